Context: an optimization exercise on an open-source flow, tuned for small area, a short achievable clock period and few clock cycles. The choices shown serve that exercise and are no tape-out recipe.
In this exercise RTL edits were held to simulation tests only and were not proved equivalent to the original.
Runs are listed by start time; runs that overlapped did not see each other's results, and the first one shown may already differ from the original design.
Some runs may be left out. An edit can pass the tests and still lose a function that they never use.
Power figures rest on the tool's default switching activity, not on a simulated workload.

$ cat flow/design.v
module plc_core (
    input  wire        clk,
    input  wire        rst,
    input  wire        scan_start,
    input  wire [15:0] raw_di,
    output wire        busy,
    output reg         done,
    output reg  [15:0] raw_do,
    output reg  [15:0] imem_addr,
    input  wire [31:0] imem_rdata,
    input  wire        host_valid,
    input  wire [3:0]  host_op,
    input  wire [7:0]  host_idx,
    input  wire        host_val,
    output reg  [63:0] host_rdata,
    output reg         host_bad
);
    localparam OP_LD = 4'h0, OP_AND = 4'h1, OP_OR = 4'h2, OP_ANDN = 4'h3, OP_ORN = 4'h4,
               OP_ST = 4'h5, OP_SET = 4'h6, OP_RST = 4'h7, OP_JMP = 4'h8;
    localparam K_DI = 4'h0, K_RE = 4'h1, K_FE = 4'h2, K_DO = 4'h3, K_AI = 4'h4,
               K_AO = 4'h5, K_M = 4'h6, K_MR = 4'h7, K_T = 4'h8;
    localparam [3:0] E_NONE = 4'd0, E_OPERAND = 4'd3, E_INDEX = 4'd4, E_COIL = 4'd5,
                     E_OPERATOR = 4'd6, E_PROG = 4'd9;
    localparam [1:0] ST_STOPPED = 2'd0, ST_RUNNING = 2'd1, ST_TERM = 2'd2;
    localparam H_START = 4'd0, H_STOP = 4'd1, H_SHUTDOWN = 4'd2, H_FORCE_DI = 4'd3,
               H_UNFORCE_DI = 4'd4, H_FORCE_DO = 4'd5, H_UNFORCE_DO = 4'd6,
               H_IS_IN_FORCED = 4'd7, H_IS_OUT_FORCED = 4'd8, H_READ_CSR = 4'd9,
               H_READ_SNAP = 4'd10;
    localparam [1:0] PH_IDLE = 2'd0, PH_EXEC = 2'd1, PH_TICK = 2'd2, PH_ENC = 2'd3;
    localparam [1:0] FK_NONE = 2'd0, FK_INS = 2'd1, FK_DESC = 2'd2, FK_NR = 2'd3;
    localparam [1:0] NS_NONE = 2'd0, NS_NEED = 2'd1, NS_PEND = 2'd2, NS_VALID = 2'd3;
    localparam [2:0] VC_M0 = 3'd0, VC_M1 = 3'd1, VC_M2 = 3'd2, VC_7 = 3'd3,
                     VC_0 = 3'd4, VC_1 = 3'd5;
    localparam [63:0] M0_INIT = 64'd0, M1_INIT = 64'd3, M2_INIT = 64'hFFFF_FFFF_FFFF_FFFE;
    reg [1:0]  ph;
    reg        busy_r;
    reg        dl_pend;           
    reg        ticked;
    reg        ch_mem;
    reg [15:0] di_i, di_re, di_fe;
    reg [15:0] do_q, do_setf, do_resetf;
    reg [63:0] m0, m1, m2;        
    reg [2:0]  mc0, mc1, mc2;     
    reg [2:0]  m_nz;              
    reg [2:0]  m_pulse, m_edge, m_setf, m_resetf;
    reg [2:0]  t0v;               
    reg        t1c;               
    reg [1:0]  t1v;
    reg [1:0]  t2c, t2v;          
    reg [3:0]  t_q, t_start;      
    reg [1:0]  b1c;               
    reg [1:0]  b_q;
    reg [15:0] fmi, fvi, fmo, fvo;
    reg [15:0] p_do_q;
    reg [2:0]  p_m_pulse;
    reg [3:0]  p_t_start;
    reg [1:0]  p_state;
    reg [3:0]  p_err;
    reg [1:0]  state;
    reg        shutdown_req;
    reg [3:0]  err;
    reg [15:0] err_rung;
    reg [15:0] err_pc;
    reg [31:0] err_word;
    reg [4:0]  delta;
    reg [1:0]  f_kind;            
    reg [1:0]  r_kind;            
    reg [15:0] f_addr, f_pc;      
    reg        f_on;              
    reg        f_next;            
    reg [31:0] ir;
    reg        ir_v;
    reg        p_ld, p_ldm, p_comb, p_st_do, p_st_m, p_sr_do, p_sr_m, p_sr_t, p_jmp;
    reg        p_needacc, p_bad, p_sr_m3, p_hi;
    reg [3:0]  p_serr;
    reg [15:0] n_base, n_len, n_idx;
    reg [1:0]  n_st;
    reg        n_wrap;            
    reg        nr_v, nr_pend;
    reg [15:0] n_rung;
    reg [15:0] e_base, e_len, ri, pc;
    reg [6:0]  steps;
    reg        e_on;
    reg        acc_e;             
    reg [2:0]  acc_c;             
    reg        acc_t;             
    assign busy = busy_r;
    wire running    = (ph == PH_EXEC);
    wire acc_scan   = ~busy_r & scan_start;
    wire term_or_sd = (state == ST_TERM) | shutdown_req;
    wire accept_run = acc_scan & ~term_or_sd & (state == ST_RUNNING);
    wire [3:0]  d_op = imem_rdata[31:28];
    wire [3:0]  d_kd = imem_rdata[27:24];
    wire        d_lt16 = (imem_rdata[23:4] == 20'd0);
    wire        d_lt4  = d_lt16 & ~imem_rdata[3] & ~imem_rdata[2];
    wire        d_i3   = (imem_rdata[1:0] == 2'd3);
    wire        d_st   = (d_op == OP_ST);
    wire        d_sr   = (d_op == OP_SET) | (d_op == OP_RST);
    wire        d_kdo  = (d_kd == K_DO);
    wire        d_km   = (d_kd == K_M);
    wire        d_kt   = (d_kd == K_T);
    wire        d_st_adm = d_kdo | (d_kd == K_AO) | d_km | (d_kd == K_MR);
    wire        d_sr_adm = d_st_adm | d_kt;
    reg         d_ibad;
    always @(*) begin
        case (d_kd)
            K_DI, K_RE, K_FE, K_DO: d_ibad = ~d_lt16;
            K_M, K_T:               d_ibad = ~d_lt4;
            default:                d_ibad = 1'b1;
        endcase
    end
    reg [3:0] d_serr;
    always @(*) begin
        d_serr = E_NONE;
        if (d_op > OP_JMP)                      d_serr = E_OPERATOR;
        else if (d_op == OP_JMP) begin
            if (d_kd != 4'h0)                   d_serr = E_OPERAND;
        end else begin
            if (d_kd > K_T)                     d_serr = E_OPERAND;
            else if (d_st && !d_st_adm)         d_serr = E_COIL;
            else if (d_sr && !d_sr_adm)         d_serr = E_COIL;
            else if (d_ibad)                    d_serr = E_INDEX;
        end
    end
    wire [3:0]  kd  = ir[27:24];
    wire [23:0] ix  = ir[23:0];
    wire [3:0]  s4  = ix[3:0];
    wire [1:0]  s2  = ix[1:0];
    wire        op_set = ~ir[28];   
    reg opnd;
    always @(*) begin
        case (kd)
            K_DI:    opnd = di_i[s4];
            K_RE:    opnd = di_re[s4];
            K_FE:    opnd = di_fe[s4];
            K_DO:    opnd = do_q[s4];
            K_M:     opnd = (s2 == 2'd3) ? 1'b1 : m_nz[s2];
            default: opnd = t_q[s2];
        endcase
    end
    reg [2:0] opnd_c;             
    always @(*) begin
        case (s2)
            2'd0:    opnd_c = mc0;
            2'd1:    opnd_c = mc1;
            2'd2:    opnd_c = mc2;
            default: opnd_c = VC_7;
        endcase
    end
    reg comb_r;
    always @(*) begin
        case (ir[29:28])
            2'b01:   comb_r = acc_t &  opnd;    
            2'b10:   comb_r = acc_t |  opnd;    
            2'b11:   comb_r = acc_t & ~opnd;    
            default: comb_r = acc_t | ~opnd;    
        endcase
    end
    wire        tgt_bad  = p_hi | (ix[15:0] >= e_len);
    wire        ex_ok    = ~steps[6] & ~p_bad & ~(p_jmp & tgt_bad) & ~(p_needacc & acc_e)
                           & ~(p_sr_m3 & acc_t);
    reg [3:0] ex_err;
    always @(*) begin
        if (steps[6])                    ex_err = E_PROG;
        else if (p_serr != E_NONE)       ex_err = p_serr;
        else if (p_jmp & tgt_bad)        ex_err = E_PROG;
        else if (p_needacc & acc_e)      ex_err = E_PROG;
        else                             ex_err = E_OPERAND;    
    end
    wire ex_fire  = running & e_on & ir_v;
    wire exok     = ex_fire & ex_ok;
    wire ex_flush = ex_fire & ~ex_ok;
    wire taken    = p_jmp & acc_t;
    wire [15:0] pc_inc = pc + 16'd1;
    wire e_last   = (pc_inc == e_len);
    wire redirect = exok & taken & (ix[15:0] != pc_inc);
    wire rung_end = exok & ~taken & e_last;
    wire need_nx  = rung_end | (running & ~e_on);
    wire n_valid  = (n_st == NS_VALID);
    wire ex_switch = (need_nx & n_valid & ~n_wrap) | (accept_run & n_valid);
    wire ex_end   = need_nx & ((n_st == NS_NONE) | n_wrap);
    wire [15:0] jt_addr = e_base + ix[15:0];
    function [63:0] resolve;
        input [2:0]  c;
        input [63:0] v0, v1, v2;
        case (c)
            VC_M0:   resolve = v0;
            VC_M1:   resolve = v1;
            VC_M2:   resolve = v2;
            VC_7:    resolve = 64'd7;
            VC_1:    resolve = 64'd1;
            default: resolve = 64'd0;
        endcase
    endfunction
    wire        is_tick = (ph == PH_TICK);
    wire [2:0]  m_step  = {3{is_tick}} & m_pulse & ~p_m_pulse;
    wire [63:0] r0 = resolve(mc0, m0, m1, m2);
    wire [63:0] r1 = resolve(mc1, m0, m1, m2);
    wire [63:0] r2 = resolve(mc2, m0, m1, m2);
    wire [63:0] f0 = r0 + {63'd0, m_step[0]};
    wire [63:0] f1 = r1 - {63'd0, m_step[1]};
    wire [63:0] f2 = r2 + {63'd0, m_step[2]};
    wire        ch_mem_new = (f0 != m0) | (f1 != m1) | (f2 != m2);
    wire [15:0] flen     = f_next ? n_len : e_len;
    wire [15:0] f_pc_inc = f_pc + 16'd1;
    wire        f_more   = f_on & (f_pc_inc != flen);
    wire        wrapf    = f_next & n_wrap;
    wire        seq_ok   = f_more & (~wrapf | (f_pc == 16'd0) | accept_run);
    wire        start_ok = ~f_more & ~f_next & n_valid;
    wire        rd_desc  = (r_kind == FK_DESC);
    wire        rd_len_nz = (imem_rdata[15:0] != 16'd0);
    wire        byp_ok   = rd_desc & rd_len_nz & ~f_more & ~f_next;
    wire        desc_ok  = (n_st == NS_NEED) & ~n_wrap;
    wire        prep_ok  = (n_st == NS_NEED) & n_wrap;
    wire        ir_free  = ~ir_v | ex_fire;
    wire [15:0] n_idx_inc = n_idx + 16'd1;
    wire        n_idx_last = (n_idx_inc == n_rung);
    reg [63:0] snap_data;
    reg        snap_bad;
    always @(*) begin
        snap_data = 64'd0;
        snap_bad  = 1'b0;
        case (host_idx)
            8'h00: snap_data = {16'd0, di_fe, di_re, di_i};
            8'h01: snap_data = {16'd0, do_resetf, do_setf, do_q};
            8'h02: snap_data = {fvo, fmo, fvi, fmi};
            8'h03: snap_data = {52'd0,
                                4'b0000,
                                m_resetf[2], m_setf[2], m_edge[2], m_pulse[2],
                                m_resetf[1], m_setf[1], m_edge[1], m_pulse[1],
                                m_resetf[0], m_setf[0], m_edge[0], m_pulse[0]};
            8'h04: snap_data = {46'd0, b_q, 8'd0,
                                t_start[3], t_q[3], t_start[2], t_q[2],
                                t_start[1], t_q[1], t_start[0], t_q[0]};
            8'h10: snap_data = m0;
            8'h11: snap_data = m1;
            8'h12: snap_data = m2;
            8'h13: snap_data = 64'd7;
            8'h20: snap_data = {61'd0, t0v};
            8'h21: snap_data = {62'd0, t1v};
            8'h22: snap_data = {62'd0, t2v};
            8'h23: snap_data = 64'd0;
            8'h28: snap_data = 64'd0;
            8'h29: snap_data = {63'd0, t1c};
            8'h2A: snap_data = {62'd0, t2c};
            8'h2B: snap_data = 64'd0;
            8'h30: snap_data = 64'd0;
            8'h31: snap_data = {62'd0, b1c};
            default: snap_bad = 1'b1;
        endcase
    end
    wire [4:0] delta_new = {(state != p_state) | (err != p_err),
                            ticked | (t_start != p_t_start),
                            ch_mem,
                            (do_q != p_do_q),
                            |(di_re | di_fe)};
    wire [4:0] delta_vis = dl_pend ? delta_new : delta;
    reg [63:0] csr_data;
    reg        csr_bad;
    always @(*) begin
        csr_data = 64'd0;
        csr_bad  = 1'b0;
        case (host_idx)
            8'd0: csr_data = {52'd0, err, 5'd0, shutdown_req, state};
            8'd1: csr_data = {48'd0, err_rung};
            8'd2: csr_data = {48'd0, err_pc};
            8'd3: csr_data = {32'd0, err_word};
            8'd4: csr_data = {59'd0, delta_vis};
            default: csr_bad = 1'b1;
        endcase
    end
    wire [15:0] di_val = (fmi & fvi) | (~fmi & raw_di);
    wire [15:0] do_enc = (fmo & fvo) | (~fmo & do_q);
    always @(posedge clk) begin
        if (rst) begin
            ph           <= PH_IDLE;
            busy_r       <= 1'b0;
            dl_pend      <= 1'b0;
            ticked       <= 1'b0;
            ch_mem       <= 1'b0;
            done         <= 1'b0;
            raw_do       <= 16'd0;
            imem_addr    <= 16'd0;
            host_rdata   <= 64'd0;
            host_bad     <= 1'b0;
            di_i         <= 16'd0;
            di_re        <= 16'd0;
            di_fe        <= 16'd0;
            do_q         <= 16'd0;
            do_setf      <= 16'd0;
            do_resetf    <= 16'd0;
            m0           <= M0_INIT;
            m1           <= M1_INIT;
            m2           <= M2_INIT;
            mc0          <= VC_M0;
            mc1          <= VC_M1;
            mc2          <= VC_M2;
            m_nz         <= 3'b110;
            m_pulse      <= 3'd0;
            m_edge       <= 3'd0;
            m_setf       <= 3'd0;
            m_resetf     <= 3'd0;
            t0v          <= 3'd0;
            t1c          <= 1'b0;
            t1v          <= 2'd0;
            t2c          <= 2'd0;
            t2v          <= 2'd0;
            t_q          <= 4'd0;
            t_start      <= 4'd0;
            b1c          <= 2'd0;
            b_q          <= 2'd0;
            fmi          <= 16'd0;
            fvi          <= 16'd0;
            fmo          <= 16'd0;
            fvo          <= 16'd0;
            p_do_q       <= 16'd0;
            p_m_pulse    <= 3'd0;
            p_t_start    <= 4'd0;
            p_state      <= ST_STOPPED;
            p_err        <= E_NONE;
            state        <= ST_STOPPED;
            shutdown_req <= 1'b0;
            err          <= E_NONE;
            err_rung     <= 16'd0;
            err_pc       <= 16'd0;
            err_word     <= 32'd0;
            delta        <= 5'd0;
            f_kind       <= FK_NONE;
            r_kind       <= FK_NONE;
            f_addr       <= 16'd0;
            f_pc         <= 16'd0;
            f_on         <= 1'b0;
            f_next       <= 1'b0;
            ir           <= 32'd0;
            ir_v         <= 1'b0;
            p_ld         <= 1'b0;
            p_ldm        <= 1'b0;
            p_comb       <= 1'b0;
            p_st_do      <= 1'b0;
            p_st_m       <= 1'b0;
            p_sr_do      <= 1'b0;
            p_sr_m       <= 1'b0;
            p_sr_t       <= 1'b0;
            p_jmp        <= 1'b0;
            p_needacc    <= 1'b0;
            p_bad        <= 1'b0;
            p_sr_m3      <= 1'b0;
            p_hi         <= 1'b0;
            p_serr       <= E_NONE;
            n_base       <= 16'd0;
            n_len        <= 16'd0;
            n_idx        <= 16'd0;
            n_st         <= NS_PEND;
            n_wrap       <= 1'b1;
            nr_v         <= 1'b0;
            nr_pend      <= 1'b0;
            n_rung       <= 16'd0;
            e_base       <= 16'd0;
            e_len        <= 16'd0;
            ri           <= 16'd0;
            pc           <= 16'd0;
            steps        <= 7'd0;
            e_on         <= 1'b0;
            acc_e        <= 1'b1;
            acc_c        <= VC_0;
            acc_t        <= 1'b0;
        end else begin
            done <= 1'b0;
            dl_pend <= 1'b0;
            if (dl_pend) begin
                delta     <= delta_new;
                p_do_q    <= do_q;
                p_m_pulse <= m_pulse;
                p_t_start <= t_start;
                p_state   <= state;
                p_err     <= err;
                m_nz      <= {|m2, |m1, |m0};
            end
            if (acc_scan) begin
                if (state == ST_TERM) begin
                    done <= 1'b1;
                end else if (shutdown_req) begin
                    state <= ST_TERM;
                    done  <= 1'b1;
                end else begin
                    do_setf   <= 16'd0;
                    do_resetf <= 16'd0;
                    m_setf    <= 3'd0;
                    m_resetf  <= 3'd0;
                    di_i      <= di_val;
                    di_re     <= di_val & ~di_i;
                    di_fe     <= ~di_val & di_i;
                    if (state == ST_RUNNING) begin
                        ph     <= PH_EXEC;
                        busy_r <= 1'b1;
                        e_on   <= 1'b0;
                    end else begin
                        raw_do  <= do_enc;
                        ticked  <= 1'b0;
                        ch_mem  <= 1'b0;
                        done    <= 1'b1;
                        dl_pend <= 1'b1;
                    end
                end
            end else if (~busy_r & host_valid) begin
                host_rdata <= 64'd0;
                host_bad   <= 1'b0;
                case (host_op)
                    H_START:    if (state == ST_STOPPED) begin state <= ST_RUNNING; err <= E_NONE; end
                    H_STOP:     if (state == ST_RUNNING) state <= ST_STOPPED;
                    H_SHUTDOWN: if (state != ST_TERM) shutdown_req <= 1'b1;
                    H_FORCE_DI, H_UNFORCE_DI: begin
                        if (host_idx[7:4] != 4'd0) host_bad <= 1'b1;
                        else if (state != ST_TERM) begin
                            fmi[host_idx[3:0]] <= (host_op == H_FORCE_DI);
                            fvi[host_idx[3:0]] <= (host_op == H_FORCE_DI) && host_val;
                        end
                    end
                    H_FORCE_DO, H_UNFORCE_DO: begin
                        if (host_idx[7:4] != 4'd0) host_bad <= 1'b1;
                        else if (state != ST_TERM) begin
                            fmo[host_idx[3:0]] <= (host_op == H_FORCE_DO);
                            fvo[host_idx[3:0]] <= (host_op == H_FORCE_DO) && host_val;
                        end
                    end
                    H_IS_IN_FORCED: begin
                        if (host_idx[7:4] != 4'd0) host_bad <= 1'b1;
                        else host_rdata <= {63'd0, fmi[host_idx[3:0]]};
                    end
                    H_IS_OUT_FORCED: begin
                        if (host_idx[7:4] != 4'd0) host_bad <= 1'b1;
                        else host_rdata <= {63'd0, fmo[host_idx[3:0]]};
                    end
                    H_READ_CSR: begin
                        host_rdata <= csr_data;
                        host_bad   <= csr_bad;
                    end
                    H_READ_SNAP: begin
                        host_rdata <= snap_data;
                        host_bad   <= snap_bad;
                    end
                    default: host_bad <= 1'b1;
                endcase
            end
            if (ex_flush) begin
                err      <= ex_err;
                err_rung <= ri;
                err_pc   <= pc;
                err_word <= ir;
                state    <= ST_STOPPED;
                e_on     <= 1'b0;
                ph       <= PH_ENC;
            end
            if (exok) begin
                steps <= steps + 7'd1;
                pc    <= taken ? ix[15:0] : pc_inc;
                if (p_ld) begin
                    acc_e <= 1'b0;
                    acc_c <= p_ldm ? opnd_c : (opnd ? VC_1 : VC_0);
                    acc_t <= opnd;
                end
                if (p_comb) begin
                    acc_c <= comb_r ? VC_1 : VC_0;
                    acc_t <= comb_r;
                end
                if (p_st_do)
                    do_q[s4] <= acc_t;
                if (p_st_m) begin
                    case (s2)
                        2'd0:    mc0 <= acc_c;
                        2'd1:    mc1 <= acc_c;
                        default: mc2 <= acc_c;
                    endcase
                    m_nz[s2] <= acc_t;
                end
                if (p_sr_do && acc_t) begin
                    do_q[s4] <= op_set;
                    if (op_set) do_setf[s4]   <= 1'b1;
                    else        do_resetf[s4] <= 1'b1;
                end
                if (p_sr_m && acc_t) begin
                    m_pulse[s2] <= op_set;
                    if (op_set) m_setf[s2]   <= 1'b1;
                    else        m_resetf[s2] <= 1'b1;
                end
                if (p_sr_t && acc_t)
                    t_start[s2] <= op_set;
            end
            if (ex_switch) begin
                e_base  <= n_base;
                e_len   <= n_len;
                ri      <= n_idx;
                pc      <= 16'd0;
                steps   <= 7'd0;
                e_on    <= 1'b1;
                acc_e   <= 1'b1;
                acc_t   <= 1'b0;
            end else if (rung_end) begin
                e_on    <= 1'b0;
            end
            if (ex_end) begin
                ph <= PH_TICK;
                e_on <= 1'b0;
            end
            if (ph == PH_TICK || ph == PH_ENC) begin
                raw_do  <= do_enc;
                done    <= 1'b1;
                dl_pend <= 1'b1;
                busy_r  <= 1'b0;
                ph      <= PH_IDLE;
                ticked  <= is_tick;
                m0      <= f0;
                m1      <= f1;
                m2      <= f2;
                mc0     <= VC_M0;
                mc1     <= VC_M1;
                mc2     <= VC_M2;
                ch_mem  <= ch_mem_new;
            end
            if (is_tick) begin
                if (!t_start[0]) begin t0v <= 3'd0; t_q[0] <= 1'b0; end
                else if (t0v >= 3'd5) t_q[0] <= 1'b1;
                else begin
                    t0v <= t0v + 3'd1;
                    if (t0v + 3'd1 >= 3'd5) t_q[0] <= 1'b1;
                end
                if (!t_start[1]) begin t1c <= 1'b0; t1v <= 2'd0; t_q[1] <= 1'b0; end
                else if (t1v >= 2'd3) t_q[1] <= 1'b1;
                else if (t1c) begin
                    t1c <= 1'b0;
                    t1v <= t1v + 2'd1;
                    if (t1v + 2'd1 >= 2'd3) t_q[1] <= 1'b1;
                end else
                    t1c <= 1'b1;
                if (!t_start[2]) begin t2c <= 2'd0; t2v <= 2'd0; t_q[2] <= 1'b0; end
                else if (t2v >= 2'd2) t_q[2] <= 1'b1;
                else if (t2c == 2'd2) begin
                    t2c <= 2'd0;
                    t2v <= t2v + 2'd1;
                    if (t2v + 2'd1 >= 2'd2) t_q[2] <= 1'b1;
                end else
                    t2c <= t2c + 2'd1;
                t_q[3] <= t_start[3];
                b_q[0] <= ~b_q[0];
                if (b1c == 2'd2) begin b_q[1] <= ~b_q[1]; b1c <= 2'd0; end
                else b1c <= b1c + 2'd1;
                m_edge <= m_step;
            end
            if (r_kind == FK_NR) begin
                n_rung  <= imem_rdata[15:0];
                nr_v    <= 1'b1;
                nr_pend <= 1'b0;
                n_idx   <= 16'd0;
                n_st    <= (imem_rdata[15:0] == 16'd0) ? NS_NONE : NS_NEED;
            end else if (rd_desc) begin
                if (rd_len_nz) begin
                    n_base <= imem_rdata[31:16];
                    n_len  <= imem_rdata[15:0];
                    n_st   <= NS_VALID;
                end else if (n_idx_last) begin
                    n_st   <= NS_NONE;
                end else begin
                    n_idx  <= n_idx_inc;
                    n_st   <= NS_NEED;
                end
            end else if (ex_switch) begin
                n_idx  <= n_idx_inc;
                n_st   <= n_idx_last ? NS_NONE : NS_NEED;
                n_wrap <= 1'b0;
            end else if (n_st == NS_NONE && !n_wrap) begin
                n_idx  <= 16'd0;
                n_wrap <= 1'b1;
                n_st   <= (n_rung == 16'd0) ? NS_NONE : NS_NEED;
            end
            if (accept_run && !n_valid) n_wrap <= 1'b0;
            if (ir_free) begin
                ir        <= imem_rdata;
                ir_v      <= (r_kind == FK_INS);
                p_ld      <= (d_op == OP_LD);
                p_ldm     <= (d_op == OP_LD) & d_km;
                p_jmp     <= (d_op == OP_JMP);
                p_comb    <= (d_op >= OP_AND) & (d_op <= OP_ORN);
                p_st_do   <= d_st & d_kdo;
                p_st_m    <= d_st & d_km;
                p_sr_do   <= d_sr & d_kdo;
                p_sr_m    <= d_sr & d_km & ~d_i3;
                p_sr_t    <= d_sr & d_kt;
                p_needacc <= (d_op != OP_LD);
                p_serr    <= d_serr;
                p_bad     <= (d_serr != E_NONE) | (d_st & d_km & d_i3);
                p_sr_m3   <= d_sr & d_km & d_i3;
                p_hi      <= (imem_rdata[23:16] != 8'd0);
            end
            r_kind <= (r_kind == FK_INS && !ir_free) ? r_kind : f_kind;
            f_kind <= FK_NONE;
            if (ex_switch) f_next <= 1'b0;
            if (ex_flush) begin
                ir_v    <= 1'b0;
                r_kind  <= FK_NONE;
                f_on    <= 1'b0;
                f_next  <= 1'b0;
                n_idx   <= 16'd0;
                n_wrap  <= 1'b1;
                n_st    <= (n_rung == 16'd0) ? NS_NONE : NS_NEED;
            end else if (redirect) begin
                ir_v      <= 1'b0;
                r_kind    <= (f_kind == FK_INS) ? FK_NONE : f_kind;
                imem_addr <= jt_addr;
                f_kind    <= FK_INS;
                f_addr    <= jt_addr;
                f_pc      <= ix[15:0];
                f_on      <= 1'b1;
                f_next    <= 1'b0;
            end else if (desc_ok) begin
                imem_addr <= n_idx_inc;
                f_kind    <= FK_DESC;
                n_st      <= NS_PEND;
            end else if (seq_ok) begin
                imem_addr <= f_addr + 16'd1;
                f_kind    <= FK_INS;
                f_addr    <= f_addr + 16'd1;
                f_pc      <= f_pc_inc;
            end else if (byp_ok) begin
                imem_addr <= imem_rdata[31:16];
                f_kind    <= FK_INS;
                f_addr    <= imem_rdata[31:16];
                f_pc      <= 16'd0;
                f_on      <= 1'b1;
                f_next    <= 1'b1;
            end else if (start_ok) begin
                imem_addr <= n_base;
                f_kind    <= FK_INS;
                f_addr    <= n_base;
                f_pc      <= 16'd0;
                f_on      <= 1'b1;
                f_next    <= ~ex_switch;
            end else if (prep_ok) begin
                imem_addr <= n_idx_inc;
                f_kind    <= FK_DESC;
                n_st      <= NS_PEND;
            end else if (!nr_v && !nr_pend) begin
                imem_addr <= 16'd0;
                f_kind    <= FK_NR;
                nr_pend   <= 1'b1;
            end
        end
    end
endmodule
$ cat flow/run.sh
#!/bin/bash
# synth_recipe.tcl (not shown) runs the flow's synth.tcl, then flattens the netlist and writes it again
# the make line also repeats each setting of config.mk as NAME=value (left out here)
make -C /OpenROAD-flow-scripts/flow DESIGN_CONFIG=/design/flow/config.mk WORK_HOME=/design/flow/orfs CLKGATE_MAP_FILE= SYNTH_SCRIPT=/design/flow/synth_recipe.tcl finish
$ cat flow/config.mk
export PLATFORM = sky130hd
export DESIGN_NAME = plc_core
export DESIGN_NICKNAME = plc_core
export VERILOG_FILES = /design/flow/design.v
export SDC_FILE = /design/flow/constraint.sdc
export NUM_CORES = 4
export LEC_CHECK = 0
export CAP_MARGIN = 20
export CORE_MARGIN = 2
export CORE_UTILIZATION = 40
export PLACE_DENSITY = 0.6
export SETUP_SLACK_MARGIN = 5
export SLEW_MARGIN = 20
$ cat flow/constraint.sdc
create_clock -name core_clock -period 10.0 [get_ports {clk}]
set_input_delay 2.0000 -clock core_clock [delete_from_list [all_inputs] [get_ports {clk}]]
set_output_delay 2.0000 -clock core_clock [all_outputs]
set_load 0.01 [all_outputs]
==> results of run 1 <==
==> power by group <==
part	switching, mW	total (mW)	internal, mW
Combinational	0.884	1.36	0.474
Clock	1.72	4.03	2.31
Sequential	0.171	3.65	3.48
Total	2.77	9.04	6.26
==> per-stage QoR <==
| stage | cells | utilization [%] |
|---|---|---|
| floorplan | 7293 | - |
| global placement | 8753 | 42.2 |
| detailed placement | 8753 | 42.2 |
| CTS | 8970 | 45.3 |
| global route | 9009 | 45.8 |
| finish | 9013 | 45.9 |
==> critical path, stage by stage, from the launching register on <==
cell	delay, ns
dfxtp_4	0.38
buf_2	0.18
buf_6	0.17
buf_6	0.18
nor3b_1	0.16
a211oi_2	0.24
buf_4	0.16
and3_1	0.36
nand4_1	0.34
nor4_2	0.41
xor2_1	0.15
o21ai_0	0.66
nand4_1	0.18
nor4_1	0.35
nand4_1	0.14
or4_4	0.61
nor4_2	0.32
a41oi_1	0.14
==> state kept, by name, summed over array words and instances, names as in the netlist, 32 cells and up <==
signal and cells:
m0 64, err_word 32, host_rdata 64, m1 64, ir 32, m2 64
==> final timing paths <==
kind | start | endpoint | slack [ns] | cells past startpoint
max | mc0[1] | ch_mem | 4.71 | 17
min | ri[5] | err_rung[5] | 0.45 | 2
max reg2reg | mc0[1] | ch_mem | 4.71 | 17
min reg2reg | ri[5] | err_rung[5] | 0.45 | 2
==> routing by layer <==
layer  vias up  global-route usage [%]
met5         -                       0
met4        14                    30.6
met3      1157                    8.93
met2      3788                    60.0
met1     28364                    47.8
li1      26015                       -
==> repair_timing <==
| item | 4_1_cts | 5_1_grt |
|---|---|---|
| pin swaps | 11 | 21 |
| setup endpoints to repair | 120 | 88 |
| resized for setup | 96 | 82 |
| gates cloned | 4 | 4 |
| hold endpoints to repair | 0 | 0 |
| setup buffers | 25 | 34 |
==> cells in the final DEF (no fill, tap or decap), types with 66 or more instances in the layout <==
cell and n:
clkbuf_16 105, xnor2_1 262, nor3_1 192, dfxtp_1 827, a31oi_1 91, o21ai_0 288, nor2_1 877, clkdlybuf4s50_1 158
nand3_1 187, a21oi_1 584, inv_1 98, and3b_1 89, and3_1 70, a211oi_1 217, buf_4 201, mux2i_1 236
nand4_1 106, nand2_1 810, xor2_1 169, nor4_1 114, a22oi_1 245, and2_1 66, mux2_2 121
==> area by class of cell <==
type / count / area [µm²] / share of cell area (%)
Clock buffer: 138 / 2940 / 4.67
Timing Repair Buffer: 399 / 3660 / 5.81
Inverter: 107 / 428 / 0.680
Clock inverter: 50 / 666 / 1.06
Sequential cell: 840 / 16800 / 26.8
Antenna cell: 4 / 10.0 / 0.0159
Multi-Input combinational cell: 5681 / 36200 / 57.4
Tap cell: 1794 / 2240 / 3.56
==> cell families (layout without fill, tap and decap cells) <==
group                      after synthesis  count (layout)  share of synthesized area (%)
and+or+nand+nor                       2917            2919                           25.6
AOI/OAI and AO/OA                     1872            1874                           22.0
DFF                                    840             840                           30.4
buffers and inverters                  776             694                           5.60
xor gates and xnor gates               453             453                           7.63
muxes                                  374             374                           7.33
adders and majority gates               61              61                           1.39
other                                    0               4                              0
==> impl_metrics.ini, run 1 <==
[sta]
report.final.hold_viol_count = 0
worst_pin_slew_ns = 1.29
rsz0062_at_grt = true
fin_ws_ns = 4.71
setup_viol = 0
maxSlewViolCount = 0
fmax_ghz = 0.189
max_slew_margin_pct = 12.9
timing.hold.ws_ns = 0.450
period_minus_slack_ns = 5.29
fin_setup_tns_ns = 0
clock_skew_ns = 0.0608
fin_crit_sh_pct = 52.9

[clock_network]
cts_tree = built
htree_levels = 3
numCtsBuffers = 101
path_clk_slew_ns = 0.06
cts.sinks = 840
cts_hold_buf = 0
clkLatencyLatePin_ns = 0.77
clock_path_buffers = 3
clock-root-buffer = clkbuf_16

[die]
boundaryPins = 164
die_y_um = 376
die_area_um2 = 141000
num_rows = 136
die_w_um = 376
start_util_pct = 40.2
fp.coreArea_um2 = 137000

[power_and_ir_drop]
power_density_nw_per_um2 = 144
p_leak_nw = 22.4
vdd_drop_max_v = 0.000148
power_mw = 9.04

[route]
wl_met3_um = 29100
drt-initial-drc-count = 8530
drtPass1Iterations = 8
vias_per_cell = 6.58
routed-via-count = 59338
route.detailed.drc = 0
top_layer = met5
finalWirelength_um = 291000
avgRoutedWirePerCell_um = 32.3
wl_met2_um = 125000
ant_nets = 0
wl_met1_um = 109000

[synth]
async_flop_share_pct = 0
synth_fp_nets = 7419
synth.top_cells.by_count = nor2_1 (885), dfxtp_1 (840), nand2_1 (815)
ys_warn_count = 1
synth_cell_types = 104
avgSynthCellArea_um2 = 7.58
syn_area_um2 = 55300
yosys.area.top_type_share_pct = 30.4
synth_cells = 7293
synth_ff_type = dfxtp_1
yosysMostFrequentCell = nor2_1
synth-edff-count = 0
seq_area_frac_synth_pct = 30.4
synth_area_leader_cell = dfxtp_1
netlist_top_cells_area = dfxtp_1 (30%), nor2_1 (6.0%), nand2_1 (5.5%)
ys_ff_latch = 840

[place]
pre_cts_ws_ns = 3.46
dp_hpwl_um = 215000
place_area_um2 = 58000
portBuffers = 163
place_congestion = 1.10

[critical_path]
cp-start-kind = flop
required_ns = 10.60
worstPathMaxFanout = 19
endpoint_kind = flop
worstSetupPathType = reg2reg
crit_arrival_ns = 5.89

[flow_run]
cap_violations = 0

[finish]
syn_to_final_growth_pct = 13.9
fillers = 13817
drive_above_1_share_pct = 10.5
nNetsFinal = 7256
fin_area_um2 = 63000

[global_route]
grt_remaining_overflow = 0
grt_usage_pct = 39.3
antenna_found_initial = 11
grt_pass1_wl_um = 405000
grt_max_degree = 172
grt_pass1_vias = 53669

[run_status]
status = complete, no violations

[min_path]
hold_class = reg2reg
Testbench counts, summed over its fixed seeds: cycles 110,462.
==> inputs of run 2 (changes only) <==
--- a/flow/design.v
+++ b/flow/design.v
@@ -27,5 +27,5 @@
                H_IS_IN_FORCED = 4'd7, H_IS_OUT_FORCED = 4'd8, H_READ_CSR = 4'd9,
                H_READ_SNAP = 4'd10;
-    localparam [1:0] PH_IDLE = 2'd0, PH_EXEC = 2'd1, PH_TICK = 2'd2, PH_ENC = 2'd3;
+    localparam [2:0] PH_IDLE = 3'd0, PH_EXEC = 3'd1, PH_TICK = 3'd2, PH_ENC = 3'd3, PH_STEP = 3'd4;
     localparam [1:0] FK_NONE = 2'd0, FK_INS = 2'd1, FK_DESC = 2'd2, FK_NR = 2'd3;
     localparam [1:0] NS_NONE = 2'd0, NS_NEED = 2'd1, NS_PEND = 2'd2, NS_VALID = 2'd3;
@@ -33,13 +33,12 @@
                      VC_0 = 3'd4, VC_1 = 3'd5;
     localparam [63:0] M0_INIT = 64'd0, M1_INIT = 64'd3, M2_INIT = 64'hFFFF_FFFF_FFFF_FFFE;
-    reg [1:0]  ph;
+    reg [2:0]  ph;
     reg        busy_r;
     reg        dl_pend;           
     reg        ticked;
-    reg        ch_mem;
     reg [15:0] di_i, di_re, di_fe;
     reg [15:0] do_q, do_setf, do_resetf;
     reg [63:0] m0, m1, m2;        
-    reg [2:0]  mc0, mc1, mc2;     
+    reg [63:0] p_m0, p_m1, p_m2;  
     reg [2:0]  m_nz;              
     reg [2:0]  m_pulse, m_edge, m_setf, m_resetf;
@@ -66,5 +65,7 @@
     reg [1:0]  f_kind;            
     reg [1:0]  r_kind;            
-    reg [15:0] f_addr, f_pc;      
+    reg [15:0] f_addr;            
+    reg [15:0] f_rem;             
+    reg        f_first;           
     reg        f_on;              
     reg        f_next;            
@@ -79,5 +80,7 @@
     reg        nr_v, nr_pend;
     reg [15:0] n_rung;
-    reg [15:0] e_base, e_len, ri, pc;
+    reg [15:0] e_base, e_len, ri, pc1;   
+    reg        e_last;            
+    reg        f_last;            
     reg [6:0]  steps;
     reg        e_on;
@@ -142,7 +145,7 @@
     always @(*) begin
         case (s2)
-            2'd0:    opnd_c = mc0;
-            2'd1:    opnd_c = mc1;
-            2'd2:    opnd_c = mc2;
+            2'd0:    opnd_c = VC_M0;
+            2'd1:    opnd_c = VC_M1;
+            2'd2:    opnd_c = VC_M2;
             default: opnd_c = VC_7;
         endcase
@@ -158,6 +161,6 @@
     end
     wire        tgt_bad  = p_hi | (ix[15:0] >= e_len);
-    wire        ex_ok    = ~steps[6] & ~p_bad & ~(p_jmp & tgt_bad) & ~(p_needacc & acc_e)
-                           & ~(p_sr_m3 & acc_t);
+    wire        wr_ok    = ~steps[6] & ~p_bad & ~(p_needacc & acc_e) & ~(p_sr_m3 & acc_t);
+    wire        ex_ok    = wr_ok & ~(p_jmp & tgt_bad);
     reg [3:0] ex_err;
     always @(*) begin
@@ -170,14 +173,15 @@
     wire ex_fire  = running & e_on & ir_v;
     wire exok     = ex_fire & ex_ok;
+    wire wr_en    = ex_fire & wr_ok;
     wire ex_flush = ex_fire & ~ex_ok;
     wire taken    = p_jmp & acc_t;
-    wire [15:0] pc_inc = pc + 16'd1;
-    wire e_last   = (pc_inc == e_len);
-    wire redirect = exok & taken & (ix[15:0] != pc_inc);
-    wire rung_end = exok & ~taken & e_last;
+    wire [15:0] tgt_inc  = ix[15:0] + 16'd1;
+    wire redirect = ex_fire & taken & (ix[15:0] != pc1);
+    wire rung_end = ex_fire & ~taken & e_last;
     wire need_nx  = rung_end | (running & ~e_on);
     wire n_valid  = (n_st == NS_VALID);
     wire ex_switch = (need_nx & n_valid & ~n_wrap) | (accept_run & n_valid);
-    wire ex_end   = need_nx & ((n_st == NS_NONE) | n_wrap);
+    wire ex_end   = ((exok & ~taken & e_last) | (running & ~e_on))
+                    & ((n_st == NS_NONE) | n_wrap);
     wire [15:0] jt_addr = e_base + ix[15:0];
     function [63:0] resolve;
@@ -195,20 +199,12 @@
     wire        is_tick = (ph == PH_TICK);
     wire [2:0]  m_step  = {3{is_tick}} & m_pulse & ~p_m_pulse;
-    wire [63:0] r0 = resolve(mc0, m0, m1, m2);
-    wire [63:0] r1 = resolve(mc1, m0, m1, m2);
-    wire [63:0] r2 = resolve(mc2, m0, m1, m2);
-    wire [63:0] f0 = r0 + {63'd0, m_step[0]};
-    wire [63:0] f1 = r1 - {63'd0, m_step[1]};
-    wire [63:0] f2 = r2 + {63'd0, m_step[2]};
-    wire        ch_mem_new = (f0 != m0) | (f1 != m1) | (f2 != m2);
-    wire [15:0] flen     = f_next ? n_len : e_len;
-    wire [15:0] f_pc_inc = f_pc + 16'd1;
-    wire        f_more   = f_on & (f_pc_inc != flen);
+    wire [63:0] acc_val = resolve(acc_c, m0, m1, m2);
+    wire        f_more   = f_on & ~f_last;
     wire        wrapf    = f_next & n_wrap;
-    wire        seq_ok   = f_more & (~wrapf | (f_pc == 16'd0) | accept_run);
+    wire        seq_ok   = f_more & (~wrapf | f_first | accept_run);
     wire        start_ok = ~f_more & ~f_next & n_valid;
     wire        rd_desc  = (r_kind == FK_DESC);
     wire        rd_len_nz = (imem_rdata[15:0] != 16'd0);
-    wire        byp_ok   = rd_desc & rd_len_nz & ~f_more & ~f_next;
+    wire        byp_ok   = rd_desc & ~f_more & ~f_next;    
     wire        desc_ok  = (n_st == NS_NEED) & ~n_wrap;
     wire        prep_ok  = (n_st == NS_NEED) & n_wrap;
@@ -216,58 +212,66 @@
     wire [15:0] n_idx_inc = n_idx + 16'd1;
     wire        n_idx_last = (n_idx_inc == n_rung);
-    reg [63:0] snap_data;
-    reg        snap_bad;
-    always @(*) begin
-        snap_data = 64'd0;
-        snap_bad  = 1'b0;
-        case (host_idx)
-            8'h00: snap_data = {16'd0, di_fe, di_re, di_i};
-            8'h01: snap_data = {16'd0, do_resetf, do_setf, do_q};
-            8'h02: snap_data = {fvo, fmo, fvi, fmi};
-            8'h03: snap_data = {52'd0,
-                                4'b0000,
-                                m_resetf[2], m_setf[2], m_edge[2], m_pulse[2],
-                                m_resetf[1], m_setf[1], m_edge[1], m_pulse[1],
-                                m_resetf[0], m_setf[0], m_edge[0], m_pulse[0]};
-            8'h04: snap_data = {46'd0, b_q, 8'd0,
-                                t_start[3], t_q[3], t_start[2], t_q[2],
-                                t_start[1], t_q[1], t_start[0], t_q[0]};
-            8'h10: snap_data = m0;
-            8'h11: snap_data = m1;
-            8'h12: snap_data = m2;
-            8'h13: snap_data = 64'd7;
-            8'h20: snap_data = {61'd0, t0v};
-            8'h21: snap_data = {62'd0, t1v};
-            8'h22: snap_data = {62'd0, t2v};
-            8'h23: snap_data = 64'd0;
-            8'h28: snap_data = 64'd0;
-            8'h29: snap_data = {63'd0, t1c};
-            8'h2A: snap_data = {62'd0, t2c};
-            8'h2B: snap_data = 64'd0;
-            8'h30: snap_data = 64'd0;
-            8'h31: snap_data = {62'd0, b1c};
-            default: snap_bad = 1'b1;
-        endcase
-    end
     wire [4:0] delta_new = {(state != p_state) | (err != p_err),
                             ticked | (t_start != p_t_start),
-                            ch_mem,
+                            (m0 != p_m0) | (m1 != p_m1) | (m2 != p_m2),
                             (do_q != p_do_q),
                             |(di_re | di_fe)};
     wire [4:0] delta_vis = dl_pend ? delta_new : delta;
-    reg [63:0] csr_data;
-    reg        csr_bad;
-    always @(*) begin
-        csr_data = 64'd0;
-        csr_bad  = 1'b0;
-        case (host_idx)
-            8'd0: csr_data = {52'd0, err, 5'd0, shutdown_req, state};
-            8'd1: csr_data = {48'd0, err_rung};
-            8'd2: csr_data = {48'd0, err_pc};
-            8'd3: csr_data = {32'd0, err_word};
-            8'd4: csr_data = {59'd0, delta_vis};
-            default: csr_bad = 1'b1;
-        endcase
-    end
+    wire        h_snap = (host_op == H_READ_SNAP);
+    wire        h_csr  = (host_op == H_READ_CSR);
+    wire        h_lo   = (host_idx[7:4] == 4'd0);
+    wire        i_0x   = (host_idx[7:3] == 5'b00000);
+    wire        i_1x   = (host_idx[7:2] == 6'b000100);
+    wire        i_2x   = (host_idx[7:3] == 5'b00100);
+    wire        i_3x   = (host_idx[7:1] == 7'b0011000);
+    wire [2:0]  il     = host_idx[2:0];
+    wire s_di   = h_snap & i_0x & (il == 3'd0);
+    wire s_do   = h_snap & i_0x & (il == 3'd1);
+    wire s_frc  = h_snap & i_0x & (il == 3'd2);
+    wire s_cnt  = h_snap & i_0x & (il == 3'd3);
+    wire s_tim  = h_snap & i_0x & (il == 3'd4);
+    wire s_m0   = h_snap & i_1x & (il[1:0] == 2'd0);
+    wire s_m1   = h_snap & i_1x & (il[1:0] == 2'd1);
+    wire s_m2   = h_snap & i_1x & (il[1:0] == 2'd2);
+    wire s_m3   = h_snap & i_1x & (il[1:0] == 2'd3);
+    wire s_t0v  = h_snap & i_2x & (il == 3'd0);
+    wire s_t1v  = h_snap & i_2x & (il == 3'd1);
+    wire s_t2v  = h_snap & i_2x & (il == 3'd2);
+    wire s_t1cc = h_snap & (host_idx == 8'h29);
+    wire s_t2cc = h_snap & (host_idx == 8'h2A);
+    wire s_b1c  = h_snap & (host_idx == 8'h31);
+    wire c_st   = h_csr & i_0x & (il == 3'd0);
+    wire c_rung = h_csr & i_0x & (il == 3'd1);
+    wire c_pc   = h_csr & i_0x & (il == 3'd2);
+    wire c_word = h_csr & i_0x & (il == 3'd3);
+    wire c_dl   = h_csr & i_0x & (il == 3'd4);
+    wire q_i    = (host_op == H_IS_IN_FORCED) & h_lo;
+    wire q_o    = (host_op == H_IS_OUT_FORCED) & h_lo;
+    wire [63:0] h_data =
+          ({64{s_m0}} & m0) | ({64{s_m1}} & m1) | ({64{s_m2}} & m2)
+        | ({64{s_frc}} & {fvo, fmo, fvi, fmi})
+        | {16'd0, ({16{s_di}} & di_fe) | ({16{s_do}} & do_resetf),
+                  ({16{s_di}} & di_re) | ({16{s_do}} & do_setf) | ({16{c_word}} & err_word[31:16]),
+                  ({16{s_di}} & di_i)  | ({16{s_do}} & do_q)    | ({16{c_word}} & err_word[15:0])
+                                       | ({16{c_rung}} & err_rung) | ({16{c_pc}} & err_pc)}
+        | {46'd0, {2{s_tim}} & b_q, 16'd0}
+        | {52'd0, {12{s_cnt}} & {m_resetf[2], m_setf[2], m_edge[2], m_pulse[2],
+                                 m_resetf[1], m_setf[1], m_edge[1], m_pulse[1],
+                                 m_resetf[0], m_setf[0], m_edge[0], m_pulse[0]}}
+        | {56'd0, {8{s_tim}} & {t_start[3], t_q[3], t_start[2], t_q[2],
+                                t_start[1], t_q[1], t_start[0], t_q[0]}}
+        | {61'd0, {3{s_m3}} & 3'd7}
+        | {61'd0, {3{s_t0v}} & t0v}
+        | {62'd0, ({2{s_t1v}} & t1v) | ({2{s_t2v}} & t2v) | ({2{s_t2cc}} & t2c) | ({2{s_b1c}} & b1c)}
+        | {63'd0, s_t1cc & t1c}
+        | {52'd0, {12{c_st}} & {err, 5'd0, shutdown_req, state}}
+        | {59'd0, {5{c_dl}} & delta_vis}
+        | {63'd0, (q_i & fmi[host_idx[3:0]]) | (q_o & fmo[host_idx[3:0]])};
+    wire snap_ok2 = i_0x & (il <= 3'd4) | i_1x | (host_idx[7:2] == 6'b001000)
+                  | (host_idx[7:2] == 6'b001010) | i_3x;
+    wire h_bad = (host_op >= 4'd11)
+               | ((host_op >= H_FORCE_DI) & (host_op <= H_IS_OUT_FORCED) & ~h_lo)
+               | (h_csr & ~(i_0x & (il <= 3'd4)))
+               | (h_snap & ~snap_ok2);
     wire [15:0] di_val = (fmi & fvi) | (~fmi & raw_di);
     wire [15:0] do_enc = (fmo & fvo) | (~fmo & do_q);
@@ -278,10 +282,6 @@
             dl_pend      <= 1'b0;
             ticked       <= 1'b0;
-            ch_mem       <= 1'b0;
             done         <= 1'b0;
             raw_do       <= 16'd0;
-            imem_addr    <= 16'd0;
-            host_rdata   <= 64'd0;
-            host_bad     <= 1'b0;
             di_i         <= 16'd0;
             di_re        <= 16'd0;
@@ -293,7 +293,7 @@
             m1           <= M1_INIT;
             m2           <= M2_INIT;
-            mc0          <= VC_M0;
-            mc1          <= VC_M1;
-            mc2          <= VC_M2;
+            p_m0         <= M0_INIT;
+            p_m1         <= M1_INIT;
+            p_m2         <= M2_INIT;
             m_nz         <= 3'b110;
             m_pulse      <= 3'd0;
@@ -328,26 +328,7 @@
             f_kind       <= FK_NONE;
             r_kind       <= FK_NONE;
-            f_addr       <= 16'd0;
-            f_pc         <= 16'd0;
             f_on         <= 1'b0;
             f_next       <= 1'b0;
-            ir           <= 32'd0;
             ir_v         <= 1'b0;
-            p_ld         <= 1'b0;
-            p_ldm        <= 1'b0;
-            p_comb       <= 1'b0;
-            p_st_do      <= 1'b0;
-            p_st_m       <= 1'b0;
-            p_sr_do      <= 1'b0;
-            p_sr_m       <= 1'b0;
-            p_sr_t       <= 1'b0;
-            p_jmp        <= 1'b0;
-            p_needacc    <= 1'b0;
-            p_bad        <= 1'b0;
-            p_sr_m3      <= 1'b0;
-            p_hi         <= 1'b0;
-            p_serr       <= E_NONE;
-            n_base       <= 16'd0;
-            n_len        <= 16'd0;
             n_idx        <= 16'd0;
             n_st         <= NS_PEND;
@@ -355,13 +336,7 @@
             nr_v         <= 1'b0;
             nr_pend      <= 1'b0;
-            n_rung       <= 16'd0;
-            e_base       <= 16'd0;
-            e_len        <= 16'd0;
-            ri           <= 16'd0;
-            pc           <= 16'd0;
             steps        <= 7'd0;
             e_on         <= 1'b0;
             acc_e        <= 1'b1;
-            acc_c        <= VC_0;
             acc_t        <= 1'b0;
         end else begin
@@ -376,4 +351,7 @@
                 p_err     <= err;
                 m_nz      <= {|m2, |m1, |m0};
+                p_m0      <= m0;
+                p_m1      <= m1;
+                p_m2      <= m2;
             end
             if (acc_scan) begin
@@ -398,5 +376,4 @@
                         raw_do  <= do_enc;
                         ticked  <= 1'b0;
-                        ch_mem  <= 1'b0;
                         done    <= 1'b1;
                         dl_pend <= 1'b1;
@@ -404,6 +381,4 @@
                 end
             end else if (~busy_r & host_valid) begin
-                host_rdata <= 64'd0;
-                host_bad   <= 1'b0;
                 case (host_op)
                     H_START:    if (state == ST_STOPPED) begin state <= ST_RUNNING; err <= E_NONE; end
@@ -411,5 +386,5 @@
                     H_SHUTDOWN: if (state != ST_TERM) shutdown_req <= 1'b1;
                     H_FORCE_DI, H_UNFORCE_DI: begin
-                        if (host_idx[7:4] != 4'd0) host_bad <= 1'b1;
+                        if (host_idx[7:4] != 4'd0) begin end
                         else if (state != ST_TERM) begin
                             fmi[host_idx[3:0]] <= (host_op == H_FORCE_DI);
@@ -418,5 +393,5 @@
                     end
                     H_FORCE_DO, H_UNFORCE_DO: begin
-                        if (host_idx[7:4] != 4'd0) host_bad <= 1'b1;
+                        if (host_idx[7:4] != 4'd0) begin end
                         else if (state != ST_TERM) begin
                             fmo[host_idx[3:0]] <= (host_op == H_FORCE_DO);
@@ -425,20 +400,13 @@
                     end
                     H_IS_IN_FORCED: begin
-                        if (host_idx[7:4] != 4'd0) host_bad <= 1'b1;
-                        else host_rdata <= {63'd0, fmi[host_idx[3:0]]};
+                        if (host_idx[7:4] != 4'd0) begin end
                     end
                     H_IS_OUT_FORCED: begin
-                        if (host_idx[7:4] != 4'd0) host_bad <= 1'b1;
-                        else host_rdata <= {63'd0, fmo[host_idx[3:0]]};
+                        if (host_idx[7:4] != 4'd0) begin end
                     end
                     H_READ_CSR: begin
-                        host_rdata <= csr_data;
-                        host_bad   <= csr_bad;
                     end
                     H_READ_SNAP: begin
-                        host_rdata <= snap_data;
-                        host_bad   <= snap_bad;
                     end
-                    default: host_bad <= 1'b1;
                 endcase
             end
@@ -446,5 +414,5 @@
                 err      <= ex_err;
                 err_rung <= ri;
-                err_pc   <= pc;
+                err_pc   <= pc1 - 16'd1;
                 err_word <= ir;
                 state    <= ST_STOPPED;
@@ -452,14 +420,12 @@
                 ph       <= PH_ENC;
             end
-            if (exok) begin
+            if (ex_fire)
                 steps <= steps + 7'd1;
-                pc    <= taken ? ix[15:0] : pc_inc;
+            if (wr_en) begin
                 if (p_ld) begin
                     acc_e <= 1'b0;
-                    acc_c <= p_ldm ? opnd_c : (opnd ? VC_1 : VC_0);
                     acc_t <= opnd;
                 end
                 if (p_comb) begin
-                    acc_c <= comb_r ? VC_1 : VC_0;
                     acc_t <= comb_r;
                 end
@@ -468,7 +434,7 @@
                 if (p_st_m) begin
                     case (s2)
-                        2'd0:    mc0 <= acc_c;
-                        2'd1:    mc1 <= acc_c;
-                        default: mc2 <= acc_c;
+                        2'd0:    m0 <= acc_val;
+                        2'd1:    m1 <= acc_val;
+                        default: m2 <= acc_val;
                     endcase
                     m_nz[s2] <= acc_t;
@@ -488,8 +454,4 @@
             end
             if (ex_switch) begin
-                e_base  <= n_base;
-                e_len   <= n_len;
-                ri      <= n_idx;
-                pc      <= 16'd0;
                 steps   <= 7'd0;
                 e_on    <= 1'b1;
@@ -503,4 +465,9 @@
                 e_on <= 1'b0;
             end
+            if (is_tick) begin
+                if (m_step[0]) m0 <= m0 + 64'd1;
+                if (m_step[1]) m1 <= m1 - 64'd1;
+                if (m_step[2]) m2 <= m2 + 64'd1;
+            end
             if (ph == PH_TICK || ph == PH_ENC) begin
                 raw_do  <= do_enc;
@@ -510,11 +477,4 @@
                 ph      <= PH_IDLE;
                 ticked  <= is_tick;
-                m0      <= f0;
-                m1      <= f1;
-                m2      <= f2;
-                mc0     <= VC_M0;
-                mc1     <= VC_M1;
-                mc2     <= VC_M2;
-                ch_mem  <= ch_mem_new;
             end
             if (is_tick) begin
@@ -548,5 +508,4 @@
             end
             if (r_kind == FK_NR) begin
-                n_rung  <= imem_rdata[15:0];
                 nr_v    <= 1'b1;
                 nr_pend <= 1'b0;
@@ -555,6 +514,4 @@
             end else if (rd_desc) begin
                 if (rd_len_nz) begin
-                    n_base <= imem_rdata[31:16];
-                    n_len  <= imem_rdata[15:0];
                     n_st   <= NS_VALID;
                 end else if (n_idx_last) begin
@@ -575,20 +532,5 @@
             if (accept_run && !n_valid) n_wrap <= 1'b0;
             if (ir_free) begin
-                ir        <= imem_rdata;
                 ir_v      <= (r_kind == FK_INS);
-                p_ld      <= (d_op == OP_LD);
-                p_ldm     <= (d_op == OP_LD) & d_km;
-                p_jmp     <= (d_op == OP_JMP);
-                p_comb    <= (d_op >= OP_AND) & (d_op <= OP_ORN);
-                p_st_do   <= d_st & d_kdo;
-                p_st_m    <= d_st & d_km;
-                p_sr_do   <= d_sr & d_kdo;
-                p_sr_m    <= d_sr & d_km & ~d_i3;
-                p_sr_t    <= d_sr & d_kt;
-                p_needacc <= (d_op != OP_LD);
-                p_serr    <= d_serr;
-                p_bad     <= (d_serr != E_NONE) | (d_st & d_km & d_i3);
-                p_sr_m3   <= d_sr & d_km & d_i3;
-                p_hi      <= (imem_rdata[23:16] != 8'd0);
             end
             r_kind <= (r_kind == FK_INS && !ir_free) ? r_kind : f_kind;
@@ -606,39 +548,26 @@
                 ir_v      <= 1'b0;
                 r_kind    <= (f_kind == FK_INS) ? FK_NONE : f_kind;
-                imem_addr <= jt_addr;
                 f_kind    <= FK_INS;
-                f_addr    <= jt_addr;
-                f_pc      <= ix[15:0];
                 f_on      <= 1'b1;
                 f_next    <= 1'b0;
             end else if (desc_ok) begin
-                imem_addr <= n_idx_inc;
                 f_kind    <= FK_DESC;
                 n_st      <= NS_PEND;
             end else if (seq_ok) begin
-                imem_addr <= f_addr + 16'd1;
                 f_kind    <= FK_INS;
-                f_addr    <= f_addr + 16'd1;
-                f_pc      <= f_pc_inc;
             end else if (byp_ok) begin
-                imem_addr <= imem_rdata[31:16];
-                f_kind    <= FK_INS;
-                f_addr    <= imem_rdata[31:16];
-                f_pc      <= 16'd0;
-                f_on      <= 1'b1;
-                f_next    <= 1'b1;
+                if (rd_len_nz) begin
+                    f_kind    <= FK_INS;
+                    f_on      <= 1'b1;
+                    f_next    <= 1'b1;
+                end
             end else if (start_ok) begin
-                imem_addr <= n_base;
                 f_kind    <= FK_INS;
-                f_addr    <= n_base;
-                f_pc      <= 16'd0;
                 f_on      <= 1'b1;
                 f_next    <= ~ex_switch;
             end else if (prep_ok) begin
-                imem_addr <= n_idx_inc;
                 f_kind    <= FK_DESC;
                 n_st      <= NS_PEND;
             end else if (!nr_v && !nr_pend) begin
-                imem_addr <= 16'd0;
                 f_kind    <= FK_NR;
                 nr_pend   <= 1'b1;
@@ -646,3 +575,74 @@
         end
     end
+    always @(posedge clk) begin
+        host_rdata <= h_data;
+        host_bad   <= h_bad;
+        if (ex_fire) begin
+            pc1    <= taken ? tgt_inc : pc1 + 16'd1;
+            e_last <= taken ? (tgt_inc == e_len) : (pc1 + 16'd1 == e_len);
+            if (p_ld)   acc_c <= p_ldm ? opnd_c : (opnd ? VC_1 : VC_0);
+            if (p_comb) acc_c <= comb_r ? VC_1 : VC_0;
+        end
+        if (ex_switch) begin
+            e_base <= n_base;
+            e_len  <= n_len;
+            ri     <= n_idx;
+            pc1    <= 16'd1;
+            e_last <= (n_len == 16'd1);
+        end
+        if (r_kind == FK_NR)
+            n_rung <= imem_rdata[15:0];
+        if (rd_desc) begin
+            n_base <= imem_rdata[31:16];
+            n_len  <= imem_rdata[15:0];
+        end
+        if (ir_free) begin
+            ir        <= imem_rdata;
+            p_ld      <= (d_op == OP_LD);
+            p_ldm     <= (d_op == OP_LD) & d_km;
+            p_jmp     <= (d_op == OP_JMP);
+            p_comb    <= (d_op >= OP_AND) & (d_op <= OP_ORN);
+            p_st_do   <= d_st & d_kdo;
+            p_st_m    <= d_st & d_km;
+            p_sr_do   <= d_sr & d_kdo;
+            p_sr_m    <= d_sr & d_km & ~d_i3;
+            p_sr_t    <= d_sr & d_kt;
+            p_needacc <= (d_op != OP_LD);
+            p_serr    <= d_serr;
+            p_bad     <= (d_serr != E_NONE) | (d_st & d_km & d_i3);
+            p_sr_m3   <= d_sr & d_km & d_i3;
+            p_hi      <= (imem_rdata[23:16] != 8'd0);
+        end
+        if (redirect) begin
+            imem_addr <= jt_addr;
+            f_addr    <= jt_addr;
+            f_rem     <= e_len + ~ix[15:0];
+            f_first   <= (ix[15:0] == 16'd0);
+            f_last    <= (tgt_inc == e_len);
+        end else if (desc_ok) begin
+            imem_addr <= n_idx_inc;
+        end else if (seq_ok) begin
+            imem_addr <= f_addr + 16'd1;
+            f_addr    <= f_addr + 16'd1;
+            f_rem     <= f_rem - 16'd1;
+            f_first   <= 1'b0;
+            f_last    <= (f_rem == 16'd1);
+        end else if (byp_ok) begin
+            imem_addr <= imem_rdata[31:16];
+            f_addr    <= imem_rdata[31:16];
+            f_rem     <= imem_rdata[15:0] - 16'd1;
+            f_first   <= 1'b1;
+            f_last    <= (imem_rdata[15:1] == 15'd0);    
+        end else if (start_ok) begin
+            imem_addr <= n_base;
+            f_addr    <= n_base;
+            f_rem     <= n_len - 16'd1;
+            f_first   <= 1'b1;
+            f_last    <= (n_len == 16'd1);
+        end else if (prep_ok) begin
+            imem_addr <= n_idx_inc;
+        end else if (!nr_v && !nr_pend) begin
+            imem_addr <= 16'd0;
+        end
+    end
 endmodule
==> flow/flow/run.sh (new file) <==
#!/bin/bash
set -euo pipefail
MARGIN=$(cat flow/margin.txt)
bash standard.sh synth > synth.log 2>&1
bash standard.sh SETUP_SLACK_MARGIN=$MARGIN finish > layout.log 2>&1
==> flow/flow/margin.txt (new file) <==
6.5
==> flow/standard.sh (new file) <==
#!/bin/bash
# synth_recipe.tcl (not shown) runs the flow's synth.tcl, then flattens the netlist and writes it again
# the make line also repeats each setting of config.mk as NAME=value (left out here)
make -C /OpenROAD-flow-scripts/flow DESIGN_CONFIG=/design/flow/config.mk WORK_HOME=/design/flow/orfs CLKGATE_MAP_FILE= SYNTH_SCRIPT=/design/flow/synth_recipe.tcl "${@:-finish}"
--- a/flow/config.mk
+++ b/flow/config.mk
@@ -10,4 +10,3 @@
 export CORE_UTILIZATION = 40
 export PLACE_DENSITY = 0.6
-export SETUP_SLACK_MARGIN = 5
 export SLEW_MARGIN = 20
removed: flow/run.sh
==> impl_metrics.ini, run 2 <==
[place]
pre_cts_ws_ns = 4.51
place_inst = 8166
place_congestion = 1.02
portBuffers = 163
dp_hpwl_um = 191000

[clock_network]
cts_hold_buf = 0
clock_path_buffers = 3
clkLatencyLatePin_ns = 0.76
htree_levels = 3
clock-root-buffer = clkbuf_16
path_clk_slew_ns = 0.06
cts.sinks = 1025
numCtsBuffers = 113
cts_tree = built

[critical_path]
crit_arrival_ns = 4.13
worstPathMaxFanout = 200
regToRegEndpoint = m2[41]
required_ns = 10.59
critPathMaxStageDelay_ns = 0.52
r2r_start = m2[0]
startpoint = rst
crit_chain = buf_8 > buf_8 > buf_16 > nor2_1
critical-path-top-delay-family = buffers and inverters
cp-start-kind = input pin
endpoint_kind = flop
critPathBufInv = 3
slowest_stage = buf_16
reg2reg_slack_ns = 6.49
cp_common_cell = buf_8
worstSetupPathType = in2reg
r2r_cells = 8

[sta]
worst_pin_slew_ns = 1.26
report.final.hold_viol_count = 0
rsz0062_at_grt = true
fmax_ghz = 0.283
setup_viol = 0
fin_crit_sh_pct = 35.3
clock_skew_ns = 0.0316
fin_setup_tns_ns = 0
period_minus_slack_ns = 3.53
maxSlewViolCount = 0
max_slew_margin_pct = 15.8
timing.hold.ws_ns = 0.454
fin_ws_ns = 6.47

[finish]
final_common_cell = dfxtp_1
nNetsFinal = 6749
layout.area.seq_um2 = 22600
multi_input_comb_area_um2 = 31300
fillers = 13201
most-common-layout-cells = dfxtp_1 (786), nor2_1 (749), nand2_1 (651)
drive_above_1_share_pct = 12.7
fin_cells = 8496
syn_to_final_growth_pct = 17.8

[synth]
synth_cell_types = 98
synth_cells = 6591
ys_warn_count = 1
avgSynthCellArea_um2 = 8.40
seq_area_frac_synth_pct = 40.7
yosys.area.top_type_share_pct = 29.9
ys_ff_latch = 1025
synth_ff_type = dfxtp_1
syn_area_um2 = 55300
synth_area_leader_cell = dfxtp_1
synth.top_cells.by_count = dfxtp_1 (827), nor2_1 (772), nand2_1 (665)
synth_fp_nets = 6739
netlist_top_cells_area = dfxtp_1 (30%), edfxtp_1 (11%), mux2i_1 (5.9%)
async_flop_share_pct = 0
yosysMostFrequentCell = dfxtp_1
synth-edff-count = 198

[die]
die_w_um = 376
num_rows = 136
start_util_pct = 40.3
fp.coreArea_um2 = 137000
die_area_um2 = 141000
die_y_um = 376
boundaryPins = 164

[run_status]
status = complete, no violations

[power_and_ir_drop]
switching_share_pct = 27.4
p_clk_share_pct = 44.4
p_leak_nw = 24.3
switchingPower_mw = 2.80
power_density_nw_per_um2 = 157
pwr-share-seq_pct = 44.3
intPower_mw = 7.43
combPwrFrac_pct = 11.3
vdd_drop_max_v = 0.000153

[route]
finalWirelength_um = 268000
routed-via-count = 54939
drtPass1Iterations = 8
avgRoutedWirePerCell_um = 31.5
drt-initial-drc-count = 8003
vias_per_cell = 6.47
route.detailed.drc = 0
ant_nets = 0

[global_route]
grt_pass1_vias = 50038
met1_usage_pct = 46.2
grt_max_degree = 201
grtUsageMet2_pct = 54.9
use_met3_pct = 7.57
grt_usage_pct = 36.4
busiest_layer = met2
antenna_found_initial = 12
grt_remaining_overflow = 0
grt_pass1_wl_um = 374000

[flow_run]
cap_violations = 0

[min_path]
hold_path_end = e_base[12]
holdPathStages = 0
hold_path_startpoint = n_base[12]
hold_class = reg2reg
-- run 2: changes by cell type after synthesis, moves of 73 or more --
cell,before,now
a211oi_1,227,93
a21oi_1,587,431
and3b_1,90,1
edfxtp_1,0,198
inv_1,103,176
mux2_2,121,13
mux2i_1,237,325
nand2_1,815,665
nor2_1,885,772
xnor2_1,266,153
-- run 2: cell families after synthesis --
group                      Yosys count  share of synthesized area (%)
adders and majority gates           83                           1.90
muxes                              351                           6.67
AOI/OAI and AO/OA                 1637                           19.6
and+or+nand+nor                   2395                           20.4
buffers and inverters              762                           5.30
xor gates and xnor gates           338                           5.50
DFF                               1025                           40.7
-- run 2: layout make-up --
cell class	instances	area share (%)
multi-input combinational	4810	48.0
sequential	1025	34.6
timing repair buffer	472	6.60
clock buffer	163	5.12
tap	1794	3.44
inverter	178	1.12
clock inverter	47	0.994
antenna	6	0.0230
timing repair inverter	1	0.0173
-- run 2: metal layers --
metal / part of all wire, % / up-vias
met5: 0.027 / -
met4: 8.9 / 12
li1: - / 23982
met1: 38 / 26528
met3: 10 / 906
met2: 43 / 3511
-- run 2: worst reg2reg max path: stages (launching register included) --
cell     delay (ns)
dfxtp_1        0.69
and2_1         0.29
nand4_1        0.42
nor3_4         0.71
nand3_1        0.38
nor2_1         0.58
nand2_1        0.10
o21ai_0        0.12
o21ai_0        0.10
-- run 2: worst max-delay path by stage --
stage | to | depth (start not counted)
2_1_floorplan | host_rdata[29] | 10
3_3_place_gp | host_rdata[2] | 7
3_5_place_dp | host_rdata[2] | 7
4_1_cts | m0[54] | 8
5_1_grt | m0[54] | 11
6_report | p_do_q[4] | 4
-- run 2: per-stage QoR --
stage | instance area (µm²) | power, mW | utilization, %
3_3_place_gp | 59300 | 5.70 | 43.2
6_report | 65200 | 10.2 | 47.5
3_5_place_dp | 59300 | 5.70 | 43.2
2_1_floorplan | 56400 | 5.25 | -
5_1_grt | 65200 | 10.5 | 47.4
4_1_cts | 64400 | 10.2 | 46.9
-- run 2: power by group through the flow --
stage	combinational (mW)	sequential [mW]	clock [mW]
after detailed placement	1.06	4.64	0
after CTS	1.09	4.54	4.57
after floorplan	0.681	4.57	0
after global placement	1.05	4.64	0
final	1.15	4.54	4.54
after global routing	1.22	4.54	4.74
-- run 2: timing repair --
action	CTS	global route
setup endpoints to repair	791	421
setup buffers	52	48
cloned	10	4
resized for setup	341	97
pin swaps	19	19
Testbench counts for the RTL of run 2, summed over its fixed seeds: cycles 110,462.
==> inputs of run 3 (changes only) <==
--- a/flow/config.mk
+++ b/flow/config.mk
@@ -8,5 +8,5 @@
 export CAP_MARGIN = 20
 export CORE_MARGIN = 2
-export CORE_UTILIZATION = 40
-export PLACE_DENSITY = 0.6
+export CORE_UTILIZATION = 60
+export PLACE_DENSITY = 0.75
 export SLEW_MARGIN = 20
==> impl_metrics.ini, run 3 <==
[run_status]
status = complete, no violations

[synth]
async_flop_share_pct = 0
synth_fp_nets = 6739
netlist_top_cells_area = dfxtp_1 (30%), edfxtp_1 (11%), mux2i_1 (5.9%)
synth_cells = 6591
synth_ff_type = dfxtp_1
avgSynthCellArea_um2 = 8.40
yosys.area.top_type_share_pct = 29.9
synth-edff-count = 198
ys_ff_latch = 1025
synth_area_leader_cell = dfxtp_1
synth_cell_types = 98
ys_warn_count = 1
seq_area_frac_synth_pct = 40.7
syn_area_um2 = 55300
synth.top_cells.by_count = dfxtp_1 (827), nor2_1 (772), nand2_1 (665)
yosysMostFrequentCell = dfxtp_1

[die]
num_rows = 111
die_w_um = 308
boundaryPins = 164
die_area_um2 = 94700
die_y_um = 308
fp.coreArea_um2 = 91500
start_util_pct = 60.5

[route]
vias_per_cell = 7.29
avgRoutedWirePerCell_um = 33.3
finalWirelength_um = 261000
routed-via-count = 57217
drtPass1Iterations = 13
ant_nets = 0
route.detailed.drc = 0
drt-initial-drc-count = 9939

[power_and_ir_drop]
vdd_drop_max_v = 0.000167
power_mw = 10.2
p_leak_nw = 24.0
power_density_nw_per_um2 = 159

[place]
portBuffers = 163
dp_hpwl_um = 182000
place_congestion = 1.07

[min_path]
holdPathStages = 2
hold_path_startpoint = err_word[1]
hold_path_end = err_word[1]
hold_class = reg2reg

[critical_path]
regToRegEndpoint = m_nz[2]
endpoint_kind = flop
slowest_stage = nor4_1
worstSetupPathType = reg2reg
path_depth = 5
crit_chain = buf_4 > nor4b_1 > nand4_1 > nor4_1 > o21ai_0
r2r_start = dl_pend
crit_arrival_ns = 4.18
critical-path-top-delay-family = simple AND/OR/NAND/NOR gates
worstPathMaxFanout = 44
reg2reg_slack_ns = 6.39
cp-start-kind = flop
r2r_cells = 5
critPathBufInv = 1
critPathMaxStageDelay_ns = 1.17
required_ns = 10.57

[finish]
syn_to_final_growth_pct = 15.5
drive_above_1_share_pct = 12.0
fillers = 7231
final_common_cell = dfxtp_1
nNetsFinal = 6695
most-common-layout-cells = dfxtp_1 (786), nor2_1 (751), nand2_1 (654)

[global_route]
grt_max_degree = 158
antenna_found_initial = 32
grt_pass1_wl_um = 368000
grt_pass1_vias = 52237
grt_remaining_overflow = 0
grt_usage_pct = 53.3

[sta]
maxSlewViolCount = 0
period_minus_slack_ns = 3.61
max_slew_margin_pct = 8.86
fin_setup_tns_ns = 0
fmax_ghz = 0.277
clock_skew_ns = 0.0382
worst_pin_slew_ns = 1.35
report.final.hold_viol_count = 0
setup_viol = 0
fin_crit_sh_pct = 36.1
rsz0062_at_grt = true

[clock_network]
cts_tree = built
cts.sinks = 1025
clock_path_buffers = 3
clkLatencyLatePin_ns = 0.75
htree_levels = 3
clock-root-buffer = clkbuf_16
path_clk_slew_ns = 0.06
cts_hold_buf = 0
numCtsBuffers = 108

[flow_run]
cap_violations = 0
-- run 3: changes by cell type in the layout (fill, tap and decap cells not counted), sizes merged --
| cell | delta |
|---|---|
| inv | +1 |
| and3 | -2 |
| clkdlybuf4s50 | -4 |
| bufinv | +7 |
| dlymetal6s2s | -2 |
| clkdlybuf4s18 | +1 |
| clkdlybuf4s15 | -4 |
| buf | -47 |
| clkinv | -5 |
| dlygate4sd2 | -1 |
| clkbuf | -11 |
| clkinvlp | +9 |
| diode | +14 |
-- run 3: kinds of logic after synthesis --
family                   count (synthesis)  share of synthesized area [%]
buffers and inverters                  762                           5.30
XOR/XNOR                               338                           5.50
adder cells (fa/ha/maj)                 83                           1.90
AO/OA/AOI/OAI                         1637                           19.6
AND/OR/NAND/NOR                       2395                           20.4
multiplexers                           351                           6.67
flip-flops                            1025                           40.7
-- run 3: area by class of cell --
class | count | area, µm² | area share [%]
antenna | 20 | 50.0 | 0.0783
clock buffer | 142 | 3050 | 4.78
clock inverter | 59 | 838 | 1.31
inverter | 178 | 731 | 1.14
multi-input combinational | 4808 | 31300 | 48.9
sequential | 1025 | 22600 | 35.3
tap | 1186 | 1480 | 2.32
timing repair buffer | 425 | 3920 | 6.14
timing repair inverter | 1 | 11.3 | 0.0176
-- run 3: worst min-delay path, cell delays in order, from the launching register on --
cell	delay (ns)
dfxtp_1	0.31
nand2_1	0.05
a21oi_1	0.05
-- run 3: worst max path at each step --
stage / start / endpoint / slack, ns
global route: m0[8] / m0[61] / 6.43
CTS: imem_rdata[3] / n_idx[5] / 6.49
detailed placement: host_op[3] / host_rdata[28] / 4.57
global placement: host_op[3] / host_rdata[47] / 4.62
finish: dl_pend / m_nz[2] / 6.39
floorplan: host_op[0] / host_rdata[29] / 6.08
-- run 3: timing repair --
action,CTS,global route
setup buffers,49,29
pin swaps,25,27
endpoints found under the setup margin,730,295
gates cloned,10,7
gates resized for setup,345,114
-- run 3: metrics by stage --
stage	instances	setup WS, ns	hold slack [ns]	instance area [µm²]	utilization [%]
finish	7844	6.39	0.458	63900	69.8
global route	7824	6.43	0.466	63900	69.8
CTS	7788	6.49	0.455	63300	69.1
detailed placement	7528	4.57	0.441	58300	63.7
global placement	7527	4.62	0.436	58300	63.7
floorplan	6591	6.08	0.403	56400	-
-- run 3: routing by layer --
metal	track usage [%]	vias up	routed length (µm)
met4	52.4	22	32600
met3	19.4	1551	36500
met2	75.9	5050	106000
met5	0	-	258
met1	60.8	26724	86300
li1	-	23870	-
-- run 3: report_power, final --
part / switching (mW) / leakage (nW) / internal [mW]
sequential: 0.156 / 8.57 / 4.39
clock: 1.84 / 1.89 / 2.64
combinational: 0.763 / 13.5 / 0.400
total: 2.76 / 24.0 / 7.43
==> inputs of run 4 (changes only) <==
--- a/flow/design.v
+++ b/flow/design.v
@@ -80,4 +80,7 @@
     reg        nr_v, nr_pend;
     reg [15:0] n_rung;
+    reg [9:0]  cb [0:7];
+    reg [3:0]  cl [0:7];
+    reg [7:0]  cv;
     reg [15:0] e_base, e_len, ri, pc1;   
     reg        e_last;            
@@ -160,5 +163,7 @@
         endcase
     end
-    wire        tgt_bad  = p_hi | (ix[15:0] >= e_len);
+    wire [16:0] tgt_rem  = {1'b0, e_len} + {1'b0, ~ix[15:0]};
+    wire        tgt_bad  = p_hi | ~tgt_rem[16];
+    wire        tgt_last = (tgt_rem[15:0] == 16'd0);
     wire        wr_ok    = ~steps[6] & ~p_bad & ~(p_needacc & acc_e) & ~(p_sr_m3 & acc_t);
     wire        ex_ok    = wr_ok & ~(p_jmp & tgt_bad);
@@ -207,6 +212,12 @@
     wire        rd_len_nz = (imem_rdata[15:0] != 16'd0);
     wire        byp_ok   = rd_desc & ~f_more & ~f_next;    
-    wire        desc_ok  = (n_st == NS_NEED) & ~n_wrap;
-    wire        prep_ok  = (n_st == NS_NEED) & n_wrap;
+    wire        c_hit    = (n_idx[15:3] == 13'd0) & cv[n_idx[2:0]];
+    wire [9:0]  c_base   = cb[n_idx[2:0]];
+    wire [3:0]  c_len    = cl[n_idx[2:0]];
+    wire        c_fill   = rd_desc & (n_idx[15:3] == 13'd0)
+                           & (imem_rdata[31:26] == 6'd0) & (imem_rdata[15:4] == 12'd0);
+    wire        n_need   = (n_st == NS_NEED);
+    wire        desc_ok  = n_need & ~c_hit & ~n_wrap;
+    wire        prep_ok  = n_need & ~c_hit & n_wrap;
     wire        ir_free  = ~ir_v | ex_fire;
     wire [15:0] n_idx_inc = n_idx + 16'd1;
@@ -335,4 +346,5 @@
             n_wrap       <= 1'b1;
             nr_v         <= 1'b0;
+            cv           <= 8'd0;
             nr_pend      <= 1'b0;
             steps        <= 7'd0;
@@ -525,4 +537,13 @@
                 n_st   <= n_idx_last ? NS_NONE : NS_NEED;
                 n_wrap <= 1'b0;
+            end else if (n_need && c_hit) begin
+                if (c_len != 4'd0) begin
+                    n_st   <= NS_VALID;
+                end else if (n_idx_last) begin
+                    n_st   <= NS_NONE;
+                end else begin
+                    n_idx  <= n_idx_inc;
+                    n_st   <= NS_NEED;
+                end
             end else if (n_st == NS_NONE && !n_wrap) begin
                 n_idx  <= 16'd0;
@@ -531,4 +552,5 @@
             end
             if (accept_run && !n_valid) n_wrap <= 1'b0;
+            if (c_fill) cv[n_idx[2:0]] <= 1'b1;
             if (ir_free) begin
                 ir_v      <= (r_kind == FK_INS);
@@ -580,5 +602,5 @@
         if (ex_fire) begin
             pc1    <= taken ? tgt_inc : pc1 + 16'd1;
-            e_last <= taken ? (tgt_inc == e_len) : (pc1 + 16'd1 == e_len);
+            e_last <= taken ? tgt_last : (pc1 + 16'd1 == e_len);
             if (p_ld)   acc_c <= p_ldm ? opnd_c : (opnd ? VC_1 : VC_0);
             if (p_comb) acc_c <= comb_r ? VC_1 : VC_0;
@@ -596,4 +618,11 @@
             n_base <= imem_rdata[31:16];
             n_len  <= imem_rdata[15:0];
+        end else if (n_need) begin
+            n_base <= {6'd0, c_base};
+            n_len  <= {12'd0, c_len};
+        end
+        if (c_fill) begin
+            cb[n_idx[2:0]] <= imem_rdata[25:16];
+            cl[n_idx[2:0]] <= imem_rdata[3:0];
         end
         if (ir_free) begin
@@ -617,7 +646,7 @@
             imem_addr <= jt_addr;
             f_addr    <= jt_addr;
-            f_rem     <= e_len + ~ix[15:0];
+            f_rem     <= tgt_rem[15:0];
             f_first   <= (ix[15:0] == 16'd0);
-            f_last    <= (tgt_inc == e_len);
+            f_last    <= tgt_last;
         end else if (desc_ok) begin
             imem_addr <= n_idx_inc;
--- a/flow/config.mk
+++ b/flow/config.mk
@@ -9,4 +9,6 @@
 export CORE_MARGIN = 2
 export CORE_UTILIZATION = 60
+export CTS_CLUSTER_DIAMETER = 60
+export CTS_CLUSTER_SIZE = 25
 export PLACE_DENSITY = 0.75
 export SLEW_MARGIN = 20
==> impl_metrics.ini, run 4 <==
[sta]
fmax_ghz = 0.275
period_minus_slack_ns = 3.63
worst_pin_slew_ns = 1.24
fin_ws_ns = 6.37
maxSlewViolCount = 0
report.final.hold_viol_count = 0
setup_viol = 0
fin_crit_sh_pct = 36.3
fin_setup_tns_ns = 0
rsz0062_at_grt = true
timing.hold.ws_ns = 0.456
max_slew_margin_pct = 17.4
clock_skew_ns = 0.0351

[global_route]
grt_usage_pct = 49.4
grt_max_degree = 128
grt_remaining_overflow = 0
grt_pass1_wl_um = 372000
grt_pass1_vias = 53665
antenna_found_initial = 20

[die]
fp.coreArea_um2 = 98600
start_util_pct = 60.6
die_area_um2 = 102000
boundaryPins = 164
num_rows = 115
die_y_um = 319
die_w_um = 319

[critical_path]
r2r_cells = 9
crit_arrival_ns = 4.21
regToRegEndpoint = host_rdata[2]
worstPathMaxFanout = 8
required_ns = 10.58
endpoint_kind = flop
cp-start-kind = flop
reg2reg_slack_ns = 6.37
r2r_start = m2[55]
worstSetupPathType = reg2reg

[synth]
synth-edff-count = 310
synth_ff_type = dfxtp_1
syn_area_um2 = 59700
avgSynthCellArea_um2 = 8.78
yosys.area.top_type_share_pct = 28.1
ys_ff_latch = 1148
yosysMostFrequentCell = dfxtp_1
seq_area_frac_synth_pct = 43.7
netlist_top_cells_area = dfxtp_1 (28%), edfxtp_1 (16%), mux2i_1 (5.6%)
ys_warn_count = 1
synth_fp_nets = 6939
async_flop_share_pct = 0
synth_area_leader_cell = dfxtp_1
synth_cell_types = 96
synth.top_cells.by_count = dfxtp_1 (838), nor2_1 (814), nand2_1 (678)
synth_cells = 6800

[finish]
nNetsFinal = 6939
fin_area_um2 = 69600
syn_to_final_growth_pct = 16.6
largest_reg_flops = 80
most-common-layout-cells = nor2_1 (783), dfxtp_1 (778), nand2_1 (655)
drive_above_1_share_pct = 14.3
fin_util_pct = 70.6
final_common_cell = nor2_1

[place]
dp_hpwl_um = 174000
pre_cts_ws_ns = 4.39
portBuffers = 163
place_congestion = 1.06
place_area_um2 = 62800

[route]
ant_nets = 0
route.detailed.drc = 0
vias_per_cell = 7.17
finalWirelength_um = 264000
drt-initial-drc-count = 9892
avgRoutedWirePerCell_um = 32.2
routed-via-count = 58677
drtPass1Iterations = 8

[power_and_ir_drop]
combPwrFrac_pct = 11.1
switching_share_pct = 29.9
vdd_drop_max_v = 0.000284
switchingPower_mw = 3.27
intPower_mw = 7.68
pwr-share-seq_pct = 46.8
p_clk_share_pct = 42.1
p_leak_nw = 25.7
power_density_nw_per_um2 = 157

[clock_network]
clock_path_buffers = 3
clkLatencyLatePin_ns = 0.74
clock-root-buffer = clkbuf_16
numCtsBuffers = 105
cts_tree = built
htree_levels = 3
cts.sinks = 1148
cts_hold_buf = 0
path_clk_slew_ns = 0.07

[min_path]
holdPathStages = 2
hold_path_startpoint = err_word[1]
hold_path_end = err_word[1]
hold_class = reg2reg

[flow_run]
cap_violations = 0

[run_status]
status = complete, no violations
[run 4: layout make-up]
class	count	area (µm²)
Timing Repair Buffer	476	4650
Fill cell	7581	28900
Tap cell	1287	1610
Clock buffer	108	2660
Sequential cell	1148	26200
Inverter	158	648
Multi-Input combinational cell	4909	32500
Antenna cell	9	22.5
Clock inverter	92	1310
Timing Repair inverter	2	17.5
[run 4: critical path: stages (launching register included)]
cell	delay [ns]
dfxtp_1	0.68
xor2_1	0.20
nor4_4	0.49
nand4_1	0.29
nor3_2	0.46
nand3_1	0.26
nor4_1	0.33
nand2_1	0.14
o22ai_2	0.51
o21ai_1	0.12
[run 4: what timing repair did]
item,in CTS,in global routing
pin swaps,45,50
endpoints found under the setup margin,942,377
setup buffers,90,58
cloned,14,5
resized for setup,429,189
[run 4: how the worst max path moves through the flow]
stage	from	end	depth (start not counted)
2_1_floorplan	imem_rdata[2]	n_idx[12]	10
3_3_place_gp	imem_rdata[28]	cb[4][3]	6
3_5_place_dp	scan_start	n_idx[13]	11
4_1_cts	imem_rdata[13]	n_idx[13]	9
5_1_grt	imem_rdata[21]	p_bad	9
6_report	m2[55]	host_rdata[2]	9
[run 4: power groups by stage]
stage	Clock [mW]	Sequential, mW	Combinational (mW)
2_1_floorplan	0	5.16	0.674
3_3_place_gp	0	5.23	1.03
3_5_place_dp	0	5.23	1.04
4_1_cts	4.59	5.12	1.10
5_1_grt	4.76	5.13	1.27
6_report	4.61	5.13	1.21
[run 4: through the flow]
| stage | std cells | power, mW |
|---|---|---|
| finish | 8189 | 10.9 |
| global route | 8180 | 11.2 |
| CTS | 8117 | 10.8 |
| detailed placement | 7813 | 6.27 |
| global placement | 7812 | 6.26 |
| floorplan | 6800 | 5.84 |
[run 4: kinds of logic after synthesis]
family | Yosys count | share of synthesized area, %
compound gates | 1643 | 18.1
xor+xnor | 330 | 5.00
fa+ha+maj | 74 | 1.58
buf+inv | 747 | 4.81
flops | 1148 | 43.7
mux | 402 | 7.69
simple gates | 2456 | 19.2
[run 4: layer usage]
layer,part of all wire [%],wire (µm),track usage (%),vias up
li1,-,-,-,24804
met1,34,90600,60.0,27590
met2,42,109000,72.5,4827
met3,13,35300,14.4,1430
met4,11,28000,40.9,26
met5,0.075,197,0.473,-
Testbench counts for the RTL of run 4, summed over its fixed seeds: cycles 99,523.
==> inputs of run 5 (changes only) <==
--- a/flow/config.mk
+++ b/flow/config.mk
@@ -8,7 +8,7 @@
 export CAP_MARGIN = 20
 export CORE_MARGIN = 2
-export CORE_UTILIZATION = 60
+export CORE_UTILIZATION = 50
 export CTS_CLUSTER_DIAMETER = 60
 export CTS_CLUSTER_SIZE = 25
-export PLACE_DENSITY = 0.75
+export PLACE_DENSITY = 0.7
 export SLEW_MARGIN = 20
==> impl_metrics.ini, run 5 <==
[run_status]
status = complete, no violations

[synth]
synth_cells = 6800
synth_area_leader_cell = dfxtp_1
synth.top_cells.by_count = dfxtp_1 (838), nor2_1 (814), nand2_1 (678)
synth_ff_type = dfxtp_1
ys_warn_count = 1
netlist_top_cells_area = dfxtp_1 (28%), edfxtp_1 (16%), mux2i_1 (5.6%)
ys_ff_latch = 1148
synth-edff-count = 310
synth_fp_nets = 6939
seq_area_frac_synth_pct = 43.7
synth_cell_types = 96
yosysMostFrequentCell = dfxtp_1
avgSynthCellArea_um2 = 8.78
syn_area_um2 = 59700
async_flop_share_pct = 0
yosys.area.top_type_share_pct = 28.1

[power_and_ir_drop]
power_density_nw_per_um2 = 155
vdd_drop_max_v = 0.000223
p_leak_nw = 25.4

[global_route]
grt_pass1_vias = 52503
grt_max_degree = 204
grt_usage_pct = 39.8
antenna_found_initial = 13
grt_pass1_wl_um = 361000
grt_remaining_overflow = 0

[critical_path]
critPathMaxStageDelay_ns = 0.45
slowest_stage = or4_4
critPathBufInv = 2
worstSetupPathType = in2reg
reg2reg_slack_ns = 6.48
endpoint_kind = flop
critical-path-top-delay-family = simple AND/OR/NAND/NOR gates
worstPathMaxFanout = 15
crit_chain = buf_12 > inv_6 > ha_4 > nand3_4 > or4_4 > nor3_4 > nand2_2 > a21o_4 > a211o_4 > nor3_2 > a211o_1
crit_arrival_ns = 4.23
required_ns = 10.71
cp-start-kind = input pin

[finish]
layout.area.seq_um2 = 26200
fillers = 10210
largest_reg_flops = 80
syn_to_final_growth_pct = 16.1
multi_input_comb_area_um2 = 32400
drive_above_1_share_pct = 13.5
final_common_cell = dfxtp_1
most-common-layout-cells = dfxtp_1 (792), nor2_1 (783), nand2_1 (664)
nNetsFinal = 6916

[sta]
clock_skew_ns = 0.0398
setup_viol = 0
max_slew_margin_pct = 23.0
timing.hold.ws_ns = 0.456
fmax_ghz = 0.284
fin_setup_tns_ns = 0
report.final.hold_viol_count = 0
period_minus_slack_ns = 3.52
worst_pin_slew_ns = 1.15
maxSlewViolCount = 0
fin_crit_sh_pct = 35.2
rsz0062_at_grt = true

[route]
drt-initial-drc-count = 9690
vias_per_cell = 6.86
routed-via-count = 57730
wl_met3_um = 33800
drtPass1Iterations = 9
wl_met2_um = 104000
top_layer = met5
ant_nets = 0
wl_met1_um = 89700
route.detailed.drc = 0
avgRoutedWirePerCell_um = 30.0
finalWirelength_um = 252000

[die]
die_y_um = 350
fp.coreArea_um2 = 118000
num_rows = 126
start_util_pct = 50.5
die_area_um2 = 122000
die_w_um = 350
boundaryPins = 164

[min_path]
hold_class = reg2reg

[clock_network]
clock-root-buffer = clkbuf_16
path_clk_slew_ns = 0.07
clock_path_buffers = 3
cts_hold_buf = 0
cts_tree = built
cts.sinks = 1148
clkLatencyLatePin_ns = 0.78
htree_levels = 3
numCtsBuffers = 107

[place]
place_congestion = 1.06
dp_hpwl_um = 171000
portBuffers = 163

[flow_run]
cap_violations = 0
-- run 5: cell count changes in the layout (fill, tap and decap cells not counted), moves of 6 or more --
cell,delta
buf_2,-7
buf_4,-9
buf_6,-9
clkinv_2,+6
clkinv_8,-9
dfxtp_1,+14
dfxtp_2,-17
inv_12,-8
nand2_1,+9
nand2_2,-9
-- run 5: path summary, 6_finish.rpt --
kind,end,from,cells past startpoint
worst max-delay path,n_idx[11],imem_rdata[1],11
worst min-delay path,err_word[1],err_word[1],2
worst max register to register,m2[63],m2[1],9
worst min register to register,err_word[1],err_word[1],2
-- run 5: timing repair --
action,in CTS,in global routing
pin swaps,38,37
endpoints found under the setup margin,803,490
resized for setup,361,162
gates cloned,11,5
setup buffers,69,44
-- run 5: layout make-up --
type	count	area share [%]
multi-input cells	4909	46.7
flip-flops and latches	1148	37.8
repair buffers	451	6.24
clock buffers	119	4.05
well taps	1536	2.77
clock inverters	82	1.45
inverters	158	0.934
diodes	8	0.0289
repair inverters	2	0.0253
-- run 5: power by group --
part	switching [mW]	internal [mW]	total (mW)	leakage [nW]
sequential	0.160	4.96	5.12	9.70
clock	2.21	2.29	4.50	1.85
combinational	0.725	0.409	1.13	13.8
total	3.10	7.65	10.8	25.4
-- run 5: per-layer routing --
layer / up-vias / track usage (%)
li1: 24758 / -
met1: 27350 / 48.9
met2: 4423 / 57.8
met3: 1177 / 13.4
met4: 22 / 29.8
met5: - / 0.471
-- run 5: cell families after synthesis --
kind of cell | after synthesis | share of synthesized area [%]
AOI/OAI and AO/OA | 1643 | 18.1
xor gates and xnor gates | 330 | 5.00
adders and majority gates | 74 | 1.58
buffers and inverters | 747 | 4.81
DFF | 1148 | 43.7
muxes | 402 | 7.69
and+or+nand+nor | 2456 | 19.2
-- run 5: worst register-to-register path: stages, from the launching register on --
cell and delay, ns:
dfxtp_1 0.73, nand2_1 0.19, nor3_1 0.36, nor4b_4 0.43, or4b_1 0.58, or2_1 0.38, nor3_2 0.26, and3_1 0.22
nor3_1 0.05, o31ai_1 0.24
-- run 5: metrics by stage --
step	utilization (%)	worst slack [ns]	instances	cell area [µm²]	total power, mW
CTS	57.7	6.48	8355	68300	10.7
finish	58.6	6.48	8413	69300	10.8
detailed placement	53.4	4.38	8074	63200	6.26
global route	58.6	6.42	8405	69300	11.0
global placement	53.4	4.54	8073	63100	6.24
floorplan	-	5.95	6800	60900	5.84
==> inputs of run 6 (changes only) <==
--- a/flow/design.v
+++ b/flow/design.v
@@ -211,5 +211,4 @@
     wire        rd_desc  = (r_kind == FK_DESC);
     wire        rd_len_nz = (imem_rdata[15:0] != 16'd0);
-    wire        byp_ok   = rd_desc & ~f_more & ~f_next;    
     wire        c_hit    = (n_idx[15:3] == 13'd0) & cv[n_idx[2:0]];
     wire [9:0]  c_base   = cb[n_idx[2:0]];
@@ -578,10 +577,4 @@
             end else if (seq_ok) begin
                 f_kind    <= FK_INS;
-            end else if (byp_ok) begin
-                if (rd_len_nz) begin
-                    f_kind    <= FK_INS;
-                    f_on      <= 1'b1;
-                    f_next    <= 1'b1;
-                end
             end else if (start_ok) begin
                 f_kind    <= FK_INS;
@@ -657,10 +650,4 @@
             f_first   <= 1'b0;
             f_last    <= (f_rem == 16'd1);
-        end else if (byp_ok) begin
-            imem_addr <= imem_rdata[31:16];
-            f_addr    <= imem_rdata[31:16];
-            f_rem     <= imem_rdata[15:0] - 16'd1;
-            f_first   <= 1'b1;
-            f_last    <= (imem_rdata[15:1] == 15'd0);    
         end else if (start_ok) begin
             imem_addr <= n_base;
--- a/flow/config.mk
+++ b/flow/config.mk
@@ -8,7 +8,7 @@
 export CAP_MARGIN = 20
 export CORE_MARGIN = 2
-export CORE_UTILIZATION = 50
+export CORE_UTILIZATION = 40
 export CTS_CLUSTER_DIAMETER = 60
 export CTS_CLUSTER_SIZE = 25
-export PLACE_DENSITY = 0.7
+export PLACE_DENSITY = 0.6
 export SLEW_MARGIN = 20
==> impl_metrics.ini, run 6 <==
[sta]
worst_pin_slew_ns = 1.45
period_minus_slack_ns = 3.77
fmax_ghz = 0.265
fin_crit_sh_pct = 37.7
clock_skew_ns = 0.0532
max_slew_margin_pct = 3.14
report.final.hold_viol_count = 0
timing.hold.ws_ns = 0.455
rsz0062_at_grt = true
fin_setup_tns_ns = 0
maxSlewViolCount = 0
setup_viol = 0

[critical_path]
reg2reg_slack_ns = 6.42
regToRegEndpoint = host_rdata[2]
endpoint_kind = flop
worstSetupPathType = in2reg
r2r_cells = 7
required_ns = 10.57
cp-start-kind = input pin
worstPathMaxFanout = 16
crit_arrival_ns = 4.35
r2r_start = m0[56]

[synth]
syn_area_um2 = 59200
async_flop_share_pct = 0
synth_cells = 6747
synth_comb_area_leader = simple AND/OR/NAND/NOR gates
synth-edff-count = 310
netlist_top_cells_area = dfxtp_1 (28%), edfxtp_1 (16%), mux2i_1 (5.8%)
synth.top_cells.by_count = nor2_1 (848), dfxtp_1 (838), nand2_1 (658)
synthMuxAreaShare_pct = 7.68
synth_ff_type = dfxtp_1
synth_area_leader_cell = dfxtp_1
synthSimpleGateAreaFrac_pct = 19.3
ys_ff_latch = 1148
ys_warn_count = 1
yosysMostFrequentCell = nor2_1
avgSynthCellArea_um2 = 8.78
seq_area_frac_synth_pct = 44.0
synth_cell_types = 105
synth_xor_area_share_pct = 4.78
synth_adder_area_share_pct = 1.55
synth_fp_nets = 6884
synth_compound_area_share_pct = 17.7
yosys.area.top_type_share_pct = 28.3

[place]
place_congestion = 1.02
portBuffers = 163
dp_hpwl_um = 192000

[global_route]
grt_max_degree = 124
grt_remaining_overflow = 0
grt_pass1_wl_um = 387000
grt_usage_pct = 34.9
antenna_found_initial = 10
grt_pass1_vias = 52231

[finish]
multi_input_comb_area_um2 = 31800
fillers = 13900
nNetsFinal = 6951
drive_above_1_share_pct = 14.7
largest_reg_flops = 80
layout.area.seq_um2 = 26200
final_common_cell = nor2_1
most-common-layout-cells = nor2_1 (818), dfxtp_1 (780), nand2_1 (646)
syn_to_final_growth_pct = 18.8

[die]
die_w_um = 389
fp.coreArea_um2 = 147000
start_util_pct = 40.2
die_y_um = 389
num_rows = 141
boundaryPins = 164
die_area_um2 = 151000

[min_path]
holdPathStages = 2
hold_class = reg2reg
hold_path_end = err_word[25]
hold_path_startpoint = err_word[25]

[run_status]
status = complete, no violations

[clock_network]
clkLatencyLatePin_ns = 0.78
htree_levels = 3
cts.sinks = 1148
clock_path_buffers = 3
cts_tree = built
cts_hold_buf = 0
numCtsBuffers = 113
clock-root-buffer = clkbuf_16
path_clk_slew_ns = 0.08

[route]
avgRoutedWirePerCell_um = 31.2
routed-via-count = 56967
route.detailed.drc = 0
ant_nets = 0
vias_per_cell = 6.44
drt-initial-drc-count = 8297
drtPass1Iterations = 7
finalWirelength_um = 276000

[power_and_ir_drop]
p_leak_nw = 26.1
power_mw = 10.9
power_density_nw_per_um2 = 155
vdd_drop_max_v = 0.000152

[flow_run]
cap_violations = 0
-- run 6: worst max-delay path: stages --
cell	delay, ns
buf_6	0.07
buf_12	0.10
clkinvlp_4	0.12
buf_4	0.17
ha_4	0.17
and2_4	0.21
buf_16	0.18
a222oi_1	1.12
nand3_1	0.17
-- run 6: how the worst max path moves through the flow --
stage	startpoint	to	slack [ns]	depth (start not counted)
floorplan	host_idx[0]	host_rdata[43]	6.12	11
global placement	host_idx[1]	host_rdata[8]	4.01	7
detailed placement	host_idx[1]	host_rdata[10]	4.22	7
CTS	host_idx[5]	host_rdata[10]	6.39	6
global route	host_op[2]	host_rdata[0]	6.34	19
finish	host_idx[0]	host_rdata[10]	6.23	9
-- run 6: timing repair --
item	CTS	global route
setup buffers	102	69
setup endpoints to repair	798	292
gates resized for setup	412	173
pin swaps	51	69
cloned	11	4
-- run 6: power breakdown --
part	total, mW	switching [mW]	internal (mW)	leakage [nW]
Clock	4.83	2.34	2.49	2.03
Sequential	5.05	0.137	4.91	9.72
Combinational	1.00	0.647	0.356	14.4
-- run 6: final cells by class --
| type | instances | area share (%) |
|---|---|---|
| inverters | 161 | 0.903 |
| repair buffers | 546 | 7.18 |
| well taps | 1930 | 3.43 |
| clock inverters | 92 | 1.78 |
| diodes | 7 | 0.0249 |
| clock buffers | 123 | 4.21 |
| flip-flops and latches | 1148 | 37.2 |
| multi-input cells | 4844 | 45.3 |
-- run 6: routing by layer --
layer | track usage, % | vias up | routed length [µm] | share of wire (%)
li1 | - | 24773 | - | -
met1 | 45.6 | 27716 | 108000 | 39
met2 | 52.4 | 3589 | 118000 | 43
met3 | 6.92 | 885 | 27600 | 10
met4 | 23.3 | 4 | 22600 | 8.2
met5 | 0 | - | 30 | 0.011
-- run 6: cells by family (layout without fill, tap and decap cells) --
kind of cell | Yosys count | in the layout
DFF | 1148 | 1148
buffers and inverters | 759 | 922
and+or+nand+nor | 2465 | 2469
muxes | 400 | 400
other | 0 | 7
xor gates and xnor gates | 321 | 321
adders and majority gates | 72 | 72
AOI/OAI and AO/OA | 1582 | 1582
-- run 6: metrics by stage --
step	worst slack [ns]	utilization [%]	cells	instance area, µm²
final	6.23	47.8	8851	70400
after global routing	6.34	47.7	8844	70300
after CTS	6.39	47.0	8770	69200
after detailed placement	4.22	42.9	8442	63100
after global placement	4.01	42.8	8441	63100
after floorplan	6.12	-	6747	60100
Testbench counts for the RTL of run 6, summed over its fixed seeds: cycles 99,536.
==> inputs of run 7 (changes only) <==
--- a/flow/config.mk
+++ b/flow/config.mk
@@ -8,7 +8,7 @@
 export CAP_MARGIN = 20
 export CORE_MARGIN = 2
-export CORE_UTILIZATION = 40
+export CORE_UTILIZATION = 50
 export CTS_CLUSTER_DIAMETER = 60
 export CTS_CLUSTER_SIZE = 25
-export PLACE_DENSITY = 0.6
+export PLACE_DENSITY = 0.7
 export SLEW_MARGIN = 20
==> impl_metrics.ini, run 7 <==
[global_route]
grt_usage_pct = 41.5
grt_pass1_wl_um = 370000
grt_max_degree = 177
antenna_found_initial = 17
grt_remaining_overflow = 0
grt_pass1_vias = 52009

[synth]
netlist_top_cells_area = dfxtp_1 (28%), edfxtp_1 (16%), mux2i_1 (5.8%)
synth_cell_types = 105
synth_fp_nets = 6884
ys_warn_count = 1
seq_area_frac_synth_pct = 44.0
async_flop_share_pct = 0
syn_area_um2 = 59200
yosysMostFrequentCell = nor2_1
synth-edff-count = 310
synth.top_cells.by_count = nor2_1 (848), dfxtp_1 (838), nand2_1 (658)
synth_cells = 6747
synth_ff_type = dfxtp_1
avgSynthCellArea_um2 = 8.78
synth_area_leader_cell = dfxtp_1
yosys.area.top_type_share_pct = 28.3
ys_ff_latch = 1148

[place]
place_area_um2 = 62500
place_congestion = 1.05
portBuffers = 163
dp_hpwl_um = 181000
pre_cts_ws_ns = 4.29

[critical_path]
critPathMaxStageDelay_ns = 0.50
worstSetupPathType = reg2reg
worstPathMaxFanout = 3
required_ns = 10.61
endpoint_kind = flop
crit_arrival_ns = 4.21
r2r_cells = 11
crit_chain = ha_4 > fa_2 > a21oi_2 > o211a_1 > o31ai_4 > a311oi_2 > xnor2_1 > or4b_4 > nor4bb_4 > nor2_1 > a21oi_1
slowest_stage = or4b_4
reg2reg_slack_ns = 6.40
cp-start-kind = flop
r2r_start = e_len[0]
regToRegEndpoint = f_last

[route]
vias_per_cell = 6.81
routed-via-count = 57183
ant_nets = 0
drt-initial-drc-count = 9681
drtPass1Iterations = 11
route.detailed.drc = 0
avgRoutedWirePerCell_um = 31.2
finalWirelength_um = 262000

[sta]
fin_ws_ns = 6.40
setup_viol = 0
fin_crit_sh_pct = 36.0
period_minus_slack_ns = 3.60
maxSlewViolCount = 0
worst_pin_slew_ns = 1.19
fmax_ghz = 0.278
clock_skew_ns = 0.0384
timing.hold.ws_ns = 0.458
rsz0062_at_grt = true
report.final.hold_viol_count = 0
fin_setup_tns_ns = 0
max_slew_margin_pct = 20.1

[power_and_ir_drop]
p_clk_share_pct = 43.8
p_leak_nw = 25.8
vdd_drop_max_v = 0.000171
power_density_nw_per_um2 = 155
switchingPower_mw = 3.12
intPower_mw = 7.61
switching_share_pct = 29.1
combPwrFrac_pct = 9.2
pwr-share-seq_pct = 47.0

[clock_network]
path_clk_slew_ns = 0.08
cts_tree = built
cts_hold_buf = 0
clock_path_buffers = 3
clkLatencyLatePin_ns = 0.77
htree_levels = 3
numCtsBuffers = 110
clock-root-buffer = clkbuf_16
cts.sinks = 1148

[finish]
syn_to_final_growth_pct = 16.8
drive_above_1_share_pct = 13.4
fin_area_um2 = 69200
most-common-layout-cells = nor2_1 (817), dfxtp_1 (784), nand2_1 (647)
nNetsFinal = 6891
largest_reg_flops = 80
final_common_cell = nor2_1

[die]
die_area_um2 = 121000
die_w_um = 348
start_util_pct = 50.3
boundaryPins = 164
num_rows = 126
fp.coreArea_um2 = 118000
die_y_um = 348

[min_path]
hold_path_startpoint = err_word[28]
hold_path_end = err_word[28]
holdPathStages = 2
hold_class = reg2reg

[run_status]
status = complete, no violations

[flow_run]
cap_violations = 0
-- run 7: critical path, delay by kind of cell, from the launching register on --
| family | cells | cell delay [ns] |
|---|---|---|
| fa+ha+maj | 2 | 0.63 |
| simple gates | 3 | 1.00 |
| flops | 1 | 0.48 |
| compound gates | 5 | 1.14 |
| xor+xnor | 1 | 0.19 |
-- run 7: stage by stage --
step / util, % / total power, mW / instances
3_5_place_dp: 53.1 / 6.02 / 8036
4_1_cts: 58.0 / 10.7 / 8342
5_1_grt: 58.7 / 11.0 / 8387
3_3_place_gp: 53.1 / 6.01 / 8036
2_1_floorplan: - / 5.65 / 6747
6_report: 58.7 / 10.7 / 8394
-- run 7: routing by layer --
metal	global-route usage, %	vias to the layer above	part of all wire (%)
li1	-	24617	-
met1	52.3	27285	37
met2	61.3	4148	42
met3	10.7	1119	12
met4	31.0	14	9.5
met5	0	-	0.033
-- run 7: timing repair --
action                                  CTS  global route
endpoints found under the setup margin  980           478
pin swaps                                45            40
setup buffers                            87            39
cloned                                   11             2
resized for setup                       371           136
-- run 7: logic make-up after synthesis --
kind of cell	Yosys count	synth area share (%)
muxes	400	7.68
xor gates and xnor gates	321	4.78
adders and majority gates	72	1.55
AOI/OAI and AO/OA	1582	17.7
buffers and inverters	759	4.96
DFF	1148	44.0
and+or+nand+nor	2465	19.3
-- run 7: cell type report --
class | instances | area [µm²]
clock inverters | 92 | 1290
diodes | 8 | 20.0
repair buffers | 490 | 4660
flip-flops and latches | 1148 | 26200
multi-input cells | 4843 | 31700
clock buffers | 116 | 2790
well taps | 1536 | 1920
inverters | 161 | 642
fillers | 10207 | 48600
-- run 7: power by group through the flow --
stage | clock network [mW] | registers [mW] | logic, mW
6_report | 4.70 | 5.05 | 0.989
5_1_grt | 4.87 | 5.05 | 1.04
4_1_cts | 4.70 | 5.04 | 0.931
3_5_place_dp | 0 | 5.16 | 0.860
3_3_place_gp | 0 | 5.16 | 0.853
2_1_floorplan | 0 | 5.10 | 0.555
-- run 7: worst max path at each step --
| stage | to | cells past startpoint | slack (ns) | start |
|---|---|---|---|---|
| after global placement | host_rdata[10] | 8 | 4.33 | host_idx[0] |
| after CTS | e_last | 12 | 6.43 | ir[0] |
| after detailed placement | host_rdata[10] | 8 | 4.29 | host_idx[0] |
| after floorplan | host_rdata[43] | 11 | 6.12 | host_idx[0] |
| after global routing | e_last | 11 | 6.27 | e_len[0] |
| final | f_last | 11 | 6.40 | e_len[0] |

[what the ideal ports hide]
No port has a modelled driver above. Below, the same layouts with a new extraction and two added sets of constraints. Step 1, drivers: a clkbuf_16 drives clk and a buf_2 each remaining input, both assumed. Step 2 adds t to the input delays and takes it off the output delays; t is the mean of the earliest and latest rising clock arrival at the registers after step 1. Input paths then give back, and output paths get back, about the clock's delay inside the block. Slacks: ideal ports / drivers / drivers and shift; pairs: ideal ports / drivers.
run	t (ns)	setup slack, ns	worst setup path after step 2	latest minus earliest clock arrival (ns)
run 1	0.833	4.707 / 4.707 / 4.229	input to register	0.071 / 0.071
run 2	0.833	6.466 / 6.432 / 5.661	input to register	0.038 / 0.038
run 3	0.811	6.391 / 6.391 / 5.728	input to register	0.041 / 0.042
run 4	0.801	6.370 / 6.370 / 5.657	input to register	0.038 / 0.038
run 5	0.831	6.476 / 6.406 / 5.637	input to register	0.042 / 0.042
run 6	0.841	6.225 / 6.260 / 5.420	input to register	0.055 / 0.055
run 7	0.833	6.401 / 6.401 / 5.609	input to register	0.040 / 0.041
After both steps every run listed still meets setup and hold. For run 5, which loses most, drivers alone change the setup slack by -0.070 ns; drivers and shift together by -0.839 ns.
